Context: an optimization exercise on an open-source flow, tuned for small area. The choices shown serve that exercise and are no tape-out recipe.
The RTL was checked by simulation tests, not by an equivalence proof against the original design.
The runs stand in the order in which they began. Some may have run side by side, so a run need not build on the results above it, and the first need not be the original design.
The series may have gaps, and a smaller design here may also do less where the tests do not look.
Power and IR drop assume default switching activity.

### flow/config.mk
export PLATFORM = sky130hd
export DESIGN_NAME = chatsala_core
export DESIGN_NICKNAME = chatsala_core
export VERILOG_FILES = /design/flow/design.v
export SDC_FILE = /design/flow/constraint.sdc
export NUM_CORES = 4
export LEC_CHECK = 0
export CAP_MARGIN = 20
export CORE_MARGIN = 2
export CORE_UTILIZATION = 40
export PLACE_DENSITY = 0.6
export SLEW_MARGIN = 20
### flow/constraint.sdc
create_clock -name core_clock -period 10.0 [get_ports {clk}]
set_input_delay 2.0000 -clock core_clock [delete_from_list [all_inputs] [get_ports {clk}]]
set_output_delay 2.0000 -clock core_clock [all_outputs]
set_load 0.01 [all_outputs]
### flow/design.v
module chatsala_core #(
    parameter T_CYCLES    = 16,   
    parameter QUEUE_DEPTH = 16,   
    parameter SAME_BIT    = 0     
) (
    input  wire        clk,
    input  wire        rst,
    input  wire        char_valid,
    input  wire [7:0]  char_data,
    input  wire        line_in,
    output reg         line_out,
    output wire        char_ready,
    output wire        msg_valid,
    output wire [4:0]  msg_id,
    output wire [2:0]  msg_len,
    output wire [55:0] msg_data,
    output wire        err_oversize,
    output reg         v_fault
);
    localparam [7:0] U_OCT    = 8'h55;
    localparam [7:0] SYNC_OCT = 8'h41;
    localparam [7:0] STX_OCT  = 8'h42;
    localparam [7:0] END_OCT  = 8'h43;
    localparam [4:0] ID_PAT   = 5'b11010;
    localparam QW = $clog2(QUEUE_DEPTH);
    reg [3:0] tdiv;
    wire tick = (tdiv == T_CYCLES - 1);
    always @(posedge clk) begin
        if (rst)       tdiv <= 4'd0;
        else if (tick) tdiv <= 4'd0;
        else           tdiv <= tdiv + 4'd1;
    end
    localparam [1:0] F_ACCUM  = 2'd0;
    localparam [1:0] F_PUSH   = 2'd1;
    localparam [1:0] F_SIGNAL = 2'd2;
    reg [1:0] f_state;
    reg [3:0] f_len;
    reg [3:0] f_idx;
    reg [7:0] f_buf [0:6];
    wire q_full;
    wire q_empty;
    assign char_ready = (f_state == F_ACCUM) && !rst;
    wire accept  = char_valid && char_ready;
    wire is_term = (char_data == 8'h0A) || (char_data == 8'h0D);
    assign err_oversize = accept && is_term && (f_len == 4'd8);
    wire sig = (f_state == F_SIGNAL) && !rst;
    reg [7:0] frame_byte;
    always @(*) begin
        if (f_idx == 4'd0)               frame_byte = U_OCT;
        else if (f_idx == 4'd1)          frame_byte = SYNC_OCT;
        else if (f_idx == 4'd2)          frame_byte = STX_OCT;
        else if (f_idx == 4'd3)          frame_byte = {ID_PAT, f_len[2:0]};
        else if (f_idx == f_len + 4'd4)  frame_byte = END_OCT;
        else                             frame_byte = f_buf[f_idx - 4'd4];
    end
    wire push = (f_state == F_PUSH) && !q_full;
    always @(posedge clk) begin
        if (rst) begin
            f_state <= F_ACCUM;
            f_len   <= 4'd0;
            f_idx   <= 4'd0;
        end else begin
            case (f_state)
                F_ACCUM: begin
                    if (accept) begin
                        if (!is_term) begin
                            if (f_len <= 4'd6) begin
                                f_buf[f_len[2:0]] <= char_data;
                                f_len <= f_len + 4'd1;
                            end else begin
                                f_len <= 4'd8;
                            end
                        end else if (f_len <= 4'd7) begin
                            f_idx   <= 4'd0;
                            f_state <= F_PUSH;
                        end else begin
                            f_len <= 4'd0;
                        end
                    end
                end
                F_PUSH: begin
                    if (push) begin
                        if (f_idx == f_len + 4'd4) f_state <= F_SIGNAL;
                        else                       f_idx   <= f_idx + 4'd1;
                    end
                end
                F_SIGNAL: begin
                    f_len   <= 4'd0;
                    f_state <= F_ACCUM;
                end
                default: f_state <= F_ACCUM;
            endcase
        end
    end
    reg [7:0]  q_mem [0:QUEUE_DEPTH-1];
    reg [QW-1:0] q_wr;
    reg [QW-1:0] q_rd;
    reg [QW:0]   q_cnt;
    assign q_full  = (q_cnt == QUEUE_DEPTH);
    assign q_empty = (q_cnt == 0);
    wire       pop;
    wire [7:0] q_head = q_mem[q_rd];
    always @(posedge clk) begin
        if (push) q_mem[q_wr] <= frame_byte;
    end
    always @(posedge clk) begin
        if (rst) begin
            q_wr  <= {QW{1'b0}};
            q_rd  <= {QW{1'b0}};
            q_cnt <= {(QW+1){1'b0}};
        end else begin
            if (push) q_wr <= q_wr + 1'b1;
            if (pop)  q_rd <= q_rd + 1'b1;
            if (push && !pop)      q_cnt <= q_cnt + 1'b1;
            else if (pop && !push) q_cnt <= q_cnt - 1'b1;
        end
    end
    reg       tx_busy;
    reg [7:0] tx_byte;
    reg [2:0] tx_idx;
    reg [1:0] tx_hold;
    wire tx_last = tx_busy && (tx_hold == 2'd3) && (tx_idx == 3'd0);
    assign pop = tick && !q_empty && (!tx_busy || tx_last);
    always @(posedge clk) begin
        if (rst) begin
            tx_busy  <= 1'b0;
            tx_byte  <= 8'd0;
            tx_idx   <= 3'd0;
            tx_hold  <= 2'd0;
            line_out <= 1'b0;
        end else if (tick) begin
            if (pop) begin
                tx_byte  <= q_head;
                tx_idx   <= 3'd7;
                tx_hold  <= 2'd0;
                line_out <= q_head[7];
                tx_busy  <= 1'b1;
            end else if (tx_busy) begin
                if (tx_hold != 2'd3) begin
                    tx_hold <= tx_hold + 2'd1;
                end else if (tx_idx != 3'd0) begin
                    tx_idx   <= tx_idx - 3'd1;
                    line_out <= tx_byte[tx_idx - 3'd1];
                    tx_hold  <= 2'd0;
                end else begin
                    tx_busy <= 1'b0;
                end
            end
        end
    end
    reg       rx_started;
    reg [1:0] rx_idx;
    reg       rx_s1;
    reg       rx_s2;
    reg       dbit;
    reg       reset_flag;
    reg       v_parked;
    wire rx_run  = rx_started && !reset_flag;
    wire sample  = tick && rx_run;
    wire publish = sample && (rx_idx == 2'd3) && (rx_s1 == rx_s2);
    wire d       = rx_s1;
    always @(posedge clk) begin
        if (rst) begin
            rx_started <= 1'b0;
            rx_idx     <= 2'd0;
            rx_s1      <= 1'b0;
            rx_s2      <= 1'b0;
            dbit       <= 1'b0;
        end else begin
            if (sig && !rx_started) begin
                rx_started <= 1'b1;
                rx_idx     <= 2'd0;
            end else if (sig && reset_flag) begin
                rx_idx <= 2'd0;
            end else if (sample) begin
                if (rx_idx == 2'd1) rx_s1 <= line_in;
                if (rx_idx == 2'd2) rx_s2 <= line_in;
                rx_idx <= rx_idx + 2'd1;
                if (publish) dbit <= rx_s1;
            end
        end
    end
    reg [6:0] count;
    reg [3:0] count2;
    reg [2:0] count3;
    reg [1:0] count4;
    reg [5:0] count5;
    reg [2:0] count6;
    reg [4:0] id_buf;        
    reg [2:0] n_buf;         
    reg [55:0] message_buf;  
    reg [5:0] payload_bits;
    wire react = publish && !v_parked && !v_fault;
    wire [6:0] pb7 = {1'b0, payload_bits};
    wire ph_sync    = (count <= 7'd7);
    wire ph_stx     = !ph_sync && (count <= 7'd15);
    wire ph_id      = (count >= 7'd16) && (count <= 7'd20);
    wire ph_len     = (count >= 7'd21) && (count <= 7'd23);
    wire ph_payload = (count >= 7'd24) && (count <= 7'd23 + pb7);
    wire ph_end     = (count >= 7'd24 + pb7) && (count <= 7'd30 + pb7);
    wire ph_done    = (count >= 7'd31 + pb7);
    wire stx_fault = ph_stx && (count2 > 4'd7);
    wire id_fault  = ph_id  && (count3 > 3'd4);
    wire len_fault = ph_len && (count4 > 2'd2);
    wire pay_fault = ph_payload && (count5 > 6'd55);
    wire end_fault = ph_end && (count6 > 3'd6);
    wire idx_fault = stx_fault || id_fault || len_fault || pay_fault || end_fault;
    wire end_match = (d == END_OCT[3'd7 - count6]);
    wire complete  = react && !idx_fault &&
                     (ph_done ||
                      (SAME_BIT != 0 && ph_end && end_match && (count + 7'd1 > 7'd30 + pb7)));
    assign msg_valid = complete && !rst;
    assign msg_id    = msg_valid ? id_buf      : 5'd0;
    assign msg_len   = msg_valid ? n_buf       : 3'd0;
    assign msg_data  = msg_valid ? message_buf : 56'd0;
    always @(posedge clk) begin
        if (rst) begin
            count        <= 7'd0;
            count2       <= 4'd0;
            count3       <= 3'd0;
            count4       <= 2'd0;
            count5       <= 6'd0;
            count6       <= 3'd0;
            id_buf       <= 5'd0;
            n_buf        <= 3'd0;
            message_buf  <= 56'd0;
            payload_bits <= 6'd0;
            reset_flag   <= 1'b0;
            v_parked     <= 1'b0;
            v_fault      <= 1'b0;
        end else begin
            if (sig && v_parked)   v_parked   <= 1'b0;
            if (sig && reset_flag) reset_flag <= 1'b0;
            if (react) begin
                if (idx_fault) begin
                    v_fault <= 1'b1;
                end else if (complete) begin
                    count        <= 7'd0;
                    count2       <= 4'd0;
                    count3       <= 3'd0;
                    count4       <= 2'd0;
                    count5       <= 6'd0;
                    count6       <= 3'd0;
                    id_buf       <= 5'd0;
                    n_buf        <= 3'd0;
                    message_buf  <= 56'd0;
                    payload_bits <= 6'd0;
                    reset_flag   <= 1'b1;
                    v_parked     <= 1'b1;
                end else if (ph_sync) begin
                    if (d == SYNC_OCT[3'd7 - count[2:0]]) count <= count + 7'd1;
                    else                                   count <= 7'd0;
                end else if (ph_stx) begin
                    if (d == STX_OCT[3'd7 - count2[2:0]]) begin
                        count  <= count + 7'd1;
                        count2 <= count2 + 4'd1;
                    end else begin
                        count  <= 7'd0;
                        count2 <= 4'd0;
                    end
                end else if (ph_id) begin
                    id_buf[3'd4 - count3] <= d;
                    count3 <= count3 + 3'd1;
                    count  <= count + 7'd1;
                end else if (ph_len) begin
                    n_buf[2'd2 - count4] <= d;
                    count4 <= count4 + 2'd1;
                    count  <= count + 7'd1;
                    if (count4 == 2'd2)
                        payload_bits <= {n_buf[2], n_buf[1], d, 3'b000};
                end else if (ph_payload) begin
                    message_buf[6'd55 - count5] <= d;
                    count5 <= count5 + 6'd1;
                    count  <= count + 7'd1;
                end else if (ph_end) begin
                    if (end_match) begin
                        count6 <= count6 + 3'd1;
                        count  <= count + 7'd1;
                    end else begin
                        count  <= 7'd0;
                        count4 <= 2'd0;
                        count5 <= 6'd0;
                        count6 <= 3'd0;
                    end
                end
            end
        end
    end
endmodule
### flow/run.sh
#!/bin/bash
# synth_recipe.tcl (not shown) runs the flow's synth.tcl, then flattens the netlist and writes it again
# the make line also repeats each setting of config.mk as NAME=value (left out here)
make -C /OpenROAD-flow-scripts/flow DESIGN_CONFIG=/design/flow/config.mk WORK_HOME=/design/flow/orfs CLKGATE_MAP_FILE= SYNTH_SCRIPT=/design/flow/synth_recipe.tcl finish
==> results of run 1 <==
[routing by layer]
metal | vias up | wire, um | track usage | part of all wire
met1 | 5471 | 15900 | 0.229 | 0.44
met3 | 58 | 1810 | 0.0249 | 0.050
met4 | 0 | 824 | 0.0566 | 0.023
met5 | - | 0 | 0 | 0
met2 | 299 | 17500 | 0.300 | 0.49
li1 | 5457 | - | - | -
[synthesized netlist by cell type, drive strengths merged, types with 5 or more instances]
master	number	area (um2)
and2	79	494
nand4	10	62.6
mux4	49	1100
inv	43	161
nor2	139	522
a21oi	110	551
xnor2	15	131
mux2i	19	190
o32ai	5	43.8
edfxtp	184	5530
a31oi	17	106
and3	9	56.3
nor4	8	65.1
a21o	5	37.5
o21bai	5	37.5
buf	22	129
or3	9	56.3
ha	64	801
nor3	25	136
o211ai	49	368
nand4b	6	52.6
clkbuf	58	224
nand2	123	469
o21ai	103	515
a211oi	8	60.1
nand3	46	230
nor2b	8	50.1
xor2	15	131
o21a	5	37.5
a22oi	7	52.6
dfxtp	146	2920
nand2b	13	81.3
[final cells by class]
| class | count | share of cell area |
|---|---|---|
| clock buffer | 52 | 0.0557 |
| clock inverter | 14 | 0.0123 |
| inverter | 44 | 0.00899 |
| multi-input combinational | 999 | 0.377 |
| sequential | 330 | 0.460 |
| tap | 518 | 0.0353 |
| timing repair buffer | 97 | 0.0503 |
[per-stage QoR]
stage / setup WS [ns] / instances / util / hold slack, ns
finish: 3.28 / 2054 / 0.472 / 0.453
global route: 2.86 / 2054 / 0.472 / 0.469
CTS: 3.23 / 2054 / 0.471 / 0.454
detailed placement: 3.82 / 1988 / 0.439 / 0.447
global placement: 3.93 / 1988 / 0.439 / 0.443
floorplan: 4.89 / 1453 / - / 0.427
[registers in the layout, summed over array words and instances, names as in the netlist, 3 cells and up, named ones only]
| register | cells |
|---|---|
| f_len | 4 |
| tx_idx | 3 |
| q_cnt | 5 |
| f_idx | 4 |
| f_buf | 56 |
| id_buf | 5 |
| message_buf | 56 |
| q_mem | 128 |
| q_wr | 4 |
| tdiv | 4 |
| q_rd | 4 |
| count5 | 6 |
| count | 7 |
| count2 | 4 |
| n_buf | 3 |
| payload_bits | 3 |
| tx_byte | 8 |
| count3 | 3 |
| count6 | 3 |
[cell families (layout without fill, tap and decap cells)]
kind of cell,count (synthesis),in the layout,synth area share
simple gates,494,494,0.153
compound gates,342,342,0.131
flops,330,330,0.533
buf+inv,124,207,0.0327
mux,68,68,0.0816
fa+ha+maj,65,65,0.0518
xor+xnor,30,30,0.0166
[power breakdown]
group          switching [mW]  internal (mW)  leakage [nW]
clock                   0.537          0.868         0.610
sequential            0.00450           1.43          2.83
combinational          0.0443         0.0212          2.57
total                   0.586           2.32          6.01
[worst reg2reg max path, delay by kind of cell (launching register included)]
kind / cells / cell delay [ns]
buffers and inverters: 1 / 0.09
AND/OR/NAND/NOR: 4 / 2.01
AO/OA/AOI/OAI: 4 / 1.15
adder cells (fa/ha/maj): 2 / 0.63
flip-flops: 1 / 0.40
[cells in the final DEF (no fill, tap or decap), types with 17 or more instances in the layout]
master,Yosys,layout
buf_4,6,17
o211ai_1,49,49
clkdlybuf4s50_1,0,79
o21ai_0,73,73
mux4_2,49,49
nor2_1,139,137
a21oi_1,110,109
nand2_1,122,122
a31oi_1,17,17
nand3_1,46,46
o21ai_1,30,30
ha_1,64,64
nor3_1,24,21
edfxtp_1,184,184
inv_1,42,42
dfxtp_1,146,144
mux2i_1,19,19
clkbuf_16,0,37
and2_1,79,79
[how the worst min path moves through the flow]
stage                                      startpoint                          end  slack (ns)  cells after the start
after floorplan           message_buf[0]$_SDFFE_PP0P_  message_buf[0]$_SDFFE_PP0P_        0.43                      2
after global placement        tx_byte[2]$_SDFFE_PP0P_      tx_byte[2]$_SDFFE_PP0P_        0.44                      2
after detailed placement      tx_byte[7]$_SDFFE_PP0P_      tx_byte[7]$_SDFFE_PP0P_        0.45                      2
after CTS                     tx_byte[7]$_SDFFE_PP0P_      tx_byte[7]$_SDFFE_PP0P_        0.45                      2
after global routing          tx_byte[6]$_SDFFE_PP0P_      tx_byte[6]$_SDFFE_PP0P_        0.47                      2
final                         tx_byte[3]$_SDFFE_PP0P_      tx_byte[3]$_SDFFE_PP0P_        0.45                      2
==> flow_metrics.tcl, run 1 <==
set metrics [dict create \
    startpoint_type "register" \
    cts.sinks 330 \
    p_leak_nw 6.01 \
    core.rowCount 72 \
    core_um2 38900 \
    cts_tree "done" \
    cp-startpoint "payload_bits[3]$_SDFFE_PP0P_" \
    grt_overflow 0 \
    num_vias 11300 \
    postRouteAntennaNets 0 \
    grt_max_degree 66 \
    crit_required_ns 8.00 \
    endpoint_kind "output pin" \
    path_cells "inv_1 -> ha_1 -> xor2_1 -> ha_1 -> and4_1 -> nand2_1 -> o21bai_1 -> nand2_1 -> or3_1 -> nor2_2 -> buf_4 -> and2_1 -> clkdlybuf4s50_1" \
    status "timing/DRC/antenna clean" \
    clkTransAtPathRegs_ns 0.05 \
    slowest_delay_ns 0.77 \
    synth-seq-cells 330 \
    finalCriticalPeriod_ns 6.72 \
    cp.depth 13 \
    antenna_found_initial 0 \
    drive_gt1_frac 0.0918 \
    start_util 0.407 \
    synthFlopType "edfxtp_1" \
    reg2reg_slack_ns 5.63 \
    drc 0 \
    dieWidth_um 203 \
    cp_num_buf_inv 3 \
    antenna_cells 0 \
    cpLargestDelayFamily "simple AND/OR/NAND/NOR gates" \
    fin_area_um2 18400 \
    setup_viol_count_final 0 \
    hp-class "register to register" \
    async_flop_share 0 \
    avgRoutedWirePerCell_um 17.6 \
    drv_cap 0 \
    critical_path_class "register to output pin" \
    tightest_slew_ns 1.15 \
    port_buffers 80 \
    fin_total_pwr_mw 2.90 \
    routed_wl_mm 36.1 \
    post_dp_cell_area_um2 17100 \
    final-seq-area_um2 8450 \
    hold_violations 0 \
    area_growth_pct 15.9 \
    p_per_area_nw_per_um2 158 \
    synth_edf_count 184 \
    syn_nets 1530 \
    cp_max_fo 65 \
    clk_latency_ns 0.53 \
    synth_area_um2 15800 \
    crit_path_top_delay_cell "o21bai_1" \
    fp.dieArea_um2 41200 \
    grt_pass1_vias 10900 \
    synth-warning-count 1 \
    multi_input_comb_area_um2 6930 \
    cts_resized 0 \
    cts_buffers 37 \
    die-height_um 203 \
    fmax_mhz 149 \
    ir_worst_vdd_mv 0.102 \
    htreeDepth 2 \
    place.gp.congestion 0.846 \
    grt_use_total 0.175 \
    max-slew-margin-rel 0.226 \
    nNetsFinal 1586 \
    dp_hpwl_mm 23.5 \
    n_fill_cell 3597 \
    cts_setup_buffers 0 \
    routed_via_density 5.49 \
    cts_hold_buf 0 \
    avgSynthCellArea_um2 10.9 \
    grt_pass1_wl_mm 58.1 \
    drt_iter0_markers 677 \
    synth_cells 1453 \
    rr_worst_depth 11 \
    seq_area_frac_synth 0.533 \
    cp.arrival_ns 4.72 \
    cts-root-buf "clkbuf_16" \
    top_level_ports 81 \
    slew_viol_final 0 \
    period_share 0.672 \
    clock_path_buffers 3 \
    r2r-start "payload_bits[4]$_SDFFE_PP0P_" \
    ys_types 70 \
    drt_pass1_iterations 6 \
    fin_worst_skew_ns 0.0149 \
    reg2reg_to "message_buf[42]$_SDFFE_PP0P_" \
    rsz0062_at_grt "no" \
    finalSetupTns_ns 0 \
    endpoint "msg_data[26]" \
]
==> inputs of run 2 (changes only) <==
==> flow/design.v (replaced) <==
module chatsala_core (
    input  wire        clk,
    input  wire        rst,
    input  wire        char_valid,
    input  wire [7:0]  char_data,
    input  wire        line_in,
    output reg         line_out,
    output wire        char_ready,
    output wire        msg_valid,
    output wire [4:0]  msg_id,
    output wire [2:0]  msg_len,
    output wire [55:0] msg_data,
    output wire        err_oversize,
    output reg         v_fault
);
    localparam RN = 19;
    reg [3:0] tdiv;
    wire tick = &tdiv;
    always @(posedge clk) begin
        if (rst) tdiv <= 4'd0;
        else     tdiv <= tdiv + 4'd1;
    end
    reg       f_push;    
    reg       f_sig;     
    reg [3:0] f_len;     
    wire q_full;
    wire pop;
    assign char_ready = !f_push && !f_sig && !rst;
    wire accept  = char_valid && char_ready;
    wire is_term = (char_data == 8'h0A) || (char_data == 8'h0D);
    assign err_oversize = accept && is_term && f_len[3];
    wire sig  = f_sig && !rst;
    wire push = f_push && !q_full;
    always @(posedge clk) begin
        if (rst) begin
            f_push <= 1'b0;
            f_sig  <= 1'b0;
            f_len  <= 4'd0;
        end else if (f_sig) begin
            f_sig <= 1'b0;
        end else if (f_push) begin
            if (push) begin
                if (f_len == 4'd0) begin
                    f_push <= 1'b0;
                    f_sig  <= 1'b1;
                end else begin
                    f_len <= f_len - 4'd1;
                end
            end
        end else if (accept) begin
            if (!is_term) begin
                if (!f_len[3]) f_len <= f_len + 4'd1;
            end else if (!f_len[3]) begin
                f_len  <= f_len + 4'd4;
                f_push <= 1'b1;
            end else begin
                f_len <= 4'd0;
            end
        end
    end
    reg [4:0] q_cnt;
    assign q_full = q_cnt[4];
    wire q_empty = (q_cnt == 5'd0);
    always @(posedge clk) begin
        if (rst)               q_cnt <= 5'd0;
        else if (push && !pop) q_cnt <= q_cnt + 5'd1;
        else if (pop && !push) q_cnt <= q_cnt - 5'd1;
    end
    reg [7:0] ring [0:RN-1];
    reg [4:0] hslot;     
    reg [4:0] rd;        
    wire [4:0] csum  = hslot + 5'd1 + {2'b00, f_len[2:0]};
    wire [4:0] cslot = (csum >= RN) ? csum - RN : csum;
    wire wr_char = accept && !is_term && !f_len[3] && (f_len[2:0] != 3'd7);
    wire wr_head = accept && is_term && !f_len[3];
    wire [4:0] waddr = is_term ? hslot : cslot;
    wire [7:0] wdata = is_term ? {5'b11010, f_len[2:0]} : char_data;
    always @(posedge clk) begin
        if (wr_char || wr_head) ring[waddr] <= wdata;
    end
    always @(posedge clk) begin
        if (rst)          hslot <= 5'd0;
        else if (wr_head) hslot <= cslot;
    end
    reg [2:0] tpos;      
    reg [2:0] tcnt;      
    reg       tx_busy;
    reg [4:0] tx_cnt;    
    reg [6:0] tx_sh;     
    wire [7:0] rdata    = ring[rd];
    wire       body_end = (tcnt == 3'd0);
    reg  [7:0] oct;
    always @(*) begin
        case (tpos)
            3'd0:    oct = 8'h55;
            3'd1:    oct = 8'h41;
            3'd2:    oct = 8'h42;
            3'd3:    oct = rdata;
            default: oct = body_end ? 8'h43 : rdata;
        endcase
    end
    wire tx_last = tx_busy && (tx_cnt == 5'd0);
    assign pop = tick && !q_empty && (!tx_busy || tx_last);
    wire rd_adv = pop && (tpos[2] ? !body_end : (tpos == 3'd3));
    always @(posedge clk) begin
        if (rst) begin
            tpos <= 3'd0;
            rd   <= 5'd0;
        end else if (pop) begin
            if (rd_adv) rd <= (rd == RN - 1) ? 5'd0 : rd + 5'd1;
            if (tpos == 3'd3) tcnt <= rdata[2:0];
            else if (tpos[2] && !body_end) tcnt <= tcnt - 3'd1;
            if (tpos[2]) begin
                if (body_end) tpos <= 3'd0;
            end else begin
                tpos <= tpos + 3'd1;
            end
        end
    end
    always @(posedge clk) begin
        if (rst) begin
            tx_busy  <= 1'b0;
            tx_cnt   <= 5'd0;
            line_out <= 1'b0;
        end else if (tick) begin
            if (pop) begin
                tx_sh    <= oct[6:0];
                line_out <= oct[7];
                tx_cnt   <= 5'd31;
                tx_busy  <= 1'b1;
            end else if (tx_busy) begin
                if (tx_cnt == 5'd0) begin
                    tx_busy <= 1'b0;
                end else begin
                    tx_cnt <= tx_cnt - 5'd1;
                    if (tx_cnt[1:0] == 2'd0) begin
                        line_out <= tx_sh[6];
                        tx_sh    <= {tx_sh[5:0], 1'b0};
                    end
                end
            end
        end
    end
    reg       rx_started;
    reg       parked;        
    reg [1:0] rx_idx;
    reg       rx_s1;
    reg       rx_s2;
    wire sample  = tick && rx_started && !parked;
    wire publish = sample && (rx_idx == 2'd3) && (rx_s1 == rx_s2);
    wire d       = rx_s1;
    always @(posedge clk) begin
        if (rst) begin
            rx_started <= 1'b0;
            rx_idx     <= 2'd0;
        end else begin
            if (sig && !rx_started) begin
                rx_started <= 1'b1;
                rx_idx     <= 2'd0;
            end else if (sig && parked) begin
                rx_idx <= 2'd0;
            end else if (sample) begin
                if (rx_idx == 2'd1) rx_s1 <= line_in;
                if (rx_idx == 2'd2) rx_s2 <= line_in;
                rx_idx <= rx_idx + 2'd1;
            end
        end
    end
    reg [6:0] count;
    reg       stx_done;      
    reg [7:0] seg [0:7];     
    wire [3:0] o = count[6:3];
    wire [2:0] b = count[2:0];
    wire [2:0] n = seg[0][2:0];
    wire react  = publish && !v_fault;
    wire in_end = (o == {1'b0, n} + 4'd3);
    wire ref_bit = (b == 3'd1) ? 1'b1 :
                   (b == 3'd7) ? (o == 4'd0) :
                   (b == 3'd6) ? (o != 4'd0) : 1'b0;
    wire match  = (d == ref_bit);
    wire fault  = react && (o == 4'd1) && stx_done;
    wire complete = react && in_end && (b == 3'd7);
    assign msg_valid = complete && !rst;
    always @(posedge clk) begin
        if (rst) begin
            count    <= 7'd0;
            stx_done <= 1'b0;
            parked   <= 1'b0;
            v_fault  <= 1'b0;
        end else begin
            if (sig) parked <= 1'b0;
            if (react) begin
                if (fault) begin
                    v_fault <= 1'b1;
                end else if (complete) begin
                    count    <= 7'd0;
                    stx_done <= 1'b0;
                    parked   <= 1'b1;
                end else if (o < 4'd2 || in_end) begin
                    if (match) count <= count + 7'd1;
                    else       count <= 7'd0;
                    if (o == 4'd1 && b == 3'd7 && match) stx_done <= 1'b1;
                end else begin
                    count <= count + 7'd1;
                end
            end
        end
    end
    genvar j;
    generate
        for (j = 0; j < 8; j = j + 1) begin : g_seg
            always @(posedge clk) begin
                if (react && o == j + 2) seg[j] <= {seg[j][6:0], d};
            end
        end
        for (j = 0; j < 7; j = j + 1) begin : g_out
            assign msg_data[55 - 8*j -: 8] = (msg_valid && n > j) ? seg[j + 1] : 8'd0;
        end
    endgenerate
    assign msg_id  = msg_valid ? seg[0][7:3] : 5'd0;
    assign msg_len = msg_valid ? n : 3'd0;
endmodule
==> run 2 against run 1 <==
Against the previous run:
- critical path depth down 5
- setup slack better by 0.12 ns
- design area down 21%
- non-clock buffer count down 9
- global-route usage down 2.4 points
- total power down 19%
- clock power down 27%
- maximum frequency up 1.8%
- combinational power down 23%
- die area down 21%
- worst hold slack worse by 0.0089 ns
- critical endpoint is now msg_data[4]
- largest power group unchanged
==> flow_metrics.tcl, run 2 <==
set metrics [dict create \
    routed_wl_mm 24.8 \
    n_fill_cell 2697 \
    grt_pass1_wl_mm 39.7 \
    slew_viol_final 0 \
    path_cells "buf_2 -> buf_4 -> nor2_1 -> and4_1 -> nand2_1 -> nor2_1 -> and2_1 -> clkdlybuf4s50_1" \
    crit_required_ns 8.00 \
    fin_total_pwr_mw 2.35 \
    hp-class "register to register" \
    async_flop_share 0 \
    cts_setup_buffers 0 \
    cts.sinks 281 \
    nNetsFinal 1035 \
    cp.arrival_ns 4.60 \
    grt_max_degree 50 \
    grt_pass1_vias 7229 \
    dp_hpwl_mm 16.7 \
    antenna_found_initial 0 \
    finalCriticalPeriod_ns 6.60 \
    synth_top_area_share 0.552 \
    synthMostInstantiatedCell "edfxtp_1" \
    hold_violations 0 \
    clock_path_buffers 3 \
    area_growth_pct 16.9 \
    setup_viol_count_final 0 \
    slowest_delay_ns 0.66 \
    avgRoutedWirePerCell_um 17.6 \
    rsz0062_at_grt "no" \
    drv_cap 0 \
    start_util 0.406 \
    synth_edf_count 228 \
    core.rowCount 64 \
    synth-seq-cells 281 \
    largest_reg_flops 152 \
    crit_path_top_delay_cell "and4_1" \
    max-slew-margin-rel 0.321 \
    synthFlopType "edfxtp_1" \
    drt_iter0_markers 406 \
    p_per_area_nw_per_um2 162 \
    postRouteAntennaNets 0 \
    clkTransAtPathRegs_ns 0.06 \
    avgSynthCellArea_um2 13.7 \
    fin_worst_skew_ns 0.0107 \
    port_buffers 80 \
    synth_top_area_cell "edfxtp_1" \
    cp_max_fo 49 \
    netlist_top_cells_count "228 x edfxtp_1, 98 x nor2_1, 53 x dfxtp_1" \
    cts_buffers 29 \
    synth-warning-count 2 \
    crit_top_cell "nor2_1" \
    startpoint_type "primary input" \
    clk_latency_ns 0.56 \
    fmax_mhz 151 \
    synth_cells 905 \
    top_register "ring" \
    final_cell_mix "228 x edfxtp_1, 98 x nor2_1, 79 x clkdlybuf4s50_1" \
    grt_use_total 0.151 \
    top_level_ports 81 \
    yosys-top-cells-area "edfxtp_1 55%, dfxtp_1 8.6%, mux4_2 6.5%" \
    tightest_slew_ns 1.01 \
    drc 0 \
    endpoint_kind "output pin" \
    mostFrequentLayoutCell "edfxtp_1" \
    cts-root-buf "clkbuf_16" \
    drive_gt1_frac 0.107 \
    period_share 0.660 \
    ir_worst_vdd_mv 0.123 \
    finalSetupTns_ns 0 \
    fp.dieArea_um2 32400 \
    status "timing/DRC/antenna clean" \
    antenna_cells 0 \
    critical_path_class "primary input to output pin" \
    syn_nets 953 \
    place.gp.congestion 0.808 \
    die-height_um 180 \
    seq_area_frac_synth 0.637 \
    grt_overflow 0 \
    ys_types 69 \
    cts_tree "done" \
    cts_resized 0 \
    cts_hold_buf 0 \
    drt_pass1_iterations 5 \
    core_um2 30600 \
    synth_area_um2 12400 \
    htreeDepth 1 \
    num_vias 7343 \
    p_leak_nw 4.80 \
    routed_via_density 5.23 \
    dieWidth_um 180 \
]
run 2: cell count changes in the layout (fill, tap and decap cells not counted), moves of 12 or more:
| cell | delta |
|---|---|
| mux4_2 | -13 |
| o21ai_1 | -29 |
| a21oi_1 | -78 |
| and3_1 | +12 |
| nand2_1 | -73 |
| nand3_1 | -31 |
| inv_1 | -12 |
| o211ai_1 | -47 |
| ha_1 | -30 |
| and2_1 | -28 |
| edfxtp_1 | +44 |
| nor2_1 | -39 |
| o21ai_0 | -40 |
| dfxtp_1 | -93 |
run 2: worst max-delay path: cells and delay by family:
kind | cells | cell delay (ns)
buffers and inverters | 3 | 0.91
AND/OR/NAND/NOR | 5 | 1.66
run 2: where the power goes:
part	internal [mW]	switching (mW)
Combinational	0.0167	0.0334
Sequential	1.26	0.00333
Clock	0.592	0.437
run 2: path summary, 6_finish.rpt:
check                                      startpoint                   end  depth (start not counted)  slack [ns]
worst max register to register  f_len[0]$_SDFFE_PP0P_  ring[4][5]$_DFFE_PP_                         10        6.07
worst max-delay path                              rst           msg_data[4]                          8        3.40
worst min register to register    seg[4][2]$_DFFE_PP_   seg[4][3]$_DFFE_PP_                          0        0.44
worst min-delay path              seg[4][2]$_DFFE_PP_   seg[4][3]$_DFFE_PP_                          0        0.44
run 2: metrics by stage:
step	area (um2)	utilization	hold slack (ns)	worst slack [ns]	cells
final	14500	0.474	0.444	3.40	1405
after global routing	14500	0.474	0.457	3.12	1405
after CTS	14500	0.474	0.447	3.35	1405
after detailed placement	13600	0.444	0.425	3.34	1352
after global placement	13600	0.444	0.424	3.48	1352
after floorplan	12400	-	0.414	4.98	905
run 2: cells by family after synthesis:
| logic type | after synthesis | share of synthesized area |
|---|---|---|
| XOR/XNOR | 20 | 0.0141 |
| buffers and inverters | 68 | 0.0235 |
| flip-flops | 281 | 0.637 |
| AND/OR/NAND/NOR | 301 | 0.122 |
| adder cells (fa/ha/maj) | 36 | 0.0375 |
| AO/OA/AOI/OAI | 135 | 0.0739 |
| multiplexers | 64 | 0.0913 |
run 2: area by class of cell:
cell class / instances / area (um2) / share of cell area
flip-flops and latches: 281 / 7910 / 0.545
multi-input cells: 556 / 4210 / 0.291
repair buffers: 88 / 856 / 0.0590
clock buffers: 36 / 762 / 0.0525
well taps: 396 / 495 / 0.0342
clock inverters: 17 / 149 / 0.0103
inverters: 31 / 116 / 0.00802
run 2: metal layers:
layer	up-vias	routed length [um]	global-route usage
met3	30	1350	0.0307
met1	3571	11200	0.203
met5	-	0	0
met4	0	391	0.0358
li1	3565	-	-
met2	177	11800	0.254
==> inputs of run 3 (changes only) <==
--- a/flow/config.mk
+++ b/flow/config.mk
@@ -7,6 +7,8 @@
 export LEC_CHECK = 0
+export ABC_AREA = 1
 export CAP_MARGIN = 20
 export CORE_MARGIN = 2
-export CORE_UTILIZATION = 40
-export PLACE_DENSITY = 0.6
+export CORE_UTILIZATION = 50
+export CTS_BUF_LIST = sky130_fd_sc_hd__clkbuf_4
+export PLACE_DENSITY = 0.65
 export SLEW_MARGIN = 20
==> run 3 against run 2 <==
Against the previous run:
- synthesized cell count is 39% higher
- worst hold slack got worse by 0.025 ns
- still clean on timing, DRC and antenna
- final cell count rose by 25%
==> flow_metrics.tcl, run 3 <==
set metrics [dict create \
    yosys-top-cells-area "edfxtp_1 54%, dfxtp_1 8.4%, nor2_1 6.7%" \
    synthSimpleGateAreaFrac 0.172 \
    crit_required_ns 8.00 \
    finalSetupTns_ns 0 \
    htreeDepth 3 \
    syn_nets 1309 \
    synth_top_area_share 0.544 \
    avgSynthCellArea_um2 9.98 \
    synth_area_um2 12600 \
    n_fill_cell 2193 \
    drt_iter0_markers 705 \
    num_vias 9095 \
    dieWidth_um 163 \
    fin_total_pwr_mw 2.30 \
    netlist_top_cells_count "228 x edfxtp_1, 226 x nor2_1, 175 x nand2_1" \
    critical_path_class "primary input to output pin" \
    grt_use_total 0.206 \
    port_buffers 80 \
    top_register "ring" \
    cts_tree "done" \
    startpoint_type "primary input" \
    fp.dieArea_um2 26500 \
    clock_path_buffers 3 \
    setup_viol_count_final 0 \
    cts_setup_buffers 0 \
    hp-class "register to register" \
    final_cell_mix "228 x edfxtp_1, 226 x nor2_1, 175 x nand2_1" \
    cts-root-buf "clkbuf_4" \
    hold_violations 0 \
    slew_viol_final 0 \
    tightest_slew_ns 1.00 \
    period_share 0.630 \
    p_per_area_nw_per_um2 157 \
    top_level_ports 81 \
    core.rowCount 58 \
    async_flop_share 0 \
    drt_pass1_iterations 5 \
    cts_resized 0 \
    core_um2 25000 \
    area_growth_pct 16.2 \
    dp_hpwl_mm 17.2 \
    synth-compound-area-share 0.0929 \
    cts_buffers 73 \
    ir_worst_vdd_mv 0.0818 \
    mostFrequentLayoutCell "edfxtp_1" \
    synthAdderAreaFrac 0.0370 \
    drive_gt1_frac 0.102 \
    muxShareOfSynthArea 0 \
    max-slew-margin-rel 0.333 \
    grt_pass1_vias 8677 \
    synthXorXnorAreaFrac 0.00904 \
    status "timing/DRC/antenna clean" \
    clkTransAtPathRegs_ns 0.06 \
    die-height_um 163 \
    finalCriticalPeriod_ns 6.30 \
    drv_cap 0 \
    routed_wl_mm 26.9 \
    postRouteAntennaNets 0 \
    clk_latency_ns 0.68 \
    fmax_mhz 159 \
    routed_via_density 5.18 \
    synth_top_area_cell "edfxtp_1" \
    fin_worst_skew_ns 0.0473 \
    synthMostInstantiatedCell "edfxtp_1" \
    cts_hold_buf 0 \
    synth-seq-cells 281 \
    synthFlopType "edfxtp_1" \
    ys_types 42 \
    synth_comb_area_leader "simple AND/OR/NAND/NOR gates" \
    grt_overflow 0 \
    start_util 0.504 \
    antenna_found_initial 2 \
    place.gp.congestion 0.836 \
    synth_cells 1261 \
    seq_area_frac_synth 0.628 \
    grt_pass1_wl_mm 43.1 \
    avgRoutedWirePerCell_um 15.3 \
    synth-warning-count 2 \
    nNetsFinal 1431 \
    largest_reg_flops 152 \
    endpoint_kind "output pin" \
    grt_max_degree 74 \
    synth_edf_count 228 \
    rsz0062_at_grt "no" \
    cts.sinks 281 \
    cp_max_fo 24 \
    drc 0 \
    p_leak_nw 5.70 \
    cp.arrival_ns 4.30 \
]
## run 3: cell count changes after synthesis, sizes merged, moves of 17 or more
cell    delta
nand2    +128
nor2     +132
and2      -51
nand3     +61
o211ai    +17
mux4      -38
o21ai     +72
a21oi     +25
inv      +131
and3      -18
mux2i     -22
## run 3: power by group
part	switching [mW]	leakage (nW)	internal (mW)
Combinational	0.0429	2.69	0.0175
Clock	0.438	0.540	0.535
Sequential	0.00274	2.46	1.27
Total	0.484	5.70	1.82
## run 3: layout make-up
type,instances,area [um2],area share
flip-flops and latches,281,7910,0.540
multi-input cells,777,3950,0.270
repair buffers,86,846,0.0578
clock buffers,107,803,0.0549
inverters,164,616,0.0421
well taps,330,413,0.0282
clock inverters,9,92.6,0.00633
diodes,2,5.00,0.000342
## run 3: worst max-delay path, stage by stage
cell and delay (ns):
clkdlybuf4s50_1 0.40, buf_4 0.23, inv_1 0.50, nand2_1 0.40
nor2_1 0.20, clkdlybuf4s50_1 0.55
## run 3: per-layer routing
layer  up-vias  global-route usage  wire (um)
met5         -                   0          0
met4         0              0.0740        584
met3        49              0.0527       1640
met2       268               0.326      12300
met1      4248               0.277      12400
li1       4530                   -          -
## run 3: kinds of logic (layout without fill, tap and decap cells)
kind of cell,count (synthesis),count (layout)
xor+xnor,13,13
simple gates,517,517
flops,281,281
other cells,0,2
buf+inv,203,366
fa+ha+maj,36,36
compound gates,211,211
## run 3: worst paths after layout
path / from / to / slack [ns] / cells past startpoint
worst max-delay path: rst / msg_len[0] / 3.70 / 6
worst min-delay path: seg[2][2]$_DFFE_PP_ / seg[2][3]$_DFFE_PP_ / 0.42 / 0
worst max register to register: f_len[0]$_SDFFE_PP0P_ / ring[5][4]$_DFFE_PP_ / 6.14 / 14
worst min register to register: seg[2][2]$_DFFE_PP_ / seg[2][3]$_DFFE_PP_ / 0.42 / 0
## run 3: through the flow
| stage | cell area (um2) | std cells | setup slack, ns | utilization | hold slack, ns |
|---|---|---|---|---|---|
| 3_3_place_gp | 13700 | 1638 | 3.74 | 0.549 | 0.418 |
| 2_1_floorplan | 12600 | 1261 | 5.07 | - | 0.402 |
| 4_1_cts | 14600 | 1754 | 3.67 | 0.585 | 0.419 |
| 6_report | 14600 | 1756 | 3.70 | 0.586 | 0.419 |
| 5_1_grt | 14600 | 1756 | 3.54 | 0.586 | 0.428 |
| 3_5_place_dp | 13700 | 1638 | 3.68 | 0.549 | 0.432 |
==> inputs of run 4 (changes only) <==
--- a/flow/config.mk
+++ b/flow/config.mk
@@ -7,8 +7,8 @@
 export LEC_CHECK = 0
-export ABC_AREA = 1
 export CAP_MARGIN = 20
 export CORE_MARGIN = 2
-export CORE_UTILIZATION = 50
-export CTS_BUF_LIST = sky130_fd_sc_hd__clkbuf_4
-export PLACE_DENSITY = 0.65
+export CORE_UTILIZATION = 55
+export CTS_CLUSTER_DIAMETER = 120
+export CTS_CLUSTER_SIZE = 30
+export PLACE_DENSITY = 0.7
 export SLEW_MARGIN = 20
==> run 4 against run 3 <==
Against the previous run:
- utilization increased by 4.2 points
- highest routed layer unchanged
- still clean
- combinational power decreased by 14%
- design area decreased by 5.7%
==> flow_metrics.tcl, run 4 <==
set metrics [dict create \
    clk_latency_ns 0.50 \
    crit_required_ns 8.00 \
    grt_use_total 0.200 \
    drv_cap 0 \
    drt_pass1_iterations 5 \
    fp.dieArea_um2 23800 \
    start_util 0.565 \
    synth-seq-cells 281 \
    grt_pass1_vias 6971 \
    antenna_found_initial 0 \
    startpoint_type "primary input" \
    netlist_top_cells_count "228 x edfxtp_1, 98 x nor2_1, 53 x dfxtp_1" \
    synth_top_area_share 0.552 \
    routed_wl_mm 23.6 \
    largest_reg_flops 152 \
    syn_nets 953 \
    cts_hold_buf 0 \
    cts.sinks 281 \
    final_cell_mix "228 x edfxtp_1, 98 x nor2_1, 79 x clkdlybuf4s50_1" \
    hp-class "register to register" \
    cts_setup_buffers 0 \
    cp_max_fo 49 \
    routed_via_density 5.77 \
    dieWidth_um 154 \
    clock_path_buffers 3 \
    endpoint_kind "output pin" \
    avgRoutedWirePerCell_um 18.9 \
    rsz0062_at_grt "no" \
    core.rowCount 54 \
    num_vias 7219 \
    cts-root-buf "clkbuf_16" \
    avgSynthCellArea_um2 13.7 \
    p_per_area_nw_per_um2 138 \
    ys_types 69 \
    slew_viol_final 0 \
    tightest_slew_ns 1.04 \
    grt_max_degree 50 \
    yosys-top-cells-area "edfxtp_1 55%, dfxtp_1 8.6%, mux4_2 6.5%" \
    cts_buffers 13 \
    fmax_mhz 151 \
    mostFrequentLayoutCell "edfxtp_1" \
    multi_input_comb_area_um2 4220 \
    grt_overflow 0 \
    cts_tree "done" \
    synth-warning-count 2 \
    postRouteAntennaNets 0 \
    dp_hpwl_mm 16.1 \
    period_share 0.662 \
    setup_viol_count_final 0 \
    final-seq-area_um2 7910 \
    grt_pass1_wl_mm 37.4 \
    synth_area_um2 12400 \
    p_leak_nw 4.53 \
    nNetsFinal 1017 \
    core_um2 22000 \
    synth_cells 905 \
    cts_resized 0 \
    antenna_cells 0 \
    max-slew-margin-rel 0.306 \
    async_flop_share 0 \
    synth_top_area_cell "edfxtp_1" \
    port_buffers 80 \
    htreeDepth 1 \
    status "timing/DRC/antenna clean" \
    die-height_um 154 \
    synth_edf_count 228 \
    place.gp.congestion 0.809 \
    ir_worst_vdd_mv 0.109 \
    fin_worst_skew_ns 0.0284 \
    finalCriticalPeriod_ns 6.62 \
    synthFlopType "edfxtp_1" \
    timing.hold.ws_ns 0.451 \
    area_growth_pct 11.2 \
    drive_gt1_frac 0.0834 \
    top_register "ring" \
    finalSetupTns_ns 0 \
    drt_iter0_markers 524 \
    top_level_ports 81 \
    drc 0 \
    hold_violations 0 \
    cp.arrival_ns 4.62 \
    n_fill_cell 1679 \
    critical_path_class "primary input to output pin" \
    seq_area_frac_synth 0.637 \
    synthMostInstantiatedCell "edfxtp_1" \
    clkTransAtPathRegs_ns 0.12 \
    fin_total_pwr_mw 1.90 \
]
## run 4: changes by cell type after synthesis, sizes merged, moves of 18 or more
cell	change
nand3	-61
inv	-131
nand2	-128
and2	+51
a21oi	-25
mux2i	+22
nor2	-132
mux4	+38
and3	+18
o21ai	-72
## run 4: routing by layer
layer  wire length (um)  up-vias  track usage
li1                   -     3507            -
met1              11200     3517        0.291
met2              11000      166        0.331
met3               1030       29       0.0227
met4                396        0       0.0445
met5                  0        -            0
## run 4: critical path, cell delays in order
cell and delay [ns]:
buf_2 0.09, buf_4 0.27, nor2_1 0.22, and4_1 0.68
nand2_1 0.25, nor2_1 0.35, and2_1 0.18, clkdlybuf4s50_1 0.54
## run 4: path summary, 6_finish.rpt
check | startpoint | end | slack [ns] | depth (start not counted)
worst max-delay path | rst | msg_data[5] | 3.38 | 8
worst min-delay path | seg[0][4]$_DFFE_PP_ | seg[0][5]$_DFFE_PP_ | 0.45 | 0
worst max register to register | f_len[0]$_SDFFE_PP0P_ | ring[0][7]$_DFFE_PP_ | 5.89 | 10
worst min register to register | seg[0][4]$_DFFE_PP_ | seg[0][5]$_DFFE_PP_ | 0.45 | 0
## run 4: per-stage QoR
stage	std cells	utilization	setup slack [ns]	cell area, um2
6_report	1251	0.628	3.38	13800
5_1_grt	1251	0.628	3.04	13800
4_1_cts	1251	0.628	3.36	13800
3_5_place_dp	1234	0.611	3.36	13400
3_3_place_gp	1234	0.611	3.46	13400
2_1_floorplan	905	-	4.98	12400
## run 4: power by group
group / internal [mW] / switching [mW]
Combinational: 0.0167 / 0.0351
Clock: 0.246 / 0.339
Sequential: 1.26 / 0.00338
Total: 1.53 / 0.378
## run 4: final cells by class
class / instances / share of cell area
sequential: 281 / 0.573
multi-input combinational: 556 / 0.306
timing repair buffer: 86 / 0.0610
tap: 280 / 0.0254
clock buffer: 16 / 0.0244
inverter: 31 / 0.00844
clock inverter: 1 / 0.00145
## run 4: cells by family after synthesis
kind of cell             synth area share
AO/OA/AOI/OAI                      0.0739
XOR/XNOR                           0.0141
adder cells (fa/ha/maj)            0.0375
buffers and inverters              0.0235
flip-flops                          0.637
multiplexers                       0.0913
AND/OR/NAND/NOR                     0.122
==> inputs of run 5 (changes only) <==
==> flow/flow/run.sh (new file) <==
#!/bin/bash
# Own layout flow: the standard flow (standard.sh) with two changes:
#  - synthesis maps the logic with an area-oriented ABC script (flow/abc_area.script)
#    instead of ORFS's speed script; everything else in the synthesis is the standard flow's
#    own synth_recipe.tcl, so the registers are the standard synthesis's;
#  - the port buffers that placement inserts on every input and output are
#    sky130_fd_sc_hd__buf_1 cells.
set -euo pipefail
W=$(pwd)

cat > "$W/flow_synth.tcl" <<EOT
proc abc {args} {
  set i [lsearch -exact \$args -script]
  if {\$i >= 0} { lset args [expr {\$i + 1}] {$W/flow/abc_area.script} }
  yosys abc {*}\$args
}
source {$W/synth_recipe.tcl}
EOT

sed "s#SYNTH_SCRIPT=[^ ']*synth_recipe\.tcl#SYNTH_SCRIPT=$W/flow_synth.tcl#" standard.sh > flow_standard.sh
grep -q "SYNTH_SCRIPT=$W/flow_synth.tcl" flow_standard.sh

export BUFFER_PORTS_ARGS="-buffer_cell sky130_fd_sc_hd__buf_1"
bash flow_standard.sh > flow_make.log 2>&1
==> flow/flow/abc_area.script (new file) <==
strash
dc2
dch -f
amap
==> flow/standard.sh (new file) <==
#!/bin/bash
# synth_recipe.tcl (not shown) runs the flow's synth.tcl, then flattens the netlist and writes it again
# the make line also repeats each setting of config.mk as NAME=value (left out here)
make -C /OpenROAD-flow-scripts/flow DESIGN_CONFIG=/design/flow/config.mk WORK_HOME=/design/flow/orfs CLKGATE_MAP_FILE= SYNTH_SCRIPT=/design/flow/synth_recipe.tcl "${@:-finish}"
removed: flow/run.sh
==> run 5 against run 4 <==
Against the previous run:
- worst hold slack got worse by 0.0028 ns
- clock power increased by 2%
- combinational power increased by 3%
- register-to-register slack got worse by 0.66 ns
- wire length increased by 1.5%
- area after synthesis decreased by 4.8%
- critical path type is now register to output pin
- largest cell class unchanged
- largest power group unchanged
==> flow_metrics.tcl, run 5 <==
set metrics [dict create \
    status "timing/DRC/antenna clean" \
    core_um2 21000 \
    avgRoutedWirePerCell_um 17.9 \
    p_leak_nw 4.08 \
    cpLargestDelayFamily "simple AND/OR/NAND/NOR gates" \
    hold_violations 0 \
    cts_resized 0 \
    cp_max_fo 9 \
    max-slew-margin-rel 0.307 \
    tightest_slew_ns 1.04 \
    fin_ws_ns 3.77 \
    final_cell_mix "228 x edfxtp_1, 137 x nor2_1, 80 x buf_1" \
    cts_tree "done" \
    drt_pass1_iterations 5 \
    crit_path_top_delay_cell "a2111oi_0" \
    num_vias 7813 \
    post_dp_cell_area_um2 12600 \
    grt_pass1_wl_mm 38.1 \
    port_buffers 80 \
    ir_worst_vdd_mv 0.144 \
    fin_worst_skew_ns 0.0229 \
    synth_top_area_cell "edfxtp_1" \
    avgSynthCellArea_um2 12.4 \
    synth_area_um2 11800 \
    top_register "ring" \
    slew_viol_final 0 \
    core.rowCount 53 \
    routed_wl_mm 24.0 \
    timing.hold.ws_ns 0.448 \
    finalCriticalPeriod_ns 6.23 \
    cp_num_buf_inv 3 \
    met3_usage 0.0221 \
    path_cells "clkinv_1 -> ha_1 -> o21ai_0 -> o221ai_1 -> a2111oi_0 -> nand2_1 -> nor3_1 -> clkinv_1 -> or2_0 -> nor2b_1 -> buf_1" \
    drv_cap 0 \
    clk_latency_ns 0.50 \
    critical_path_class "register to output pin" \
    routed_via_density 5.82 \
    antenna_found_initial 0 \
    cts_setup_buffers 0 \
    dpl_worst_slack_ns 3.99 \
    cts-root-buf "clkbuf_16" \
    largest_reg_flops 152 \
    synth-seq-cells 281 \
    yosys-top-cells-area "edfxtp_1 58%, dfxtp_1 9.0%, nor2_1 4.4%" \
    ys_types 41 \
    grt_pass1_vias 7221 \
    fin_total_pwr_mw 1.92 \
    grt_max_degree 66 \
    grt_use_total 0.214 \
    dp_hpwl_mm 15.8 \
    fmax_mhz 161 \
    htreeDepth 1 \
    drt_iter0_markers 800 \
    cts.sinks 281 \
    drc 0 \
    clkTransAtPathRegs_ns 0.11 \
    postRouteAntennaNets 0 \
    setup_viol_count_final 0 \
    gr-usage-met2 0.329 \
    async_flop_share 0 \
    top_level_ports 81 \
    synth-warning-count 2 \
    fin_area_um2 12900 \
    antenna_cells 0 \
    crit_required_ns 8.00 \
    synthMostInstantiatedCell "edfxtp_1" \
    mostFrequentLayoutCell "edfxtp_1" \
    netlist_top_cells_count "228 x edfxtp_1, 137 x nor2_1, 74 x clkinv_1" \
    cts_buffers 13 \
    fp.dieArea_um2 22700 \
    cts_hold_buf 0 \
    drive_gt1_frac 0.0300 \
    synth_cells 952 \
    place.gp.congestion 0.863 \
    nNetsFinal 1109 \
    start_util 0.562 \
    grt_use_met1 0.330 \
    die-height_um 151 \
    synth_top_area_share 0.580 \
    grt-busiest-layer "met1" \
    period_share 0.623 \
    p_per_area_nw_per_um2 148 \
    startpoint_type "register" \
    synth_edf_count 228 \
    dieWidth_um 151 \
    area_growth_pct 9.62 \
    syn_nets 1000 \
    hp-class "register to register" \
    endpoint_kind "output pin" \
    slowest_delay_ns 0.60 \
    grt_overflow 0 \
    seq_area_frac_synth 0.669 \
    cp.arrival_ns 4.23 \
    crit_top_cell "clkinv_1" \
    rsz0062_at_grt "no" \
    clock_path_buffers 3 \
    finalSetupTns_ns 0 \
    synthFlopType "edfxtp_1" \
]
==> run 5: stage by stage <==
stage                     cells  utilization
after global routing       1343        0.616
after floorplan             952            -
after detailed placement   1319        0.597
after CTS                  1341        0.615
final                      1343        0.616
after global placement     1319        0.597
==> run 5: area by class of cell <==
type	instances	area, um2
clock buffer	20	352
clock inverter	2	28.8
fill	1659	8070
inverter	74	278
multi-input combinational	596	3630
sequential	281	7910
tap	275	344
timing repair buffer	95	408
==> run 5: logic make-up after synthesis <==
family | after synthesis | synth area share
buf+inv | 75 | 0.0238
flops | 281 | 0.669
fa+ha+maj | 36 | 0.0394
compound gates | 244 | 0.142
simple gates | 316 | 0.125
==> run 5: per-layer routing <==
| metal | part of all wire | up-vias |
|---|---|---|
| li1 | - | 3820 |
| met1 | 0.46 | 3684 |
| met2 | 0.45 | 268 |
| met3 | 0.065 | 41 |
| met4 | 0.020 | 0 |
| met5 | 0 | - |
==> run 5: path summary, 6_finish.rpt <==
path	endpoint	cells after the start	slack (ns)	start
worst max-delay path	msg_data[22]	11	3.77	seg[0][0]$_DFFE_PP_
worst min-delay path	tdiv[0]$_SDFF_PP0_	1	0.45	tdiv[0]$_SDFF_PP0_
worst max register to register	ring[16][4]$_DFFE_PP_	14	5.23	f_len[0]$_SDFFE_PP0P_
worst min register to register	tdiv[0]$_SDFF_PP0_	1	0.45	tdiv[0]$_SDFF_PP0_
==> run 5: report_power, final <==
group          leakage, nW  internal, mW  switching, mW
logic                 1.42        0.0148         0.0385
clock network        0.183         0.255          0.345
registers             2.48          1.26        0.00366
total                 4.08          1.53          0.387
==> inputs of run 6 (changes only) <==
--- a/flow/design.v
+++ b/flow/design.v
@@ -69,2 +69,13 @@
     reg [7:0] ring [0:RN-1];
+    localparam [4:0] RS = 5'd2;
+    function [4:0] nxt(input [4:0] p);
+        nxt = {p[3:0], p[4] ^ ~(p[2] | (p[1] & p[0]))};
+    endfunction
+    function [4:0] rslot(input integer i);
+        integer k;
+        begin
+            rslot = RS;
+            for (k = 0; k < i; k = k + 1) rslot = nxt(rslot);
+        end
+    endfunction
     reg [4:0] hslot;     
@@ -76,3 +87,3 @@
     wire [4:0] waddr = is_term ? hslot : cslot;
-    wire [7:0] wdata = is_term ? {5'b11010, f_len[2:0]} : char_data;
+    wire [7:0] wdata = {char_data[7:3], is_term ? f_len[2:0] : char_data[2:0]};
     always @(posedge clk) begin
@@ -89,3 +100,9 @@
     reg [6:0] tx_sh;     
-    wire [7:0] rdata    = ring[rd];
+    reg [7:0] rdata;
+    integer ri;
+    always @(*) begin
+        rdata = 8'd0;
+        for (ri = 0; ri < RN; ri = ri + 1)
+            rdata = rdata | (ring[ri] & {8{rd == rslot(ri)}});
+    end
     wire       body_end = (tcnt == 3'd0);
@@ -97,3 +114,3 @@
             3'd2:    oct = 8'h42;
-            3'd3:    oct = rdata;
+            3'd3:    oct = {5'b11010, rdata[2:0]};
             default: oct = body_end ? 8'h43 : rdata;
@@ -107,5 +124,5 @@
             tpos <= 3'd0;
-            rd   <= 5'd0;
+            rd   <= RS;
         end else if (pop) begin
-            if (rd_adv) rd <= (rd == RN - 1) ? 5'd0 : rd + 5'd1;
+            if (rd_adv) rd <= nxt(rd);
             if (tpos == 3'd3) tcnt <= rdata[2:0];
--- a/flow/flow/run.sh
+++ b/flow/flow/run.sh
@@ -5,2 +5,3 @@
 #    own synth_recipe.tcl, so the registers are the standard synthesis's;
+#  - adders are left to ABC (no extract_fa / half-adder cells);
 #  - the port buffers that placement inserts on every input and output are
@@ -16,2 +17,3 @@
 }
+set ::env(ADDER_MAP_FILE) ""
 source {$W/synth_recipe.tcl}
==> run 6 against run 5 <==
Against the previous run:
- utilization grew 0.85 points
- die area down 6.9%
- sequential power barely moved
- via count down 3.1%
- critical path type is now primary input to output pin
==> flow_metrics.tcl, run 6 <==
set metrics [dict create \
    status "timing/DRC/antenna clean" \
    period_share 0.626 \
    setup_viol_count_final 0 \
    cp_num_buf_inv 5 \
    slew_viol_final 0 \
    clkTransAtPathRegs_ns 0.11 \
    path_cells "clkbuf_2 -> buf_4 -> nor4_1 -> buf_4 -> clkinv_1 -> nor2_1 -> nand3_1 -> nor2b_1 -> buf_1" \
    drt_iter0_markers 896 \
    dpl_worst_slack_ns 3.75 \
    cts_tree "done" \
    clock_path_buffers 3 \
    finalCriticalPeriod_ns 6.26 \
    htreeDepth 1 \
    area_growth_pct 11.1 \
    grt_pass1_wl_mm 39.4 \
    cp.depth 9 \
    async_flop_share 0 \
    synthFlopType "edfxtp_1" \
    rsz0062_at_grt "no" \
    synth_top_area_share 0.624 \
    mostFrequentLayoutCell "edfxtp_1" \
    drv_cap 0 \
    synth_top_area_cell "edfxtp_1" \
    slowest_delay_ns 0.50 \
    cp.arrival_ns 4.26 \
    crit_top_cell "buf_4" \
    avgSynthCellArea_um2 12.8 \
    clk_latency_ns 0.48 \
    startpoint_type "primary input" \
    max-slew-margin-rel 0.206 \
    drive_gt1_frac 0.0469 \
    dp_hpwl_mm 16.9 \
    crit_required_ns 8.00 \
    synth_edf_count 228 \
    antenna_found_initial 0 \
    fin_worst_skew_ns 0.0272 \
    port_buffers 80 \
    crit_path_top_delay_cell "nor2_1" \
    fmax_mhz 160 \
    core.rowCount 51 \
    drc 0 \
    fp.dieArea_um2 21100 \
    hp-class "register to register" \
    cts-root-buf "clkbuf_16" \
    p_leak_nw 3.81 \
    holdPathStages 0 \
    synthMostInstantiatedCell "edfxtp_1" \
    die-height_um 145 \
    cpLargestDelayFamily "simple AND/OR/NAND/NOR gates" \
    antenna_cells 0 \
    postRouteAntennaNets 0 \
    top_register "ring" \
    yosys-top-cells-area "edfxtp_1 62%, dfxtp_1 8.8%, nor2_1 4.0%" \
    start_util 0.562 \
    largest_reg_flops 152 \
    dieWidth_um 145 \
    synth-seq-cells 276 \
    synth-warning-count 2 \
    grt_max_degree 43 \
    rr_worst_depth 16 \
    grt_pass1_vias 6935 \
    utilization 0.625 \
    ir_worst_vdd_mv 0.118 \
    finalSetupTns_ns 0 \
    synth_cells 860 \
    place.gp.congestion 0.916 \
    netlist_top_cells_count "228 x edfxtp_1, 118 x nor2_1, 65 x clkinv_1" \
    cts_buffers 13 \
    cts.sinks 276 \
    critical_path_class "primary input to output pin" \
    syn_nets 872 \
    top_level_ports 81 \
    timing.hold.ws_ns 0.449 \
    fin_total_pwr_mw 1.87 \
    cp_max_fo 42 \
    seq_area_frac_synth 0.711 \
    synth_area_um2 11000 \
    drt_pass1_iterations 7 \
    ys_types 43 \
    nNetsFinal 986 \
    routed_wl_mm 25.2 \
    avgRoutedWirePerCell_um 20.2 \
    num_vias 7567 \
    grt_use_total 0.238 \
    endpoint_kind "output pin" \
    cts_resized 0 \
    cts_setup_buffers 0 \
    final_cell_mix "228 x edfxtp_1, 117 x nor2_1, 79 x buf_1" \
    tightest_slew_ns 1.19 \
    p_per_area_nw_per_um2 154 \
    hold_violations 0 \
    core_um2 19500 \
    grt_overflow 0 \
    cts_hold_buf 0 \
    fin_ws_ns 3.74 \
    routed_via_density 6.08 \
]
-- run 6: cell types whose count changed after synthesis, sizes merged, moves of 9 or more --
cell and change:
a211oi -11, a222oi +28, a22o +9, and3 +15, clkinv -9, ha -34, nor2 -19, nor2b -16
nor3 +22, o21ai -29, o221a -14, o221ai -10, o22ai -25, o32ai -12
-- run 6: worst paths after layout --
kind	startpoint	end	slack (ns)
setup / recovery	rst	msg_data[3]	3.74
hold / removal	seg[5][6]$_DFFE_PP_	seg[5][7]$_DFFE_PP_	0.45
setup reg to reg	f_len[1]$_SDFFE_PP0P_	ring[12][6]$_DFFE_PP_	5.80
hold reg to reg	seg[5][6]$_DFFE_PP_	seg[5][7]$_DFFE_PP_	0.45
-- run 6: kinds of logic after synthesis --
group                  synth area share
and+or+nand+nor                   0.147
DFF                               0.711
AOI/OAI and AO/OA                 0.119
buffers and inverters            0.0222
-- run 6: where the power goes --
part,total [mW],switching [mW],internal (mW),leakage (nW)
clock,0.587,0.334,0.253,0.180
sequential,1.25,0.00283,1.24,2.44
combinational,0.0418,0.0315,0.0102,1.19
-- run 6: per-stage QoR --
step,area (um2),std cells
floorplan,11000,860
global placement,11800,1224
detailed placement,11800,1224
CTS,12200,1245
global route,12200,1245
finish,12200,1245
-- run 6: layer usage --
layer | GRT usage | up-vias | wire, um
li1 | - | 3529 | -
met1 | 0.343 | 3632 | 10700
met2 | 0.380 | 363 | 11500
met3 | 0.0412 | 43 | 2380
met4 | 0.0647 | 0 | 637
met5 | 0 | - | 0
-- run 6: worst register-to-register path, stage by stage, from the launching register on --
cell and delay [ns]:
dfxtp_1 0.39, clkinv_1 0.13, o22ai_1 0.19, or2_0 0.18
o21ai_0 0.17, clkinv_1 0.08, o22ai_1 0.09, nand2_1 0.11
clkinv_1 0.08, o22ai_1 0.20, nor2_1 0.11, o21ai_0 0.17
o22ai_1 0.18, o22ai_1 0.31, clkinv_1 0.12, or3_1 0.41
nor2_1 0.89
-- run 6: cell type report --
| class | instances | area, um2 |
|---|---|---|
| flip-flops and latches | 276 | 7810 |
| fillers | 1567 | 7330 |
| multi-input cells | 519 | 2990 |
| repair buffers | 99 | 444 |
| clock buffers | 20 | 352 |
| well taps | 265 | 332 |
| inverters | 65 | 244 |
| clock inverters | 1 | 30.0 |
==> inputs of run 7 (changes only) <==
--- a/flow/design.v
+++ b/flow/design.v
@@ -95,5 +95,3 @@
     end
-    reg [2:0] tpos;      
-    reg [2:0] tcnt;      
-    reg       tx_busy;
+    reg [3:0] tstate;
     reg [4:0] tx_cnt;    
@@ -107,34 +105,36 @@
     end
-    wire       body_end = (tcnt == 3'd0);
+    wire       body     = tstate[3];
+    wire       body_end = (tstate[2:0] == 3'd0);
     reg  [7:0] oct;
     always @(*) begin
-        case (tpos)
-            3'd0:    oct = 8'h55;
-            3'd1:    oct = 8'h41;
-            3'd2:    oct = 8'h42;
-            3'd3:    oct = {5'b11010, rdata[2:0]};
-            default: oct = body_end ? 8'h43 : rdata;
-        endcase
-    end
-    wire tx_last = tx_busy && (tx_cnt == 5'd0);
-    assign pop = tick && !q_empty && (!tx_busy || tx_last);
-    wire rd_adv = pop && (tpos[2] ? !body_end : (tpos == 3'd3));
-    always @(posedge clk) begin
-        if (rst) begin
-            tpos <= 3'd0;
-            rd   <= RS;
+        if (body)
+            oct = body_end ? 8'h43 : rdata;
+        else
+            case (tstate[1:0])
+                2'd0:    oct = 8'h55;
+                2'd1:    oct = 8'h41;
+                2'd2:    oct = 8'h42;
+                default: oct = {5'b11010, rdata[2:0]};
+            endcase
+    end
+    assign pop = tick && !q_empty && (tx_cnt == 5'd0);
+    wire rd_adv = pop && (body ? !body_end : (tstate[1:0] == 2'd3));
+    always @(posedge clk) begin
+        if (rst) begin
+            tstate <= 4'd0;
+            rd     <= RS;
         end else if (pop) begin
             if (rd_adv) rd <= nxt(rd);
-            if (tpos == 3'd3) tcnt <= rdata[2:0];
-            else if (tpos[2] && !body_end) tcnt <= tcnt - 3'd1;
-            if (tpos[2]) begin
-                if (body_end) tpos <= 3'd0;
+            if (body) begin
+                if (body_end) tstate <= 4'd0;
+                else          tstate[2:0] <= tstate[2:0] - 3'd1;
+            end else if (tstate[1:0] == 2'd3) begin
+                tstate <= {1'b1, rdata[2:0]};
             end else begin
-                tpos <= tpos + 3'd1;
-            end
-        end
-    end
-    always @(posedge clk) begin
-        if (rst) begin
-            tx_busy  <= 1'b0;
+                tstate[1:0] <= tstate[1:0] + 2'd1;
+            end
+        end
+    end
+    always @(posedge clk) begin
+        if (rst) begin
             tx_cnt   <= 5'd0;
@@ -146,12 +146,7 @@
                 tx_cnt   <= 5'd31;
-                tx_busy  <= 1'b1;
-            end else if (tx_busy) begin
-                if (tx_cnt == 5'd0) begin
-                    tx_busy <= 1'b0;
-                end else begin
-                    tx_cnt <= tx_cnt - 5'd1;
-                    if (tx_cnt[1:0] == 2'd0) begin
-                        line_out <= tx_sh[6];
-                        tx_sh    <= {tx_sh[5:0], 1'b0};
-                    end
+            end else if (tx_cnt != 5'd0) begin
+                tx_cnt <= tx_cnt - 5'd1;
+                if (tx_cnt[1:0] == 2'd0) begin
+                    line_out <= tx_sh[6];
+                    tx_sh    <= {tx_sh[5:0], 1'b0};
                 end
@@ -190,3 +185,3 @@
     wire [2:0] b = count[2:0];
-    wire [2:0] n = seg[0][2:0];
+    wire [2:0] n = ~seg[0][2:0];
     wire react  = publish && !v_fault;
@@ -229,3 +224,3 @@
             always @(posedge clk) begin
-                if (react && o == j + 2) seg[j] <= {seg[j][6:0], d};
+                if (react && o == j + 2) seg[j] <= {seg[j][6:0], ~d};
             end
@@ -233,7 +228,7 @@
         for (j = 0; j < 7; j = j + 1) begin : g_out
-            assign msg_data[55 - 8*j -: 8] = (msg_valid && n > j) ? seg[j + 1] : 8'd0;
+            assign msg_data[55 - 8*j -: 8] = ~seg[j + 1] & {8{msg_valid && n > j}};
         end
     endgenerate
-    assign msg_id  = msg_valid ? seg[0][7:3] : 5'd0;
-    assign msg_len = msg_valid ? n : 3'd0;
+    assign msg_id  = ~seg[0][7:3] & {5{msg_valid}};
+    assign msg_len = n & {3{msg_valid}};
 endmodule
--- a/flow/flow/run.sh
+++ b/flow/flow/run.sh
@@ -7,3 +7,5 @@
 #  - the port buffers that placement inserts on every input and output are
-#    sky130_fd_sc_hd__buf_1 cells.
+#    sky130_fd_sc_hd__buf_1 cells;
+#  - clock tree synthesis clusters at most 30 sinks within 120 um and adds no
+#    dummy loads.
 set -euo pipefail
@@ -25,2 +27,3 @@
 export BUFFER_PORTS_ARGS="-buffer_cell sky130_fd_sc_hd__buf_1"
+export CTS_ARGS="-sink_clustering_enable -repair_clock_nets -dont_use_dummy_load -sink_clustering_size 30 -sink_clustering_max_diameter 120"
 bash flow_standard.sh > flow_make.log 2>&1
==> flow/flow/abc_area.script (replaced) <==
strash
&get -n
&deepsyn -T 60
&put
dch -f
amap
--- a/flow/config.mk
+++ b/flow/config.mk
@@ -10,4 +10,2 @@
 export CORE_UTILIZATION = 55
-export CTS_CLUSTER_DIAMETER = 120
-export CTS_CLUSTER_SIZE = 30
 export PLACE_DENSITY = 0.7
==> run 7 against run 6 <==
Against the previous run:
- sequential power about the same
- final cell count down 6.2%
- non-clock buffer count up 2
- maximum frequency up 2.4%
- first-iteration DRC count down 10%
- clock skew up 0.016 ns
- flip-flop and latch count down 3
- area after synthesis down 4.0%
- synthesized cell count down 4.7%
- design area down 4.6%
- critical path type is now register to output pin
- still clean
- setup slack better by 0.14 ns
- via count down 5.1%
==> flow_metrics.tcl, run 7 <==
set metrics [dict create \
    async_flop_share 0 \
    grt_max_degree 31 \
    core_um2 18800 \
    period_share 0.612 \
    fmax_mhz 163 \
    synthFlopType "edfxtp_1" \
    fin_total_pwr_mw 1.84 \
    cts_tree "done" \
    ys_types 43 \
    die-height_um 142 \
    cts_buffers 13 \
    tightest_slew_ns 1.13 \
    sequentialPowerShare 0.674 \
    dieWidth_um 142 \
    fin_area_um2 11600 \
    timing.hold.ws_ns 0.453 \
    drt_pass1_iterations 8 \
    r2r-start "tdiv[0]$_SDFF_PP0_" \
    min-delay-start "parked$_SDFF_PP0_" \
    setup_viol_count_final 0 \
    final_cell_mix "225 x edfxtp_1, 184 x nor2_1, 80 x buf_1" \
    htreeDepth 1 \
    utilization 0.620 \
    synth-warning-count 2 \
    grt_pass1_vias 6547 \
    synth-seq-cells 273 \
    synth_area_um2 10500 \
    endpoint_kind "output pin" \
    fin_ws_ns 3.88 \
    synth_edf_count 225 \
    top_level_ports 81 \
    nNetsFinal 948 \
    fp.dieArea_um2 20300 \
    dp_hpwl_mm 16.8 \
    antenna_found_initial 0 \
    n_fill_cell 1461 \
    cts_setup_buffers 0 \
    p_clk_frac 0.301 \
    cpLargestDelayFamily "simple AND/OR/NAND/NOR gates" \
    p_leak_nw 3.68 \
    start_util 0.562 \
    rsz0062_at_grt "no" \
    postRouteAntennaNets 0 \
    routed_wl_mm 24.3 \
    cp.arrival_ns 4.12 \
    mostFrequentLayoutCell "edfxtp_1" \
    drc 0 \
    critical_path_class "register to output pin" \
    area_growth_pct 10.4 \
    switchingPower_mw 0.358 \
    antenna_cells 0 \
    ir_worst_vdd_mv 0.120 \
    hp-class "register to register" \
    post_dp_cell_area_um2 11300 \
    status "timing/DRC/antenna clean" \
    startpoint_type "register" \
    yosys-top-cells-area "edfxtp_1 64%, dfxtp_1 9.1%, nor2_1 6.6%" \
    grt_use_total 0.242 \
    cts_hold_buf 0 \
    avgSynthCellArea_um2 12.9 \
    port_buffers 80 \
    routed_via_density 6.15 \
    fin_worst_skew_ns 0.0436 \
    p_per_area_nw_per_um2 158 \
    swShare 0.195 \
    wl_met2_mm 11.1 \
    hold_violations 0 \
    grt_pass1_wl_mm 37.0 \
    crit_path_top_delay_cell "a2111oi_0" \
    slew_viol_final 0 \
    pwr-share-comb 0.026 \
    final-seq-area_um2 7720 \
    cellInternalPower_mw 1.48 \
    num_vias 7179 \
    cp_num_buf_inv 4 \
    multi_input_comb_area_um2 2620 \
    drt-met1-wl_mm 10.3 \
    cts_resized 0 \
    synth_top_area_share 0.641 \
    avgRoutedWirePerCell_um 20.8 \
    place.gp.congestion 0.918 \
    finalCriticalPeriod_ns 6.12 \
    core.rowCount 50 \
    largest_reg_flops 152 \
    synthMostInstantiatedCell "edfxtp_1" \
    drt_iter0_markers 803 \
    netlist_top_cells_count "225 x edfxtp_1, 184 x nor2_1, 59 x clkinv_1" \
    placed_cells 1155 \
    synth_top_area_cell "edfxtp_1" \
    clock_path_buffers 3 \
    drive_gt1_frac 0.0407 \
    met3_length_mm 2.37 \
    clkTransAtPathRegs_ns 0.11 \
    synth_cells 820 \
    cp-startpoint "rx_s1$_DFFE_PP_" \
    crit_required_ns 8.00 \
    path_cells "clkinv_1 -> a2111oi_0 -> buf_4 -> nand2_1 -> or3_1 -> nor3_1 -> clkinv_1 -> nor2_1 -> o21ai_0 -> nor2_1 -> buf_1" \
    clk_latency_ns 0.47 \
    highest_layer "met4" \
    max-slew-margin-rel 0.239 \
    grt_overflow 0 \
    syn_nets 832 \
    fin_cells 1168 \
    top_register "ring" \
    dpl_worst_slack_ns 3.95 \
    seq_area_frac_synth 0.732 \
    cts.sinks 273 \
    cp_max_fo 12 \
    cts-root-buf "clkbuf_16" \
    finalSetupTns_ns 0 \
    slowest_delay_ns 0.51 \
    drv_cap 0 \
]
## run 7: area by class of cell
| type | count | area share |
|---|---|---|
| flip-flops and latches | 273 | 0.663 |
| repair buffers | 101 | 0.0393 |
| well taps | 234 | 0.0252 |
| clock buffers | 13 | 0.0280 |
| inverters | 59 | 0.0190 |
| multi-input cells | 488 | 0.225 |
## run 7: worst paths after layout
kind / end / slack, ns / depth (start not counted)
worst min register to register: parked$_SDFF_PP0_ / 0.45 / 2
worst min-delay path: parked$_SDFF_PP0_ / 0.45 / 2
worst max-delay path: msg_data[17] / 3.88 / 11
worst max register to register: rd[0]$_SDFFE_PP0P_ / 5.35 / 22
## run 7: worst reg2reg max path, cell delays in order (launching register included)
cell	delay, ns
dfxtp_1	0.37
and3_1	0.20
nand2_1	0.10
clkinv_1	0.17
nand2_1	0.10
a41o_1	0.23
nor2_1	0.19
clkinv_1	0.16
nor2_1	0.17
clkinv_1	0.11
nor2_1	0.14
clkinv_1	0.10
nor2_1	0.32
clkinv_1	0.50
o21ai_0	0.41
nor2_1	0.11
nor2_1	0.33
clkinv_1	0.22
nand2_1	0.22
nor2_1	0.06
a21oi_1	0.12
o32a_1	0.14
o21ai_0	0.07
## run 7: per-layer routing
layer | vias up | GRT usage
li1 | 3342 | -
met1 | 3382 | 0.355
met2 | 412 | 0.382
met3 | 43 | 0.0367
met4 | 0 | 0.0651
met5 | - | 0
## run 7: kinds of logic after synthesis
logic type	after synthesis	synth area share
simple gates	323	0.130
buf+inv	59	0.0210
compound gates	165	0.117
flops	273	0.732
## run 7: power by group through the flow
stage | sequential, mW | clock [mW] | combinational, mW
6_report | 1.24 | 0.552 | 0.0469
5_1_grt | 1.24 | 0.592 | 0.0525
4_1_cts | 1.24 | 0.557 | 0.0464
3_5_place_dp | 1.26 | 0 | 0.0464
3_3_place_gp | 1.26 | 0 | 0.0461
2_1_floorplan | 1.26 | 0 | 0.0242
==> inputs of run 8 (changes only) <==
--- a/flow/design.v
+++ b/flow/design.v
@@ -22,8 +22,7 @@
     end
-    reg       f_push;    
-    reg       f_sig;     
-    reg [3:0] f_len;     
+    reg       f_push;
+    reg [3:0] f_len;
     wire q_full;
     wire pop;
-    assign char_ready = !f_push && !f_sig && !rst;
+    assign char_ready = !f_push && !rst;
     wire accept  = char_valid && char_ready;
@@ -31,4 +30,5 @@
     assign err_oversize = accept && is_term && f_len[3];
-    wire sig  = f_sig && !rst;
-    wire push = f_push && !q_full;
+    wire f_sig = f_push && (f_len == 4'd15);
+    wire sig   = f_sig && !rst;
+    wire push  = f_push && !f_sig && !q_full;
     always @(posedge clk) begin
@@ -36,15 +36,8 @@
             f_push <= 1'b0;
-            f_sig  <= 1'b0;
             f_len  <= 4'd0;
         end else if (f_sig) begin
-            f_sig <= 1'b0;
-        end else if (f_push) begin
-            if (push) begin
-                if (f_len == 4'd0) begin
-                    f_push <= 1'b0;
-                    f_sig  <= 1'b1;
-                end else begin
-                    f_len <= f_len - 4'd1;
-                end
-            end
+            f_push <= 1'b0;
+            f_len  <= 4'd0;
+        end else if (push) begin
+            f_len <= f_len - 4'd1;
         end else if (accept) begin
@@ -155,4 +148,3 @@
     end
-    reg       rx_started;
-    reg       parked;        
+    reg       idle;          
     reg [1:0] rx_idx;
@@ -160,3 +152,3 @@
     reg       rx_s2;
-    wire sample  = tick && rx_started && !parked;
+    wire sample  = tick && !idle;
     wire publish = sample && (rx_idx == 2'd3) && (rx_s1 == rx_s2);
@@ -164,16 +156,8 @@
     always @(posedge clk) begin
-        if (rst) begin
-            rx_started <= 1'b0;
-            rx_idx     <= 2'd0;
-        end else begin
-            if (sig && !rx_started) begin
-                rx_started <= 1'b1;
-                rx_idx     <= 2'd0;
-            end else if (sig && parked) begin
-                rx_idx <= 2'd0;
-            end else if (sample) begin
-                if (rx_idx == 2'd1) rx_s1 <= line_in;
-                if (rx_idx == 2'd2) rx_s2 <= line_in;
-                rx_idx <= rx_idx + 2'd1;
-            end
+        if (sig && idle) begin
+            rx_idx <= 2'd0;
+        end else if (sample) begin
+            if (rx_idx == 2'd1) rx_s1 <= line_in;
+            if (rx_idx == 2'd2) rx_s2 <= line_in;
+            rx_idx <= rx_idx + 2'd1;
         end
@@ -199,6 +183,6 @@
             stx_done <= 1'b0;
-            parked   <= 1'b0;
+            idle     <= 1'b1;
             v_fault  <= 1'b0;
         end else begin
-            if (sig) parked <= 1'b0;
+            if (sig) idle <= 1'b0;
             if (react) begin
@@ -209,3 +193,3 @@
                     stx_done <= 1'b0;
-                    parked   <= 1'b1;
+                    idle     <= 1'b1;
                 end else if (o < 4'd2 || in_end) begin
--- a/flow/flow/run.sh
+++ b/flow/flow/run.sh
@@ -1,3 +1,3 @@
 #!/bin/bash
-# Own layout flow: the standard flow (standard.sh) with two changes:
+# Own layout flow: the standard flow (standard.sh) with these changes:
 #  - synthesis maps the logic with an area-oriented ABC script (flow/abc_area.script)
==> run 8 against run 7 <==
Against the previous run:
- still clean on timing, DRC and antenna
- critical path depth is 3 lower
- non-clock buffer count rose by 5
- area after synthesis is 0.95% lower
- utilization up 0.16 points
- maximum frequency increased by 2.6%
- flip-flop and latch count decreased by 2
- global-route usage fell by 0.57 points
- via count decreased by 2.6%
- clock skew grew 0.030 ns
- total power shrank 0.79%
- die area shrank 0.92%
- setup slack better by 0.15 ns
- largest cell class unchanged
- highest routed layer unchanged
==> flow_metrics.tcl, run 8 <==
set metrics [dict create \
    status "timing/DRC/antenna clean" \
    drt_pass1_iterations 5 \
    cts.sinks 271 \
    placed_cells 1138 \
    postRouteAntennaNets 0 \
    port_buffers 80 \
    dpl_worst_slack_ns 4.03 \
    avgRoutedWirePerCell_um 20.5 \
    top_register "ring" \
    grt_max_degree 31 \
    yosys-top-cells-area "edfxtp_1 65%, dfxtp_1 8.8%, nor2_1 6.1%" \
    hold_violations 0 \
    fin_worst_skew_ns 0.0735 \
    rsz0062_at_grt "no" \
    clock_path_buffers 3 \
    cpLargestDelayFamily "buffers and inverters" \
    p_per_area_nw_per_um2 157 \
    routed_via_density 6.08 \
    nNetsFinal 931 \
    path_cells "buf_1 -> buf_4 -> clkinv_1 -> nand2_1 -> nor2_1 -> a21oi_1 -> nor2_1 -> buf_1" \
    die-height_um 142 \
    ys_types 39 \
    clk_latency_ns 0.48 \
    seq_area_frac_synth 0.735 \
    grt_use_total 0.236 \
    crit_required_ns 8.00 \
    fin_total_pwr_mw 1.82 \
    clkTransAtPathRegs_ns 0.10 \
    timing.hold.ws_ns 0.461 \
    htreeDepth 1 \
    core.rowCount 50 \
    utilization 0.622 \
    synth_top_area_cell "edfxtp_1" \
    synthMostInstantiatedCell "edfxtp_1" \
    synthXorXnorAreaFrac 0 \
    synth-seq-cells 271 \
    crit_path_top_delay_cell "a21oi_1" \
    synth_area_um2 10400 \
    post_dp_cell_area_um2 11300 \
    cts_tree "done" \
    drt_iter0_markers 715 \
    p_clk_frac 0.302 \
    cts_setup_buffers 0 \
    synth-compound-area-share 0.116 \
    tightest_slew_ns 1.04 \
    cellInternalPower_mw 1.47 \
    synth_cells 798 \
    antenna_cells 0 \
    pwr-share-comb 0.024 \
    slowest_delay_ns 0.50 \
    synthSimpleGateAreaFrac 0.128 \
    cp.arrival_ns 3.97 \
    ir_worst_vdd_mv 0.146 \
    netlist_top_cells_count "225 x edfxtp_1, 170 x nor2_1, 58 x clkinv_1" \
    cts_hold_buf 0 \
    period_share 0.597 \
    critical_path_class "primary input to output pin" \
    top_level_ports 81 \
    core_um2 18600 \
    slew_viol_final 0 \
    switchingPower_mw 0.351 \
    fp.dieArea_um2 20100 \
    synth_comb_area_leader "simple AND/OR/NAND/NOR gates" \
    setup_viol_count_final 0 \
    routed_wl_mm 23.6 \
    num_vias 6993 \
    grt_pass1_vias 6324 \
    dieWidth_um 142 \
    synth_edf_count 225 \
    cp_max_fo 29 \
    fin_cells 1151 \
    largest_reg_flops 152 \
    synthFlopType "edfxtp_1" \
    async_flop_share 0 \
    antenna_found_initial 0 \
    synth_top_area_share 0.647 \
    synth-warning-count 2 \
    cts-root-buf "clkbuf_16" \
    syn_nets 810 \
    start_util 0.560 \
    drive_gt1_frac 0.0491 \
    dp_hpwl_mm 16.1 \
    muxShareOfSynthArea 0 \
    synthAdderAreaFrac 0 \
    mostFrequentLayoutCell "edfxtp_1" \
    drc 0 \
    finalSetupTns_ns 0 \
    sequentialPowerShare 0.674 \
    hp-class "register to register" \
    grt_pass1_wl_mm 36.0 \
    finalCriticalPeriod_ns 5.97 \
    endpoint_kind "output pin" \
    final_cell_mix "225 x edfxtp_1, 170 x nor2_1, 80 x buf_1" \
    area_growth_pct 11.0 \
    fmax_mhz 168 \
    cp_num_buf_inv 4 \
    swShare 0.193 \
    max-slew-margin-rel 0.302 \
    grt_overflow 0 \
    drv_cap 0 \
    cts_resized 0 \
    p_leak_nw 3.65 \
    fin_ws_ns 4.03 \
    fin_area_um2 11600 \
    cts_buffers 13 \
    avgSynthCellArea_um2 13.1 \
    startpoint_type "primary input" \
    place.gp.congestion 0.866 \
]
run 8: cell type report:
cell class,instances,area (um2)
flip-flops and latches,271,7680
inverters,58,218
well taps,234,293
multi-input cells,469,2580
clock buffers,13,325
fillers,1460,7050
repair buffers,106,495
run 8: routing by layer:
| metal | part of all wire | global-route usage |
|---|---|---|
| met1 | 0.44 | 0.340 |
| met2 | 0.46 | 0.389 |
| met3 | 0.078 | 0.0290 |
| met4 | 0.019 | 0.0579 |
| met5 | 0 | 0 |
run 8: power by group through the flow:
stage	Clock [mW]	Combinational, mW	Sequential (mW)
after global routing	0.599	0.0493	1.23
after CTS	0.562	0.0442	1.23
after detailed placement	0	0.0441	1.25
after floorplan	0	0.0225	1.25
after global placement	0	0.0433	1.25
final	0.549	0.0445	1.23
run 8: worst reg2reg max path: cells and delay by family, from the launching register on:
kind | cells | cell delay (ns)
simple gates | 7 | 1.61
flops | 1 | 0.48
compound gates | 8 | 1.37
buf+inv | 4 | 0.61
run 8: worst paths after layout:
check | from | end | slack (ns) | cells past startpoint
setup / recovery | rst | msg_data[39] | 4.03 | 8
hold / removal | seg[4][1]$_DFFE_PP_ | seg[4][2]$_DFFE_PP_ | 0.46 | 0
setup reg to reg | f_len[1]$_SDFFE_PP0P_ | ring[9][5]$_DFFE_PP_ | 5.55 | 19
hold reg to reg | seg[4][1]$_DFFE_PP_ | seg[4][2]$_DFFE_PP_ | 0.46 | 0
run 8: cell families (layout without fill, tap and decap cells):
group / count (synthesis) / in the layout
compound gates: 163 / 163
buf+inv: 58 / 177
flops: 271 / 271
simple gates: 306 / 306
==> inputs of run 9 (changes only) <==
--- a/flow/config.mk
+++ b/flow/config.mk
@@ -7,6 +7,7 @@
 export LEC_CHECK = 0
-export CAP_MARGIN = 20
+export CAP_MARGIN = 10
 export CORE_MARGIN = 2
 export CORE_UTILIZATION = 55
+export GPL_TIMING_DRIVEN = 0
 export PLACE_DENSITY = 0.7
-export SLEW_MARGIN = 20
+export SLEW_MARGIN = 10
==> run 9 against run 8 <==
Against the previous run:
- still clean
- flip-flop and latch count unchanged
- utilization down 0.46 points
- wire length down 0.36%
- die area unchanged
- clock skew down 0.00092 ns
- register-to-register slack about the same
- largest power group unchanged
==> flow_metrics.tcl, run 9 <==
set metrics [dict create \
    cts_tree "done" \
    timing.hold.ws_ns 0.458 \
    final-seq-area_um2 7680 \
    place.gp.congestion 0.900 \
    antenna_cells 0 \
    grt_pass1_wl_mm 35.9 \
    multi_input_comb_area_um2 2640 \
    slew_viol_final 0 \
    rsz0062_at_grt "no" \
    synth_edf_count 225 \
    n_fill_cell 1427 \
    synth-seq-cells 271 \
    core.rowCount 50 \
    fin_worst_skew_ns 0.0726 \
    largest_reg_flops 152 \
    die-height_um 142 \
    yosys-top-cells-area "edfxtp_1 65%, dfxtp_1 8.8%, nor2_1 6.1%" \
    nNetsFinal 912 \
    drt_iter0_markers 845 \
    ys_types 39 \
    avgRoutedWirePerCell_um 20.7 \
    grt_pass1_vias 6282 \
    synth_area_um2 10400 \
    drive_gt1_frac 0.0434 \
    dieWidth_um 142 \
    num_vias 6983 \
    hp-class "register to register" \
    tightest_slew_ns 1.36 \
    critical_path_class "register to output pin" \
    cts_hold_buf 0 \
    finalCriticalPeriod_ns 6.47 \
    seq_area_frac_synth 0.735 \
    drt_pass1_iterations 5 \
    async_flop_share 0 \
    grt_use_total 0.236 \
    grt_overflow 0 \
    routed_wl_mm 23.5 \
    synthMostInstantiatedCell "edfxtp_1" \
    crit_required_ns 8.00 \
    port_buffers 80 \
    synthFlopType "edfxtp_1" \
    start_util 0.560 \
    cts-root-buf "clkbuf_16" \
    fp.dieArea_um2 20100 \
    synth-warning-count 2 \
    p_per_area_nw_per_um2 158 \
    max-slew-margin-rel 0.0832 \
    drv_cap 0 \
    area_growth_pct 10.2 \
    cts.sinks 271 \
    top_level_ports 81 \
    setup_viol_count_final 0 \
    endpoint_kind "output pin" \
    cts_resized 0 \
    routed_via_density 6.17 \
    grt_max_degree 31 \
    dp_hpwl_mm 16.0 \
    core_um2 18600 \
    htreeDepth 1 \
    clk_latency_ns 0.49 \
    p_leak_nw 3.56 \
    cp.arrival_ns 4.47 \
    period_share 0.647 \
    cts_buffers 13 \
    antenna_found_initial 0 \
    hold_violations 0 \
    ir_worst_vdd_mv 0.135 \
    startpoint_type "register" \
    avgSynthCellArea_um2 13.1 \
    synth_top_area_share 0.647 \
    finalSetupTns_ns 0 \
    netlist_top_cells_count "225 x edfxtp_1, 170 x nor2_1, 58 x clkinv_1" \
    synth_top_area_cell "edfxtp_1" \
    cts_setup_buffers 0 \
    mostFrequentLayoutCell "edfxtp_1" \
    synth_cells 798 \
    postRouteAntennaNets 0 \
    clkTransAtPathRegs_ns 0.11 \
    status "timing/DRC/antenna clean" \
    top_register "ring" \
    fmax_mhz 155 \
    cp_max_fo 11 \
    drc 0 \
    final_cell_mix "225 x edfxtp_1, 170 x nor2_1, 79 x buf_1" \
    clock_path_buffers 3 \
    syn_nets 810 \
]
run 9: per-layer routing:
| metal | track usage | part of all wire |
|---|---|---|
| met1 | 0.339 | 0.42 |
| met2 | 0.383 | 0.46 |
| met4 | 0.0558 | 0.023 |
| met5 | 0 | 0 |
| met3 | 0.0398 | 0.098 |
run 9: cell families (layout without fill, tap and decap cells):
| logic type | Yosys count | after routing | share of synthesized area |
|---|---|---|---|
| simple gates | 306 | 306 | 0.128 |
| flops | 271 | 271 | 0.735 |
| compound gates | 163 | 163 | 0.116 |
| buf+inv | 58 | 158 | 0.0208 |
run 9: critical path, stage by stage (launching register included):
cell,delay [ns]
dfxtp_1,0.38
and3_1,0.23
nand2_1,0.13
nor2_1,0.15
nand2_1,0.12
nor4_1,0.82
nand4_1,0.33
nor2_1,0.22
nand2_1,0.29
nor2_1,0.45
o21ai_0,0.43
nor2_1,0.26
buf_1,0.18
run 9: worst paths after layout:
kind / endpoint / from / cells past startpoint / slack (ns)
worst max-delay path: msg_data[17] / tdiv[0]$_SDFF_PP0_ / 12 / 3.53
worst min register to register: tdiv[3]$_SDFF_PP0_ / tdiv[3]$_SDFF_PP0_ / 1 / 0.46
worst min-delay path: tdiv[3]$_SDFF_PP0_ / tdiv[3]$_SDFF_PP0_ / 1 / 0.46
worst max register to register: ring[4][1]$_DFFE_PP_ / f_len[1]$_SDFFE_PP0P_ / 19 / 5.55
run 9: power breakdown:
group / internal [mW] / total, mW / leakage (nW) / switching, mW
clock network: 0.235 / 0.550 / 0.160 / 0.315
logic: 0.00978 / 0.0422 / 0.998 / 0.0324
registers: 1.22 / 1.23 / 2.40 / 0.00354
run 9: final cells by class:
| cell class | count | share of cell area |
|---|---|---|
| clock buffers | 13 | 0.0283 |
| inverters | 58 | 0.0189 |
| multi-input cells | 469 | 0.230 |
| flip-flops and latches | 271 | 0.667 |
| well taps | 234 | 0.0254 |
| repair buffers | 87 | 0.0303 |
run 9: metrics by stage:
step	area [um2]	instances	utilization	power (mW)	setup slack, ns
2_1_floorplan	10400	798	-	1.27	4.38
3_3_place_gp	11000	1112	0.592	1.29	2.93
3_5_place_dp	11100	1118	0.598	1.29	2.90
4_1_cts	11500	1131	0.616	1.83	2.88
5_1_grt	11500	1132	0.617	1.87	2.98
6_report	11500	1132	0.617	1.82	3.53
==> inputs of run 10 (changes only) <==
--- a/flow/flow/run.sh
+++ b/flow/flow/run.sh
@@ -8,4 +8,4 @@
 #    sky130_fd_sc_hd__buf_1 cells;
-#  - clock tree synthesis clusters at most 30 sinks within 120 um and adds no
-#    dummy loads.
+#  - clock tree synthesis clusters at most 16 sinks within 80 um behind each
+#    sky130_fd_sc_hd__clkbuf_8 and adds no dummy loads.
 set -euo pipefail
@@ -27,3 +27,3 @@
 export BUFFER_PORTS_ARGS="-buffer_cell sky130_fd_sc_hd__buf_1"
-export CTS_ARGS="-sink_clustering_enable -repair_clock_nets -dont_use_dummy_load -sink_clustering_size 30 -sink_clustering_max_diameter 120"
+export CTS_ARGS="-sink_clustering_enable -repair_clock_nets -dont_use_dummy_load -sink_clustering_size 16 -sink_clustering_max_diameter 80 -buf_list sky130_fd_sc_hd__clkbuf_8"
 bash flow_standard.sh > flow_make.log 2>&1
==> run 10 against run 9 <==
Against the previous run:
- still clean
- worst hold slack lost 0.0012 ns
- sequential power is essentially flat
- first-iteration DRC count shrank 10%
- via count is essentially flat
- maximum frequency shrank 1.2%
- clock-buffer cell count grew 7
- non-clock buffer count is the same
- wire length grew 1.6%
- critical path depth is the same
- area after synthesis is the same
- critical endpoint unchanged
- largest power group unchanged
==> flow_metrics.tcl, run 10 <==
set metrics [dict create \
    area_growth_pct 9.66 \
    ys_types 39 \
    hp-class "register to register" \
    cts_tree "done" \
    drv_cap 0 \
    rsz0062_at_grt "no" \
    nNetsFinal 919 \
    status "timing/DRC/antenna clean" \
    largest_reg_flops 152 \
    grt_max_degree 30 \
    htreeDepth 1 \
    grt_use_total 0.239 \
    finalSetupTns_ns 0 \
    routed_via_density 6.13 \
    path_cells "and3_1 -> nand2_1 -> nor2_1 -> nand2_1 -> nor4_1 -> nand4_1 -> nor2_1 -> nand2_1 -> nor2_1 -> o21ai_0 -> nor2_1 -> buf_1" \
    fp.dieArea_um2 20100 \
    synth_area_um2 10400 \
    drive_gt1_frac 0.0497 \
    clkTransAtPathRegs_ns 0.10 \
    fmax_mhz 153 \
    critical_path_class "register to output pin" \
    p_per_area_nw_per_um2 155 \
    drt_pass1_iterations 8 \
    cts_setup_buffers 0 \
    multi_input_comb_area_um2 2640 \
    avgSynthCellArea_um2 13.1 \
    drc 0 \
    drt_iter0_markers 758 \
    routed_wl_mm 23.9 \
    crit_top_cell "nor2_1" \
    avgRoutedWirePerCell_um 20.9 \
    endpoint_kind "output pin" \
    synthMostInstantiatedCell "edfxtp_1" \
    ir_worst_vdd_mv 0.136 \
    max-slew-margin-rel 0.128 \
    final_cell_mix "225 x edfxtp_1, 170 x nor2_1, 79 x buf_1" \
    slew_viol_final 0 \
    grt_overflow 0 \
    grt_pass1_vias 6367 \
    setup_viol_count_final 0 \
    fin_worst_skew_ns 0.0617 \
    slowest_delay_ns 0.82 \
    port_buffers 80 \
    top_level_ports 81 \
    dieWidth_um 142 \
    tightest_slew_ns 1.30 \
    async_flop_share 0 \
    start_util 0.560 \
    crit_required_ns 8.00 \
    cts.sinks 271 \
    fin_ws_ns 3.45 \
    finalCriticalPeriod_ns 6.55 \
    core_um2 18600 \
    antenna_found_initial 0 \
    netlist_top_cells_count "225 x edfxtp_1, 170 x nor2_1, 58 x clkinv_1" \
    yosys-top-cells-area "edfxtp_1 65%, dfxtp_1 8.8%, nor2_1 6.1%" \
    cp_max_fo 11 \
    synth_top_area_cell "edfxtp_1" \
    die-height_um 142 \
    hold_violations 0 \
    grt_pass1_wl_mm 36.4 \
    startpoint_type "register" \
    seq_area_frac_synth 0.735 \
    mostFrequentLayoutCell "edfxtp_1" \
    cts_hold_buf 0 \
    synthFlopType "edfxtp_1" \
    n_fill_cell 1452 \
    clock_path_buffers 3 \
    synth-seq-cells 271 \
    top_register "ring" \
    place.gp.congestion 0.900 \
    cts_buffers 20 \
    synth_top_area_share 0.647 \
    cts-root-buf "clkbuf_8" \
    synth_edf_count 225 \
    core.rowCount 50 \
    cp.arrival_ns 4.55 \
    postRouteAntennaNets 0 \
    crit_path_top_delay_cell "nor4_1" \
    synth_cells 798 \
    cts_resized 0 \
    syn_nets 810 \
    synth-warning-count 2 \
    antenna_cells 0 \
    p_leak_nw 3.54 \
    clk_latency_ns 0.56 \
    dpl_worst_slack_ns 2.90 \
    period_share 0.655 \
    final-seq-area_um2 7680 \
    num_vias 6985 \
    dp_hpwl_mm 16.0 \
]
run 10: cell counts after synthesis:
No cell type changed its count.
run 10: final timing paths:
kind              depth (start not counted)              endpoint  slack [ns]                   from
setup / recovery                         12          msg_data[17]        3.45     tdiv[0]$_SDFF_PP0_
setup reg to reg                         19  ring[9][5]$_DFFE_PP_        5.54  f_len[1]$_SDFFE_PP0P_
hold / removal                            1    tdiv[3]$_SDFF_PP0_        0.46     tdiv[3]$_SDFF_PP0_
hold reg to reg                           1    tdiv[3]$_SDFF_PP0_        0.46     tdiv[3]$_SDFF_PP0_
run 10: area by class of cell:
type / instances / area share
Tap cell: 234 / 0.0256
Timing Repair Buffer: 87 / 0.0305
Sequential cell: 271 / 0.670
Clock buffer: 20 / 0.0240
Multi-Input combinational cell: 469 / 0.230
Inverter: 58 / 0.0190
run 10: logic make-up after synthesis:
kind of cell	synth area share
simple gates	0.128
compound gates	0.116
flops	0.735
buf+inv	0.0208
run 10: critical path, delay by kind of cell (launching register included):
family	cells	cell delay [ns]
simple gates	10	2.99
flops	1	0.38
compound gates	1	0.43
buf+inv	1	0.18
run 10: metrics by stage:
stage	hold WS [ns]	area, um2	instances	power (mW)	util
2_1_floorplan	0.418	10400	798	1.27	-
3_3_place_gp	0.431	11000	1112	1.29	0.592
3_5_place_dp	0.434	11100	1118	1.29	0.598
4_1_cts	0.457	11400	1138	1.78	0.613
5_1_grt	0.467	11500	1139	1.82	0.614
6_report	0.456	11500	1139	1.78	0.614
run 10: report_power, final:
part	switching (mW)	internal [mW]	total (mW)
clock network	0.326	0.181	0.506
registers	0.00354	1.22	1.23
logic	0.0325	0.00978	0.0422
total	0.362	1.41	1.78
run 10: per-layer routing:
metal  wire [um]  track usage  vias up
met5           0            0        -
met4         529       0.0637        0
met3        2320       0.0408       38
met2       11000        0.394      360
met1       10000        0.335     3324
li1            -            -     3263
==> inputs of run 11 (changes only) <==
==> flow/flow/abc_area.script (replaced) <==
strash
&get -n
&deepsyn -T 60
&put
dch -f
amap
strash
dch -f
amap
strash
dc2
dch -f
amap
==> run 11 against run 10 <==
Against the previous run:
- still clean on timing, DRC and antenna
- die area is 0.21% lower
- global-route usage shrank 0.50 points
- clock-buffer cell count did not move
- critical path depth is the same
- synthesized cell count is 0.13% higher
- clock power decreased by 2%
- first-iteration DRC count grew 13%
- via count down 0.77%
- sequential share of layout area grew 0.36 points
- utilization down 0.33 points
- non-clock buffer count down 4
- largest power group unchanged
- highest routed layer unchanged
==> flow_metrics.tcl, run 11 <==
set metrics [dict create \
    reg2reg_slack_ns 5.22 \
    cts_tree "done" \
    timing.hold.ws_ns 0.455 \
    die-height_um 142 \
    grt_max_degree 29 \
    largest_reg_flops 152 \
    mostFrequentLayoutCell "edfxtp_1" \
    synth-warning-count 2 \
    antenna_found_initial 0 \
    postRouteAntennaNets 0 \
    fin_cells 1136 \
    synth-seq-cells 271 \
    nNetsFinal 916 \
    num_vias 6931 \
    fin_worst_skew_ns 0.0510 \
    grt_use_total 0.234 \
    slew_viol_final 0 \
    ir_worst_vdd_mv 0.122 \
    synth_top_area_cell "edfxtp_1" \
    setup_viol_count_final 0 \
    avgRoutedWirePerCell_um 20.7 \
    synth_area_um2 10400 \
    multi_input_comb_area_um2 2610 \
    crit_required_ns 8.00 \
    cts_buffers 20 \
    drc 0 \
    dieWidth_um 142 \
    hp-class "register to register" \
    endpoint "msg_data[1]" \
    reg2reg_to "ring[13][7]$_DFFE_PP_" \
    p_per_area_nw_per_um2 155 \
    clk_latency_ns 0.54 \
    synthFlopType "edfxtp_1" \
    drt_pass1_iterations 9 \
    synthMostInstantiatedCell "edfxtp_1" \
    top_level_ports 81 \
    cp-startpoint "tdiv[0]$_SDFF_PP0_" \
    p_leak_nw 3.50 \
    cts_setup_buffers 0 \
    placed_cells 1115 \
    n_fill_cell 1487 \
    dp_hpwl_mm 16.1 \
    place.gp.congestion 0.901 \
    cp_max_fo 10 \
    grt_pass1_wl_mm 35.9 \
    tightest_slew_ns 1.23 \
    hold_violations 0 \
    top_register "ring" \
    core.rowCount 50 \
    yosys-top-cells-area "edfxtp_1 65%, dfxtp_1 8.8%, nor2_1 6.3%" \
    syn_nets 811 \
    final_cell_mix "225 x edfxtp_1, 176 x nor2_1, 81 x buf_1" \
    avgSynthCellArea_um2 13.0 \
    synth_edf_count 225 \
    grt_overflow 0 \
    port_buffers 80 \
    area_growth_pct 9.31 \
    status "timing/DRC/antenna clean" \
    startpoint_type "register" \
    synth_cells 799 \
    rr_worst_depth 19 \
    final-seq-area_um2 7680 \
    clock_path_buffers 3 \
    utilization 0.611 \
    synth_top_area_share 0.648 \
    drt_iter0_markers 855 \
    cts.sinks 271 \
    grt_pass1_vias 6446 \
    routed_via_density 6.10 \
    routed_wl_mm 23.5 \
    cts_hold_buf 0 \
    fin_total_pwr_mw 1.76 \
    critical_path_class "register to output pin" \
    start_util 0.559 \
    async_flop_share 0 \
    drive_gt1_frac 0.0410 \
    antenna_cells 0 \
    ys_types 39 \
    seq_area_frac_synth 0.737 \
    finalSetupTns_ns 0 \
    drv_cap 0 \
    htreeDepth 1 \
    finalCriticalPeriod_ns 6.63 \
    cp.arrival_ns 4.63 \
    rsz0062_at_grt "no" \
    fmax_mhz 151 \
    core_um2 18600 \
    max-slew-margin-rel 0.179 \
    netlist_top_cells_count "225 x edfxtp_1, 176 x nor2_1, 57 x clkinv_1" \
    cts-root-buf "clkbuf_8" \
    fp.dieArea_um2 20100 \
    r2r-start "f_len[1]$_SDFFE_PP0P_" \
    period_share 0.663 \
    clkTransAtPathRegs_ns 0.10 \
    endpoint_kind "output pin" \
    cts_resized 0 \
]
run 11: critical path, stage by stage (launching register included):
cell	delay [ns]
dfxtp_1	0.37
and3_1	0.23
nand2_1	0.11
nor2_1	0.16
nand2_1	0.14
a2111oi_1	0.56
nand4_1	0.36
nor3_1	0.49
clkinv_1	0.37
or3_1	0.56
or2_0	0.40
nor2_1	0.16
buf_1	0.16
run 11: through the flow:
stage                     instance area, um2  setup slack [ns]
final                                  11400              3.37
after global routing                   11400              2.93
after CTS                              11400              3.34
after detailed placement               11100              3.34
after global placement                 11000              1.68
after floorplan                        10400              3.58
run 11: cells by family after synthesis:
| kind of cell | share of synthesized area |
|---|---|
| flip-flops | 0.737 |
| AO/OA/AOI/OAI | 0.114 |
| buffers and inverters | 0.0205 |
| AND/OR/NAND/NOR | 0.128 |
run 11: power by group:
part           switching [mW]  internal, mW  total, mW
clock network           0.317         0.181      0.497
logic                  0.0289       0.00865     0.0375
registers             0.00336          1.22       1.23
total                   0.349          1.41       1.76
run 11: routing by layer:
layer  GRT usage  vias to the layer above  part of all wire
li1            -                     3247                 -
met1       0.327                     3324              0.42
met2       0.390                      323              0.48
met3      0.0341                       37             0.084
met4      0.0658                        0             0.024
met5           0                        -                 0
run 11: layout make-up:
| cell class | count | area share |
|---|---|---|
| Timing Repair Buffer | 83 | 0.0285 |
| Sequential cell | 271 | 0.674 |
| Multi-Input combinational cell | 471 | 0.229 |
| Tap cell | 234 | 0.0257 |
| Inverter | 57 | 0.0188 |
| Clock buffer | 20 | 0.0242 |
run 11: worst min path at each step:
stage | cells past startpoint | start | endpoint
floorplan | 1 | tdiv[0]$_SDFF_PP0_ | tdiv[0]$_SDFF_PP0_
global placement | 0 | seg[5][2]$_DFFE_PP_ | seg[5][3]$_DFFE_PP_
detailed placement | 0 | seg[0][3]$_DFFE_PP_ | seg[0][4]$_DFFE_PP_
CTS | 0 | seg[6][1]$_DFFE_PP_ | seg[6][2]$_DFFE_PP_
global route | 0 | seg[1][5]$_DFFE_PP_ | seg[1][6]$_DFFE_PP_
finish | 0 | seg[0][4]$_DFFE_PP_ | seg[0][5]$_DFFE_PP_
==> inputs of run 12 (changes only) <==
--- a/flow/flow/run.sh
+++ b/flow/flow/run.sh
@@ -8,3 +8,3 @@
 #    sky130_fd_sc_hd__buf_1 cells;
-#  - clock tree synthesis clusters at most 16 sinks within 80 um behind each
+#  - clock tree synthesis clusters at most 18 sinks within 80 um behind each
 #    sky130_fd_sc_hd__clkbuf_8 and adds no dummy loads.
@@ -27,3 +27,3 @@
 export BUFFER_PORTS_ARGS="-buffer_cell sky130_fd_sc_hd__buf_1"
-export CTS_ARGS="-sink_clustering_enable -repair_clock_nets -dont_use_dummy_load -sink_clustering_size 16 -sink_clustering_max_diameter 80 -buf_list sky130_fd_sc_hd__clkbuf_8"
+export CTS_ARGS="-sink_clustering_enable -repair_clock_nets -dont_use_dummy_load -sink_clustering_size 18 -sink_clustering_max_diameter 80 -buf_list sky130_fd_sc_hd__clkbuf_8"
 bash flow_standard.sh > flow_make.log 2>&1
==> run 12 against run 11 <==
Against the previous run:
- area after synthesis stayed put
- utilization down 0.094 points
- worst hold slack better by 0.0029 ns
- global-route usage is 0.052 points lower
- maximum frequency is 0.17% higher
- critical path type unchanged
- wire length about the same
- final cell count hardly changed
- total power down 0.24%
- flip-flop and latch count did not move
- sequential share of layout area rose by 0.10 points
==> flow_metrics.tcl, run 12 <==
set metrics [dict create \
    rsz0062_at_grt "no" \
    num_vias 6967 \
    crit_required_ns 8.00 \
    mostFrequentLayoutCell "edfxtp_1" \
    clock_path_buffers 3 \
    core_um2 18600 \
    cts_setup_buffers 0 \
    grt_overflow 0 \
    cp_max_fo 10 \
    synthMostInstantiatedCell "edfxtp_1" \
    die-height_um 142 \
    port_buffers 80 \
    clk_latency_ns 0.56 \
    r2r-start "f_len[1]$_SDFFE_PP0P_" \
    core.rowCount 50 \
    synth_top_area_cell "edfxtp_1" \
    syn_nets 811 \
    fin_worst_skew_ns 0.0719 \
    p_clk_frac 0.281 \
    pwr-share-comb 0.021 \
    ys_types 39 \
    finalSetupTns_ns 0 \
    reg2reg_to "ring[13][4]$_DFFE_PP_" \
    cts-root-buf "clkbuf_8" \
    drt_pass1_iterations 6 \
    clkTransAtPathRegs_ns 0.11 \
    htreeDepth 1 \
    cellInternalPower_mw 1.40 \
    cp.arrival_ns 4.61 \
    cts_buffers 19 \
    top_register "ring" \
    synth_edf_count 225 \
    period_share 0.661 \
    antenna_found_initial 0 \
    min-delay-start "seg[1][0]$_DFFE_PP_" \
    synth_top_area_share 0.648 \
    holdPathEnd "seg[1][1]$_DFFE_PP_" \
    grt_use_total 0.234 \
    rr_worst_depth 19 \
    cts.sinks 271 \
    cts_hold_buf 0 \
    synth_area_um2 10400 \
    tightest_slew_ns 1.24 \
    fp.dieArea_um2 20100 \
    routed_via_density 6.14 \
    reg2reg_slack_ns 5.21 \
    nNetsFinal 915 \
    dieWidth_um 142 \
    switchingPower_mw 0.354 \
    finalCriticalPeriod_ns 6.61 \
    grt_pass1_wl_mm 35.7 \
    critical_path_class "register to output pin" \
    avgSynthCellArea_um2 13.0 \
    synthFlopType "edfxtp_1" \
    area_growth_pct 9.14 \
    fin_total_pwr_mw 1.76 \
    cts_tree "done" \
    async_flop_share 0 \
    dpl_worst_slack_ns 3.34 \
    antenna_cells 0 \
    hold_violations 0 \
    slew_viol_final 0 \
    synth-warning-count 2 \
    drive_gt1_frac 0.0400 \
    synth_cells 799 \
    netlist_top_cells_count "225 x edfxtp_1, 176 x nor2_1, 57 x clkinv_1" \
    seq_area_frac_synth 0.737 \
    ir_worst_vdd_mv 0.125 \
    postRouteAntennaNets 0 \
    yosys-top-cells-area "edfxtp_1 65%, dfxtp_1 8.8%, nor2_1 6.3%" \
    multi_input_comb_area_um2 2610 \
    top_level_ports 81 \
    n_fill_cell 1491 \
    routed_wl_mm 23.5 \
    start_util 0.559 \
    timing.hold.ws_ns 0.458 \
    largest_reg_flops 152 \
    holdPathStages 0 \
    startpoint_type "register" \
    max-slew-margin-rel 0.171 \
    fin_ws_ns 3.39 \
    setup_viol_count_final 0 \
    swShare 0.201 \
    synth-seq-cells 271 \
    final-seq-area_um2 7680 \
    avgRoutedWirePerCell_um 20.7 \
    p_leak_nw 3.49 \
    grt_max_degree 29 \
    cts_resized 0 \
    dp_hpwl_mm 16.1 \
    sequentialPowerShare 0.698 \
    place.gp.congestion 0.901 \
    status "timing/DRC/antenna clean" \
    final_cell_mix "225 x edfxtp_1, 176 x nor2_1, 81 x buf_1" \
    fmax_mhz 151 \
    grt_pass1_vias 6404 \
    p_per_area_nw_per_um2 154 \
    drt_iter0_markers 742 \
    drv_cap 0 \
    hp-class "register to register" \
    endpoint_kind "output pin" \
    drc 0 \
]
## run 12: cell count changes in the layout (fill, tap and decap cells not counted)
cell	delta
buf_6	+1
buf_8	-1
clkbuf_8	-1
## run 12: worst max-delay path: stages, from the launching register on
cell	delay, ns
dfxtp_1	0.38
and3_1	0.23
nand2_1	0.11
nor2_1	0.16
nand2_1	0.14
a2111oi_1	0.56
nand4_1	0.36
nor3_1	0.47
clkinv_1	0.36
or3_1	0.56
or2_0	0.40
nor2_1	0.16
buf_1	0.16
## run 12: cell type report
cell class,instances,share of cell area
clock buffer,19,0.0230
multi-input combinational,471,0.229
sequential,271,0.675
inverter,57,0.0188
timing repair buffer,83,0.0282
tap,234,0.0257
## run 12: metrics by stage
stage	instances	util	instance area, um2
floorplan	799	-	10400
global placement	1113	0.591	11000
detailed placement	1115	0.594	11100
CTS	1134	0.608	11300
global route	1135	0.610	11400
finish	1135	0.610	11400
## run 12: logic make-up after synthesis
family          Yosys count  share of synthesized area
simple gates            310                      0.128
compound gates          161                      0.114
buf+inv                  57                     0.0205
flops                   271                      0.737
## run 12: layer usage
| layer | vias up | part of all wire | track usage | wire, um |
|---|---|---|---|---|
| met2 | 357 | 0.47 | 0.387 | 11100 |
| met3 | 45 | 0.094 | 0.0348 | 2210 |
| met4 | 0 | 0.028 | 0.0742 | 658 |
| li1 | 3243 | - | - | - |
| met1 | 3322 | 0.41 | 0.324 | 9570 |
| met5 | - | 0 | 0 | 0 |
## run 12: worst max-delay path by stage
stage / from / to / slack (ns)
3_5_place_dp: rst / msg_data[1] / 3.34
5_1_grt: tdiv[0]$_SDFF_PP0_ / msg_data[16] / 2.92
4_1_cts: rst / msg_data[1] / 3.34
6_report: tdiv[0]$_SDFF_PP0_ / msg_data[1] / 3.39
2_1_floorplan: char_data[1] / err_oversize / 3.58
3_3_place_gp: char_data[3] / ring[13][3]$_DFFE_PP_ / 1.68
## run 12: power by group through the flow
stage	clock network [mW]	registers (mW)	logic (mW)
6_report	0.493	1.23	0.0374
4_1_cts	0.503	1.23	0.0366
3_5_place_dp	0	1.25	0.0365
5_1_grt	0.535	1.23	0.0418
2_1_floorplan	0	1.25	0.0194
3_3_place_gp	0	1.25	0.0353
==> inputs of run 13 (changes only) <==
==> flow/flow/abc_area.script (replaced) <==
strash
&get -n
&deepsyn -T 240
&put
dch -f
amap
strash
dch -f
amap
strash
dc2
dch -f
amap
==> run 13 against run 12 <==
Against the previous run:
- critical path depth is 5 lower
- critical path type is now primary input to output pin
- clock power about the same
- clock skew up 0.014 ns
- final cell count rose by 0.88%
- synthesized cell count rose by 1.0%
- total power fell by 0.15%
- area after synthesis fell by 0.11%
- global-route usage is 0.25 points lower
- design area stayed put
==> flow_metrics.tcl, run 13 <==
set metrics [dict create \
    drv_cap 0 \
    critical_path_class "primary input to output pin" \
    netlist_top_cells_count "225 x edfxtp_1, 176 x nor2_1, 58 x nand2_1" \
    clock_path_buffers 3 \
    top_level_ports 81 \
    synthXorXnorAreaFrac 0 \
    sequentialPowerShare 0.699 \
    place.gp.congestion 0.899 \
    num_vias 6954 \
    fin_total_pwr_mw 1.75 \
    fin_worst_skew_ns 0.0857 \
    slew_viol_final 0 \
    met3_length_mm 2.04 \
    mostFrequentLayoutCell "edfxtp_1" \
    fp.dieArea_um2 20000 \
    path_cells "buf_1 -> clkinv_1 -> nand3_1 -> nor2_1 -> nor3_1 -> nor2_1 -> buf_1" \
    synth_top_area_share 0.649 \
    p_per_area_nw_per_um2 154 \
    nNetsFinal 925 \
    endpoint_kind "output pin" \
    fmax_mhz 140 \
    final-seq-area_um2 7680 \
    crit_required_ns 8.00 \
    ir_worst_vdd_mv 0.113 \
    synth_top_area_cell "edfxtp_1" \
    routed_via_density 6.07 \
    drc 0 \
    finalSetupTns_ns 0 \
    cts_setup_buffers 0 \
    rsz0062_at_grt "no" \
    synthAdderAreaFrac 0 \
    synth-warning-count 2 \
    cts_resized 0 \
    multi_input_comb_area_um2 2600 \
    pwr-share-comb 0.021 \
    synthMostInstantiatedCell "edfxtp_1" \
    clk_latency_ns 0.55 \
    port_buffers 80 \
    synthSimpleGateAreaFrac 0.137 \
    drt_iter0_markers 953 \
    max-slew-margin-rel 0.179 \
    tightest_slew_ns 1.20 \
    synth-seq-cells 271 \
    period_share 0.715 \
    grt_pass1_vias 6278 \
    yosys-top-cells-area "edfxtp_1 65%, dfxtp_1 8.8%, nor2_1 6.3%" \
    synth_comb_area_leader "simple AND/OR/NAND/NOR gates" \
    startpoint_type "primary input" \
    core_um2 18600 \
    muxShareOfSynthArea 0 \
    async_flop_share 0 \
    slowest_delay_ns 0.78 \
    core.rowCount 50 \
    area_growth_pct 9.26 \
    cts.sinks 271 \
    seq_area_frac_synth 0.738 \
    dieWidth_um 142 \
    cp.arrival_ns 5.15 \
    largest_reg_flops 152 \
    die-height_um 142 \
    postRouteAntennaNets 0 \
    cp_max_fo 23 \
    utilization 0.610 \
    wl_met2_mm 10.7 \
    setup_viol_count_final 0 \
    swShare 0.200 \
    synth_edf_count 225 \
    synthFlopType "edfxtp_1" \
    syn_nets 819 \
    cts_buffers 19 \
    highest_layer "met4" \
    synth_area_um2 10400 \
    htreeDepth 1 \
    antenna_cells 0 \
    ys_types 39 \
    start_util 0.558 \
    top_register "ring" \
    timing.hold.ws_ns 0.431 \
    drt-met1-wl_mm 9.85 \
    clkTransAtPathRegs_ns 0.10 \
    grt_max_degree 24 \
    synth_cells 807 \
    switchingPower_mw 0.352 \
    status "timing/DRC/antenna clean" \
    p_leak_nw 3.54 \
    grt_pass1_wl_mm 35.2 \
    synth-compound-area-share 0.106 \
    drive_gt1_frac 0.0428 \
    avgSynthCellArea_um2 12.9 \
    drt_pass1_iterations 6 \
    hp-class "register to register" \
    cts_hold_buf 0 \
    cellInternalPower_mw 1.40 \
    routed_wl_mm 23.3 \
    cts_tree "done" \
    grt_use_total 0.231 \
    final_cell_mix "225 x edfxtp_1, 176 x nor2_1, 80 x buf_1" \
    crit_path_top_delay_cell "buf_1" \
    cts-root-buf "clkbuf_8" \
    finalCriticalPeriod_ns 7.15 \
    n_fill_cell 1458 \
    antenna_found_initial 0 \
    avgRoutedWirePerCell_um 20.3 \
    dp_hpwl_mm 15.7 \
    hold_violations 0 \
    p_clk_frac 0.280 \
    grt_overflow 0 \
]
==> run 13: changes by cell type after synthesis, sizes merged, moves of 3 or more <==
cell   delta
nor4      +3
a22o      -5
or3       +4
nand2    +16
or4       +3
or2       -4
a22oi     +4
==> run 13: through the flow <==
stage	worst slack, ns	cell area [um2]	instances
after floorplan	2.96	10400	807
after global placement	1.30	11000	1121
after detailed placement	2.76	11100	1126
after CTS	2.74	11400	1145
after global routing	2.37	11400	1145
final	2.85	11400	1145
==> run 13: worst paths after layout <==
kind	startpoint	endpoint	slack [ns]	depth (start not counted)
worst min-delay path	seg[1][5]$_DFFE_PP_	seg[1][6]$_DFFE_PP_	0.43	0
worst max register to register	f_len[1]$_SDFFE_PP0P_	ring[17][1]$_DFFE_PP_	4.91	20
worst max-delay path	rst	msg_data[54]	2.85	7
worst min register to register	seg[1][5]$_DFFE_PP_	seg[1][6]$_DFFE_PP_	0.43	0
==> run 13: cell type report <==
class,instances,share of cell area
clock buffers,19,0.0230
repair buffers,85,0.0290
flip-flops and latches,271,0.675
well taps,234,0.0257
inverters,56,0.0185
multi-input cells,480,0.229
==> run 13: power groups by stage <==
| stage | Combinational [mW] | Sequential [mW] | Clock (mW) |
|---|---|---|---|
| 6_report | 0.0374 | 1.23 | 0.491 |
| 5_1_grt | 0.0418 | 1.23 | 0.542 |
| 4_1_cts | 0.0372 | 1.23 | 0.502 |
| 3_5_place_dp | 0.0371 | 1.25 | 0 |
| 3_3_place_gp | 0.0360 | 1.25 | 0 |
| 2_1_floorplan | 0.0198 | 1.25 | 0 |
==> run 13: metal layers <==
layer / GRT usage / up-vias
met1: 0.328 / 3256
li1: - / 3278
met4: 0.0768 / 0
met3: 0.0351 / 47
met5: 0 / -
met2: 0.373 / 373
==> run 13: worst max-delay path, delay by kind of cell <==
| kind | cells | cell delay (ns) |
|---|---|---|
| buf+inv | 3 | 1.60 |
| simple gates | 4 | 1.52 |
==> run 13: logic make-up after synthesis <==
logic type,count (synthesis)
DFF,271
buffers and inverters,56
and+or+nand+nor,329
AOI/OAI and AO/OA,151
==> inputs of run 14 (changes only) <==
--- a/flow/config.mk
+++ b/flow/config.mk
@@ -7,3 +7,3 @@
 export LEC_CHECK = 0
-export CAP_MARGIN = 10
+export CAP_MARGIN = 5
 export CORE_MARGIN = 2
@@ -12,2 +12,2 @@
 export PLACE_DENSITY = 0.7
-export SLEW_MARGIN = 10
+export SLEW_MARGIN = 5
==> run 14 against run 13 <==
Against the previous run:
- still clean on timing, DRC and antenna
- synthesized cell count did not move
- design area about the same
- global-route usage grew 0.22 points
- final cell count about the same
- critical path depth unchanged
- flip-flop and latch count unchanged
- register-to-register slack improved by 0.05 ns
- setup slack lost 0.029 ns
- via count shrank 1.3%
- sequential power barely moved
- largest cell class unchanged
- highest routed layer unchanged
==> flow_metrics.tcl, run 14 <==
set metrics [dict create \
    status "timing/DRC/antenna clean" \
    area_growth_pct 9.18 \
    rsz0062_at_grt "no" \
    start_util 0.558 \
    grt_overflow 0 \
    largest_reg_flops 152 \
    synth_area_um2 10400 \
    top_level_ports 81 \
    hold_violations 0 \
    holdPathStages 0 \
    netlist_top_cells_count "225 x edfxtp_1, 176 x nor2_1, 58 x nand2_1" \
    htreeDepth 1 \
    fp.dieArea_um2 20000 \
    post_dp_cell_area_um2 11100 \
    place.gp.congestion 0.899 \
    cts_resized 0 \
    routed_via_density 5.99 \
    drv_cap 0 \
    finalSetupTns_ns 0 \
    r2r-start "f_len[1]$_SDFFE_PP0P_" \
    synth-seq-cells 271 \
    fin_worst_skew_ns 0.0687 \
    nNetsFinal 926 \
    finalCriticalPeriod_ns 7.18 \
    cp.arrival_ns 5.18 \
    core_um2 18600 \
    syn_nets 819 \
    drive_gt1_frac 0.0395 \
    clk_latency_ns 0.54 \
    n_fill_cell 1500 \
    startpoint_type "primary input" \
    cts_buffers 19 \
    p_leak_nw 3.54 \
    num_vias 6861 \
    clkTransAtPathRegs_ns 0.10 \
    period_share 0.718 \
    drt_iter0_markers 827 \
    clock_path_buffers 3 \
    die-height_um 142 \
    yosys-top-cells-area "edfxtp_1 65%, dfxtp_1 8.8%, nor2_1 6.3%" \
    drt_pass1_iterations 6 \
    dieWidth_um 142 \
    core.rowCount 50 \
    seq_area_frac_synth 0.738 \
    cts-root-buf "clkbuf_8" \
    synthFlopType "edfxtp_1" \
    postRouteAntennaNets 0 \
    setup_viol_count_final 0 \
    antenna_cells 0 \
    async_flop_share 0 \
    dp_hpwl_mm 15.8 \
    min-delay-start "seg[7][3]$_DFFE_PP_" \
    cts_hold_buf 0 \
    rr_worst_depth 20 \
    top_register "ring" \
    synth_cells 807 \
    grt_pass1_vias 6372 \
    synth_top_area_cell "edfxtp_1" \
    critical_path_class "primary input to output pin" \
    drc 0 \
    synthMostInstantiatedCell "edfxtp_1" \
    holdPathEnd "seg[7][4]$_DFFE_PP_" \
    routed_wl_mm 23.3 \
    ys_types 39 \
    antenna_found_initial 0 \
    reg2reg_slack_ns 4.96 \
    final_cell_mix "225 x edfxtp_1, 176 x nor2_1, 80 x buf_1" \
    fmax_mhz 139 \
    port_buffers 80 \
    grt_use_total 0.233 \
    max-slew-margin-rel 0.0592 \
    grt_max_degree 24 \
    cp_max_fo 23 \
    mostFrequentLayoutCell "edfxtp_1" \
    endpoint_kind "output pin" \
    cts_tree "done" \
    grt_pass1_wl_mm 35.6 \
    synth_top_area_share 0.649 \
    cts.sinks 271 \
    ir_worst_vdd_mv 0.118 \
    synth_edf_count 225 \
    crit_required_ns 8.00 \
    slew_viol_final 0 \
    fin_area_um2 11400 \
    hp-class "register to register" \
    reg2reg_to "ring[17][3]$_DFFE_PP_" \
    avgSynthCellArea_um2 12.9 \
    p_per_area_nw_per_um2 154 \
    fin_total_pwr_mw 1.75 \
    avgRoutedWirePerCell_um 20.4 \
    cts_setup_buffers 0 \
    synth-warning-count 2 \
    tightest_slew_ns 1.40 \
]
==> run 14: critical path, cell delays in order <==
cell	delay (ns)
buf_1	0.78
clkinv_1	0.70
nand3_1	0.54
nor2_1	0.25
nor3_1	0.65
nor2_1	0.09
buf_1	0.15
==> run 14: worst max path at each step <==
stage	start	end	slack [ns]	cells after the start
floorplan	char_data[1]	err_oversize	2.96	5
global placement	char_data[3]	err_oversize	1.30	6
CTS	rst	msg_data[53]	2.75	7
finish	rst	msg_data[53]	2.82	7
detailed placement	rst	msg_data[53]	2.73	7
global route	rst	msg_data[52]	2.30	7
==> run 14: area by class of cell <==
class	count	area (um2)	share of cell area
Sequential cell	271	7680	0.676
Multi-Input combinational cell	480	2580	0.227
Timing Repair Buffer	86	343	0.0302
Tap cell	234	293	0.0258
Clock buffer	19	262	0.0230
Inverter	56	210	0.0185
==> run 14: cells by family (layout without fill, tap and decap cells) <==
group                  Yosys count  after routing  share of synthesized area
AND/OR/NAND/NOR                329            329                      0.137
flip-flops                     271            271                      0.738
AO/OA/AOI/OAI                  151            151                      0.106
buffers and inverters           56            161                     0.0202
==> run 14: power by group <==
part / total [mW] / internal [mW] / switching (mW)
clock: 0.492 / 0.172 / 0.320
sequential: 1.23 / 1.22 / 0.00298
combinational: 0.0378 / 0.00810 / 0.0297
==> run 14: layer usage <==
metal  vias to the layer above  global-route usage  share of wire
met1                      3225               0.328           0.43
met2                       309               0.378           0.47
li1                       3280                   -              -
met4                         0              0.0768          0.029
met3                        47              0.0381          0.073
met5                         -                   0              0
==> run 14: per-stage QoR <==
| stage | setup slack, ns | instances | util | hold WS (ns) |
|---|---|---|---|---|
| after floorplan | 2.96 | 807 | - | 0.418 |
| after global placement | 1.30 | 1121 | 0.590 | 0.433 |
| after detailed placement | 2.73 | 1126 | 0.595 | 0.434 |
| after CTS | 2.75 | 1145 | 0.609 | 0.459 |
| after global routing | 2.30 | 1146 | 0.610 | 0.472 |
| final | 2.82 | 1146 | 0.610 | 0.455 |

-- re-timing with driven ports --
The flow's constraints put no driver on any port. The routed layouts listed below were extracted and timed again, unchanged, in two steps.
Step 1 sets driving cells, clkbuf_16 on the clock port and buf_2 on the other inputs (assumed; they add their load-dependent delay and slew).
Step 2, shift: input delay + t, output delay - t, t = (earliest + latest rising clock arrival at the registers) / 2. This alone moves slack from input paths to output paths.
a / b / c = ideal ports / drivers / drivers and shift; a / b = the first two.
run	t, ns	slack for setup (ns)	latest minus earliest clock arrival (ns)	worst register clock-pin slew, ns
run 1	0.575	3.277 / 3.227 / 3.801	0.015 / 0.015	0.06 / 0.06
run 2	0.605	3.397 / 3.379 / 3.379	0.013 / 0.013	0.06 / 0.06
run 3	0.698	3.703 / 3.682 / 3.682	0.049 / 0.048	0.07 / 0.07
run 4	0.530	3.385 / 3.366 / 3.366	0.029 / 0.029	0.12 / 0.12
run 5	0.534	3.775 / 3.728 / 3.963	0.031 / 0.032	0.11 / 0.11
run 6	0.512	3.738 / 3.719 / 3.719	0.027 / 0.027	0.11 / 0.11
run 7	0.511	3.882 / 3.836 / 3.901	0.068 / 0.068	0.12 / 0.12
run 8	0.495	4.035 / 4.013 / 4.013	0.075 / 0.074	0.11 / 0.11
run 9	0.505	3.530 / 3.484 / 3.561	0.073 / 0.073	0.11 / 0.11
run 10	0.574	3.454 / 3.410 / 3.523	0.064 / 0.064	0.10 / 0.10
run 11	0.559	3.375 / 3.334 / 3.479	0.053 / 0.053	0.10 / 0.10
run 12	0.568	3.386 / 3.345 / 3.546	0.073 / 0.074	0.11 / 0.11
run 13	0.553	2.849 / 2.820 / 2.820	0.086 / 0.086	0.11 / 0.11
run 14	0.541	2.821 / 2.792 / 2.792	0.069 / 0.068	0.11 / 0.11
After both steps every run listed still meets setup and hold.
